This is an optimization exercise on Yosys and OpenROAD, whose aim is small area, a short achievable clock period and few clock cycles per item, not a production implementation. RTL that was checked went through simulation tests only; none was proved equivalent to the original. Order is by start time. A run may have started before the one above it ended, and the first run may already hold edits. Not every run is shown, and edits may drop behaviour that the tests do not exercise. The RTL of runs 2 and 3 was laid out without a check of its function. Power is estimated from default activity; no workload was simulated.

**flow/run.sh**
```bash
#!/bin/bash
# synth_recipe.tcl (not shown) runs the flow's synth.tcl, then flattens the netlist and writes it again
# the make line also repeats each setting of config.mk as NAME=value (left out here)
make -C /OpenROAD-flow-scripts/flow DESIGN_CONFIG=/design/flow/config.mk WORK_HOME=/design/flow/orfs CLKGATE_MAP_FILE= SYNTH_SCRIPT=/design/flow/synth_recipe.tcl finish
```
**flow/config.mk**
```make
export PLATFORM = sky130hd
export DESIGN_NAME = pl0_alu
export DESIGN_NICKNAME = pl0_alu
export VERILOG_FILES = /design/flow/design.v
export SDC_FILE = /design/flow/constraint.sdc
export NUM_CORES = 4
export LEC_CHECK = 0
export CAP_MARGIN = 35
export CORE_MARGIN = 2
export CORE_UTILIZATION = 40
export SLEW_MARGIN = 30
```
**flow/constraint.sdc**
```tcl
create_clock -name core_clock -period 18.0 [get_ports {clk}]
set_input_delay 3.6000 -clock core_clock [delete_from_list [all_inputs] [get_ports {clk}]]
set_output_delay 3.6000 -clock core_clock [all_outputs]
set_load 0.01 [all_outputs]
```
**flow/design.v**
```verilog
module pl0_alu (
    input  wire        clk,
    input  wire        rst,           
    input  wire        in_valid,
    output wire        in_ready,
    input  wire [7:0]  in_op,         
    input  wire [1:0]  in_width,      
    input  wire [63:0] in_l,          
    input  wire [63:0] in_r,          
    output wire        out_valid,
    input  wire        out_ready,
    output wire [63:0] out_result,    
    output wire        out_div_zero   
);
    localparam [7:0] OP_MINUSIFY = 8'h0A;
    localparam [7:0] OP_ISODD    = 8'h0B;
    localparam [7:0] OP_ADD      = 8'h0C;
    localparam [7:0] OP_SUB      = 8'h0D;
    localparam [7:0] OP_MUL      = 8'h0E;
    localparam [7:0] OP_DIV      = 8'h0F;
    localparam [7:0] OP_EQ       = 8'h10;
    localparam [7:0] OP_NE       = 8'h11;
    localparam [7:0] OP_LT       = 8'h12;
    localparam [7:0] OP_GT       = 8'h13;
    localparam [7:0] OP_LE       = 8'h14;
    localparam [7:0] OP_GE       = 8'h15;
    localparam [1:0] S_IDLE = 2'd0;
    localparam [1:0] S_DIV  = 2'd1;
    localparam [1:0] S_DONE = 2'd2;
    function [63:0] narrow;
        input [63:0] x;
        input [1:0]  w;
        begin
            case (w)
                2'd0:    narrow = {{48{x[15]}}, x[15:0]};
                2'd1:    narrow = {{32{x[31]}}, x[31:0]};
                default: narrow = x;
            endcase
        end
    endfunction
    reg [1:0]  state;
    reg [1:0]  width_q;
    reg [63:0] result_q;
    reg        div_zero_q;
    reg [63:0] dividend_q;    
    reg [63:0] divisor_q;
    reg [63:0] rem_q;
    reg [6:0]  count_q;
    reg        neg_q;
    wire signed [63:0] a = narrow(in_l, in_width);
    wire signed [63:0] b = narrow(in_r, in_width);
    wire [63:0] sum  = a + b;
    wire [63:0] diff = a - b;
    wire [63:0] prod = a * b;
    reg [63:0] acc;
    always @(*) begin
        case (in_op)
            OP_MINUSIFY: acc = 64'd0 - b;
            OP_ISODD:    acc = {63'd0, b[0]};
            OP_ADD:      acc = sum;
            OP_SUB:      acc = diff;
            OP_MUL:      acc = prod;
            OP_EQ:       acc = {63'd0, a == b};
            OP_NE:       acc = {63'd0, a != b};
            OP_LT:       acc = {63'd0, a <  b};
            OP_GT:       acc = {63'd0, a >  b};
            OP_LE:       acc = {63'd0, a <= b};
            OP_GE:       acc = {63'd0, a >= b};
            default:     acc = 64'd0;
        endcase
    end
    wire [64:0] rem_shift = {rem_q, dividend_q[63]};
    wire [64:0] rem_sub   = rem_shift - {1'b0, divisor_q};
    wire        q_bit     = ~rem_sub[64];
    wire [63:0] quotient  = neg_q ? (64'd0 - dividend_q) : dividend_q;
    assign in_ready     = (state == S_IDLE);
    assign out_valid    = (state == S_DONE);
    assign out_result   = result_q;
    assign out_div_zero = div_zero_q;
    always @(posedge clk) begin
        if (rst) begin
            state <= S_IDLE;
        end else begin
            case (state)
                S_IDLE: begin
                    if (in_valid) begin
                        width_q <= in_width;
                        if (in_op == OP_DIV) begin
                            if (b == 64'd0) begin
                                result_q   <= 64'd0;
                                div_zero_q <= 1'b1;
                                state      <= S_DONE;
                            end else begin
                                dividend_q <= a[63] ? (64'd0 - a) : a;
                                divisor_q  <= b[63] ? (64'd0 - b) : b;
                                rem_q      <= 64'd0;
                                neg_q      <= a[63] ^ b[63];
                                count_q    <= 7'd64;
                                div_zero_q <= 1'b0;
                                state      <= S_DIV;
                            end
                        end else begin
                            result_q   <= narrow(acc, in_width);
                            div_zero_q <= 1'b0;
                            state      <= S_DONE;
                        end
                    end
                end
                S_DIV: begin
                    if (count_q == 7'd0) begin
                        result_q <= narrow(quotient, width_q);
                        state    <= S_DONE;
                    end else begin
                        rem_q      <= q_bit ? rem_sub[63:0] : rem_shift[63:0];
                        dividend_q <= {dividend_q[62:0], q_bit};
                        count_q    <= count_q - 7'd1;
                    end
                end
                S_DONE: begin
                    if (out_ready)
                        state <= S_IDLE;
                end
                default: state <= S_IDLE;
            endcase
        end
    end
endmodule
```
==> results of run 1 <==
-- critical path: cells and delay by family --
| family | cells | cell delay [ns] |
|---|---|---|
| adder cells (fa/ha/maj) | 12 | 5.80 |
| buffers and inverters | 10 | 2.68 |
| XOR/XNOR | 1 | 0.20 |
| AND/OR/NAND/NOR | 5 | 1.32 |
| AO/OA/AOI/OAI | 8 | 2.54 |
-- synthesized netlist by cell type, types with 12 or more instances --
cell	count
inv_1	2220
fa_1	1836
nand2_1	1484
nor2_1	966
ha_1	567
clkbuf_1	527
a21oi_1	518
xnor2_1	388
and2_1	357
o21ai_0	271
edfxtp_1	267
a21o_1	145
xor2_1	116
nor3_1	80
nand3_1	76
buf_1	66
o21bai_1	60
o22ai_1	58
o31ai_1	58
o221ai_1	55
a31oi_1	50
nand2b_1	48
and3_1	46
nand4_1	46
nor4_1	44
a211oi_1	37
o21a_1	37
or3_1	37
nor2b_1	36
a221oi_1	25
o211ai_1	25
a221o_1	24
buf_2	23
clkinv_1	23
a22oi_1	16
buf_4	15
inv_2	15
o41ai_1	15
a21oi_2	14
or2_2	14
or4_1	12
-- through the flow --
stage	hold WS, ns	worst slack [ns]	cell area [sq um]
finish	0.5982	2.111	98820
global route	0.6397	1.968	98750
CTS	0.5971	2.449	98660
detailed placement	0.5865	1.844	97670
global placement	0.5821	1.094	97450
floorplan	0.5466	2.448	92020
-- metal layers --
layer	GRT usage (%)	wire, um	vias to the layer above
met4	19.58	28430	26
met2	54.56	182300	5279
li1	-	-	33416
met3	10.12	51050	1126
met1	49.43	172500	41923
met5	0	179	-
-- state kept, by name, summed over array words and instances (netlist names) --
name	flops
dividend_q	64
divisor_q	64
rem_q	64
result_q	64
count_q	7
state	2
width_q	2
div_zero_q	1
neg_q	1
-- worst max path at each step --
stage	slack (ns)	cells after the start	endpoint
4_1_cts	2.45	35	result_q[51]$_DFFE_PP_
3_5_place_dp	1.84	35	result_q[51]$_DFFE_PP_
5_1_grt	1.97	36	result_q[59]$_DFFE_PP_
3_3_place_gp	1.09	35	result_q[60]$_DFFE_PP_
2_1_floorplan	2.45	15	count_q[0]$_SDFFCE_PN0P_
6_report	2.11	36	result_q[60]$_DFFE_PP_
-- cell usage in the layout (no fill, tap or decap), types with 267 or more instances in the layout --
cell / instances
fa_1: 1836
and2_1: 357
o21ai_0: 267
nand2_1: 1483
xnor2_1: 386
ha_1: 567
nor2_1: 965
inv_1: 2213
a21oi_1: 502
edfxtp_1: 267
-- cell type report --
class,instances,area [sq um]
fill,22939,130600
multi-input combinational,7775,73270
inverter,2259,8486
sequential,269,8058
timing repair buffer,487,4161
tap,3026,3786
clock buffer,32,737.0
clock inverter,20,260.3
antenna,26,65.06
-- kinds of logic after synthesis --
kind of cell	after synthesis	synth area share, %
muxes	16	0.2135
DFF	269	8.757
AOI/OAI and AO/OA	1539	10.70
and+or+nand+nor	3312	15.91
xor gates and xnor gates	505	4.822
adders and majority gates	2403	47.65
buffers and inverters	2896	11.95
==> results_dict.tcl, run 1 <==
set metrics [dict create \
    viasPerCell 5.885 \
    cpMostUsedCell "fa_1" \
    clockBufferDepth 3 \
    cap_violations 0 \
    antenna_found_initial 32 \
    rr_endpoint "rem_q[11]$_SDFFCE_PN0P_" \
    yosys-top-cells-area "fa_1, inv_1, edfxtp_1" \
    rrSetupSlack_ns 12.39 \
    dp_hpwl_um 345600 \
    worstPathArrival_ns 16.19 \
    setup_tns_ns 0 \
    cts-buffers-inserted 28 \
    vias 81770 \
    grt.overflow.total 0 \
    dpl.cell_count 13810 \
    worstHoldPathType "flip-flop to flip-flop" \
    synth_cells 10940 \
    fin_nets 13365 \
    drive_above_1_share_pct 4.732 \
    final_core_util_pct 43.07 \
    cts_tree "built" \
    rsz0062_at_grt "false" \
    relSlewSlack_pct 28.14 \
    synth.top_cell.area_share_pct 39.94 \
    io_pins 209 \
    fp.dieArea_sq_um 233900 \
    status "timing/DRC/antenna clean" \
    wl_um 434400 \
    drtPass1Iterations 8 \
    tightest_slew_ns 1.078 \
    synth_area_leader_cell "fa_1" \
    synth_edf_count 267 \
    finalNonFillerCells 13894 \
    core-area_sq_um 229500 \
    finalCritPeriodShare_pct 88.27 \
    synth_ff_type "edfxtp_1" \
    fp.dieH_um 483.6 \
    fp-row-count 176 \
    critPathCaptureType "flip-flop" \
    netlist_area_sq_um 92020 \
    clock_latency_ns 0.61 \
    clock_sinks 269 \
    critPathMaxStageDelay_ns 0.81 \
    io_buffers 208 \
    ys_seq_elements 269 \
    clock_skew_ns 0.03777 \
    crit_path_start_kind "primary input" \
    root_buffer "clkbuf_16" \
    grt_use_total_pct 36.98 \
    ff2ff_path_depth 17 \
    die_width_um 483.6 \
    grt_pass1_wl_um 621300 \
    critPathMaxFanout 23 \
    hold_buffers 0 \
    htreeDepth 1 \
    slew_violations 0 \
    whs_endpoint "rem_q[63]$_SDFFCE_PN0P_" \
    async_flop_share_pct 0 \
    crit_type "primary input to flip-flop" \
    grt_pass1_vias 84345 \
    drtIter0Drc 9466 \
    syn_nets 13485 \
    wl_per_cell_um 31.27 \
    hold_violations 0 \
    fmax_mhz 62.94 \
    r2r_start "dividend_q[63]$_DFFE_PP_" \
    routabilityCongestion 1.040 \
    synth-seq-area-share_pct 8.757 \
    grt_max_degree 136 \
    worstPathRequired_ns 18.30 \
    slowest_stage "inv_2" \
    startpoint "in_width[0]" \
    clk_pin_slew_ns 0.07 \
    drc 0 \
    finalSetupViolations 0 \
    finalCriticalPeriod_ns 15.89 \
    min-delay-start "rem_q[62]$_SDFFCE_PN0P_" \
    synth.distinct_cells 112 \
    areaGrowthSynthToFinish_pct 7.390 \
    start_util_pct 40.10 \
    ant_nets 0 \
    cts_resized 0 \
    yosysWarnings 1 \
    hold_depth 2 \
    syn_area_per_cell_sq_um 8.411 \
    post_cts_buffers 0 \
]
Testbench counts, summed over its fixed seeds: cycles 198,150, ops 24,000.
Power of run 1 is not shown: default switching activity piles up to over one toggle a cycle in this logic, so the estimate is an artifact.
==> inputs of run 2 (changes only) <==
==> flow/design.v (replaced) <==
module pl0_alu (
    input  wire        clk,
    input  wire        rst,           
    input  wire        in_valid,
    output wire        in_ready,
    input  wire [7:0]  in_op,         
    input  wire [1:0]  in_width,      
    input  wire [63:0] in_l,          
    input  wire [63:0] in_r,          
    output wire        out_valid,
    input  wire        out_ready,
    output wire [63:0] out_result,    
    output wire        out_div_zero   
);
    localparam [4:0] OP_MINUSIFY = 5'h0A;
    localparam [4:0] OP_ISODD    = 5'h0B;
    localparam [4:0] OP_ADD      = 5'h0C;
    localparam [4:0] OP_SUB      = 5'h0D;
    localparam [4:0] OP_MUL      = 5'h0E;
    localparam [4:0] OP_DIV      = 5'h0F;
    localparam [4:0] OP_EQ       = 5'h10;
    localparam [4:0] OP_NE       = 5'h11;
    localparam [4:0] OP_LT       = 5'h12;
    localparam [4:0] OP_GT       = 5'h13;
    localparam [4:0] OP_LE       = 5'h14;
    localparam [4:0] OP_GE       = 5'h15;
    localparam [1:0] PH_FIRST = 2'd0;    
    localparam [1:0] PH_ALIGN = 2'd1;    
    localparam [1:0] PH_STEP  = 2'd2;    
    function [63:0] narrow;
        input [63:0] x;
        input [1:0]  w;
        begin
            case (w)
                2'd0:    narrow = {{48{x[15]}}, x[15:0]};
                2'd1:    narrow = {{32{x[31]}}, x[31:0]};
                default: narrow = x;
            endcase
        end
    endfunction
    function [63:0] lowbits;
        input [63:0] x;
        input [1:0]  w;
        begin
            case (w)
                2'd0:    lowbits = {48'd0, x[15:0]};
                2'd1:    lowbits = {32'd0, x[31:0]};
                default: lowbits = x;
            endcase
        end
    endfunction
    function [6:0] lzc;
        input [63:0] x;
        reg [7:0] nz;
        reg [2:0] lzb [0:7];
        reg [2:0] hi;
        reg [7:0] by;
        integer i, j;
        begin
            for (i = 0; i < 8; i = i + 1) begin
                by = x[8*i +: 8];
                nz[i] = |by;
                lzb[i] = by[7] ? 3'd0 : by[6] ? 3'd1 : by[5] ? 3'd2 :
                         by[4] ? 3'd3 : by[3] ? 3'd4 : by[2] ? 3'd5 :
                         by[1] ? 3'd6 : 3'd7;
            end
            hi = nz[7] ? 3'd0 : nz[6] ? 3'd1 : nz[5] ? 3'd2 : nz[4] ? 3'd3 :
                 nz[3] ? 3'd4 : nz[2] ? 3'd5 : nz[1] ? 3'd6 : 3'd7;
            if (nz == 8'd0) lzc = 7'd64;
            else            lzc = {1'b0, hi, lzb[3'd7 - hi]};
        end
    endfunction
    function [63:0] booth_pp;
        input [2:0]  d;
        input [63:0] m;
        reg one, two;
        begin
            one = d[1] ^ d[0];
            two = (d == 3'b011) | (d == 3'b100);
            booth_pp = ((one ? m : 64'd0) | (two ? {m[62:0], 1'b0} : 64'd0))
                       ^ {64{d[2]}};
        end
    endfunction
    reg        in_ready_q;
    reg        a_v;           
    reg [4:0]  op_q;
    reg        mul_q, div_q;
    reg [1:0]  w_q;
    reg [1:0]  ph_q;
    reg        last_q;        
    reg [63:0] l_q;           
    reg [63:0] r_q;           
    reg [63:0] acc_q;         
    reg [5:0]  cnt_q;         
    reg        neg_q;         
    reg        bprev_q;       
    reg        h_v, s_v;      
    reg [64:0] h_q, s_q;      
    assign in_ready     = in_ready_q;
    assign out_valid    = h_v;
    assign out_result   = h_q[63:0];
    assign out_div_zero = h_q[64];
    wire [63:0] a_n = narrow(l_q, w_q);
    wire [63:0] b_n = narrow(r_q, w_q);
    wire        a_neg = a_n[63];
    wire        b_neg = b_n[63];
    wire is_first = (ph_q == PH_FIRST);
    wire is_align = (ph_q == PH_ALIGN);
    wire is_step  = (ph_q == PH_STEP);
    wire [63:0] mb = is_first ? b_n : r_q;
    wire        bp = is_first ? 1'b0 : bprev_q;
    wire [63:0] pp0 = booth_pp({mb[1:0], bp}, l_q);
    wire [63:0] pp1 = {booth_pp(mb[3:1], l_q), 2'b11} ^ {62'd0, {2{~mb[3]}}};
    wire [63:0] csa_s = acc_q ^ pp0 ^ pp1;
    wire [63:0] csa_c = {((acc_q[62:0] & pp0[62:0]) | (acc_q[62:0] & pp1[62:0]) |
                          (pp0[62:0] & pp1[62:0])), mb[1]};
    wire op_add = (op_q == OP_ADD);
    wire op_neg = (op_q == OP_MINUSIFY);
    reg  [63:0] ax, ay;
    reg         acin;
    always @(*) begin
        if (mul_q) begin
            ax = csa_s;  ay = csa_c;  acin = mb[3];
        end else if (div_q) begin
            ax = is_first ? 64'd0 : l_q;  ay = ~r_q;  acin = 1'b1;
        end else begin
            ax = op_neg ? 64'd0 : l_q;
            ay = op_add ? r_q : ~r_q;
            acin = ~op_add;
        end
    end
    wire [64:0] sum65 = {1'b0, ax} + {1'b0, ay} + {64'd0, acin};
    wire [63:0] sum   = sum65[63:0];
    wire        carry = sum65[64];
    wire [63:0] ng_in = is_first ? l_q : acc_q;
    wire [63:0] ng    = 64'd0 - ng_in;
    reg  dsign, asg, bsg;
    always @(*) begin
        case (w_q)
            2'd0:    begin dsign = sum[15]; asg = l_q[15]; bsg = r_q[15]; end
            2'd1:    begin dsign = sum[31]; asg = l_q[31]; bsg = r_q[31]; end
            default: begin dsign = sum[63]; asg = l_q[63]; bsg = r_q[63]; end
        endcase
    end
    wire lt = (asg != bsg) ? asg : dsign;
    wire eq = (lowbits(l_q ^ r_q, w_q) == 64'd0);
    reg [63:0] simple_res;
    always @(*) begin
        case (op_q)
            OP_ISODD: simple_res = {63'd0, r_q[0]};
            OP_EQ:    simple_res = {63'd0, eq};
            OP_NE:    simple_res = {63'd0, ~eq};
            OP_LT:    simple_res = {63'd0, lt};
            OP_GT:    simple_res = {63'd0, ~lt & ~eq};
            OP_LE:    simple_res = {63'd0, lt | eq};
            OP_GE:    simple_res = {63'd0, ~lt};
            default:  simple_res = narrow(sum, w_q);    
        endcase
    end
    wire mul_done = (mb[63:3] == 61'd0) | (mb[63:3] == {61{1'b1}});
    wire mul_next_last = (mb[63:7] == 57'd0) | (mb[63:7] == {57{1'b1}});
    wire b_zero = (lowbits(r_q, w_q) == 64'd0);
    wire [6:0] lza = lzc(l_q);
    wire [6:0] lzb = lzc(r_q);
    wire [7:0] sh  = {1'b0, lzb} - {1'b0, lza};      
    wire       q_zero = sh[7];
    wire [63:0] div_end = neg_q ? (carry ? {~acc_q[62:0], 1'b1} : {ng[62:0], 1'b0})
                                : {acc_q[62:0], carry};
    reg        done_c;
    reg [64:0] new_res;
    always @(*) begin
        done_c  = 1'b0;
        new_res = {1'b0, simple_res};
        if (mul_q) begin
            done_c  = mul_done;
            new_res = {1'b0, narrow(sum, w_q)};
        end else if (div_q) begin
            case (ph_q)
                PH_FIRST: begin done_c = b_zero; new_res = {b_zero, 64'd0}; end
                PH_ALIGN: begin done_c = q_zero; new_res = 65'd0; end
                default:  begin done_c = (cnt_q == 6'd0);
                                new_res = {1'b0, narrow(div_end, w_q)}; end
            endcase
        end else begin
            done_c = 1'b1;
        end
    end
    wire full = h_v & s_v;
    wire fin  = a_v & done_c & ~full;           
    wire step = a_v & ~done_c & (mul_q | div_q);
    wire pop  = h_v & out_ready;
    wire in_mul = (in_op[4:0] == OP_MUL);
    wire in_div = (in_op[4:0] == OP_DIV);
    wire [1:0] cnt_now = {1'b0, h_v} + {1'b0, s_v};
    wire [1:0] cnt_nxt = cnt_now + {1'b0, fin} - {1'b0, pop};
    reg        a_v_nxt, last_nxt;
    always @(*) begin
        if (in_ready_q) begin
            a_v_nxt  = in_valid;
            last_nxt = ~(in_mul | in_div);
        end else if (step) begin
            a_v_nxt  = 1'b1;
            if (mul_q)         last_nxt = mul_next_last;
            else if (is_first) last_nxt = 1'b0;
            else if (is_align) last_nxt = (sh[6:0] == 7'd0);
            else               last_nxt = (cnt_q == 6'd1);
        end else begin
            a_v_nxt  = a_v & ~fin;
            last_nxt = last_q;
        end
    end
    always @(posedge clk) begin
        if (rst) begin
            in_ready_q <= 1'b1;
            a_v        <= 1'b0;
            h_v        <= 1'b0;
            s_v        <= 1'b0;
        end else begin
            a_v        <= a_v_nxt;
            in_ready_q <= ~a_v_nxt | (last_nxt & (cnt_nxt != 2'd2));
            if (~h_v | pop) begin
                h_v <= s_v | fin;
                s_v <= 1'b0;
            end else if (fin) begin
                s_v <= 1'b1;
            end
        end
        last_q <= last_nxt;
        if (~h_v | pop)
            h_q <= s_v ? s_q : new_res;
        if (fin)
            s_q <= new_res;
        if (in_ready_q) begin
            op_q  <= in_op[4:0];
            mul_q <= in_mul;
            div_q <= in_div;
            w_q   <= in_width;
            l_q   <= in_l;
            r_q   <= in_r;
            ph_q  <= PH_FIRST;
        end else if (step) begin
            if (mul_q) begin
                ph_q    <= PH_STEP;
                l_q     <= {l_q[59:0], 4'd0};
                r_q     <= {{4{mb[63]}}, mb[63:4]};
                bprev_q <= mb[3];
                acc_q   <= sum;
            end else begin
                case (ph_q)
                    PH_FIRST: begin
                        ph_q  <= PH_ALIGN;
                        l_q   <= lowbits(a_neg ? ng : l_q, w_q);
                        r_q   <= lowbits(b_neg ? sum : r_q, w_q);
                        neg_q <= a_neg ^ b_neg;
                    end
                    PH_ALIGN: begin
                        ph_q  <= PH_STEP;
                        r_q   <= r_q << sh[5:0];
                        cnt_q <= sh[5:0];
                        acc_q <= 64'd0;
                    end
                    default: begin
                        if (carry) l_q <= sum;
                        r_q   <= {1'b0, r_q[63:1]};
                        acc_q <= {acc_q[62:0], carry};
                        cnt_q <= cnt_q - 6'd1;
                    end
                endcase
            end
        end
        if (in_ready_q & in_mul)
            acc_q <= 64'd0;
    end
endmodule
==> run 2 against run 1 <==
  * Still clean on timing, DRC and antenna
  * Via count fell by 51%
  * Critical path depth fell by 13
  * Non-clock buffer count fell by 125
  * First-iteration DRC count fell by 40%
  * Design area fell by 56%
  * Synthesized area fell by 58%
  * Die area fell by 58%
  * Core utilization rose by 2.3 points
  * Largest cell class unchanged
==> results_dict.tcl, run 2 <==
set metrics [dict create \
    crit_path_start_kind "flip-flop" \
    drive_above_1_share_pct 9.704 \
    irDropWorstVdd_mv 0.06870 \
    met2_usage_pct 49.34 \
    rsz0062_at_grt "false" \
    wl_um 178700 \
    pre_cts_ws_ns 8.927 \
    htreeDepth 2 \
    yosysWarnings 3 \
    io_pins 209 \
    final_cell_mix "nand2_1, a21oi_1, nor2_1" \
    grt_pass1_vias 37768 \
    worstPathArrival_ns 9.45 \
    antenna_found_initial 0 \
    yosys-top-cells-area "edfxtp_1, xnor2_1, a21oi_1" \
    top_usage_layer "met2" \
    critPathTopFamily "compound AO/OA/AOI/OAI gates" \
    use_met3_pct 9.591 \
    clock_skew_ns 0.03750 \
    setup_tns_ns 0 \
    setup_slack_ns 8.937 \
    combPwrFrac_pct 55.1 \
    fp-row-count 114 \
    fp.dieH_um 315.3 \
    synth-seq-area-share_pct 24.98 \
    grt_pass1_wl_um 259300 \
    nFillCells 9572 \
    hold_buffers 0 \
    finalCritPeriodShare_pct 50.35 \
    seqPwrFrac_pct 25.2 \
    synth_area_leader_cell "edfxtp_1" \
    final_core_util_pct 45.35 \
    pwr_density_cell_nw_per_um2 119.5 \
    synth.top_cell.area_share_pct 21.31 \
    critPathMaxStageDelay_ns 0.81 \
    synth_cells 4770 \
    grt_max_degree 83 \
    crit_buf_inv 4 \
    clkPwrFrac_pct 19.7 \
    clk_pin_slew_ns 0.06 \
    die_width_um 315.3 \
    sw_frac_of_total_pct 46.91 \
    drtIter0Drc 5693 \
    tightest_slew_ns 1.127 \
    clock_latency_ns 0.65 \
    critPathCaptureType "flip-flop" \
    wl_per_cell_um 29.91 \
    root_buffer "clkbuf_16" \
    syn_nets 5059 \
    synth.distinct_cells 90 \
    fin_nets 4951 \
    ys_seq_elements 346 \
    syn_area_per_cell_sq_um 8.124 \
    worstHoldPathType "flip-flop to flip-flop" \
    relSlewSlack_pct 24.33 \
    finalSetupViolations 0 \
    grt.overflow.total 0 \
    synth_ff_type "edfxtp_1" \
    cts_resized 0 \
    status "timing/DRC/antenna clean" \
    grt_use_total_pct 34.97 \
    drtPass1Iterations 9 \
    io_buffers 205 \
    critPathMaxFanout 65 \
    start_util_pct 40.25 \
    yosysMostFrequentCell "clkbuf_1" \
    ant_nets 0 \
    switchingPower_mw 2.447 \
    synth_edf_count 275 \
    reg.largest.list "h_q: 65 flops, s_q: 65 flops" \
    finalCriticalPeriod_ns 9.063 \
    drc 0 \
    synth_common_cells "clkbuf_1, nand2_1, a21oi_1" \
    netlist_area_sq_um 38750 \
    cts_tree "built" \
    core-area_sq_um 96280 \
    hold_violations 0 \
    p_leak_nw 16.47 \
    vias 40321 \
    crit_chain "or2_2 > nand2_1 > ha_2 > buf_4 > nand2_1 > xnor2_1 > fa_1 > a2bb2oi_1 > fa_1 > fa_1 > nand2b_1 > a21oi_1 > o2111ai_1 > a2111oi_1 > clkbuf_2 > o2111ai_2 > nand2_1 > buf_4 > o21ai_1 > a211oi_4 > buf_4 > o31ai_1 > mux2_2" \
    slowest_stage "dfxtp_2" \
    worstPathRequired_ns 18.38 \
    final_common_cell "nand2_1" \
    fmax_mhz 110.3 \
    clock_sinks 346 \
    cts-buffers-inserted 46 \
    viasPerCell 6.747 \
    grtUsageMet1_pct 48.17 \
    areaGrowthSynthToFinish_pct 12.68 \
    cap_violations 0 \
    dp_hpwl_um 129500 \
    intPower_mw 2.769 \
    routabilityCongestion 1.002 \
    post_cts_buffers 0 \
    crit_type "flip-flop to flip-flop" \
    slew_violations 0 \
    fp.dieArea_sq_um 99380 \
    clockBufferDepth 3 \
    async_flop_share_pct 0 \
]
[run 2: cell types whose count changed after synthesis, sizes merged, moves of 101 or more]
cell and delta:
clkbuf -101, fa -1769, nor2 -626, inv -2117
and2 -331, ha -487, a22oi +122, mux2i +179
a21o -104, xnor2 -109, nand2 -1090, a211oi +107
a21oi -136
[run 2: logic make-up (layout without fill, tap and decap cells)]
group / count (synthesis) / in the layout / share of synthesized area [%]
AO/OA/AOI/OAI: 1549 / 1549 / 26.53
XOR/XNOR: 398 / 398 / 8.996
adder cells (fa/ha/maj): 147 / 147 / 6.044
buffers and inverters: 638 / 567 / 6.332
flip-flops: 346 / 346 / 24.98
multiplexers: 314 / 314 / 10.12
other: 0 / 1 / 0
AND/OR/NAND/NOR: 1378 / 1378 / 17.00
[run 2: per-layer routing]
| layer | share of wire [%] | vias up | routed length, um |
|---|---|---|---|
| li1 | - | 17649 | - |
| met3 | 13 | 464 | 22720 |
| met2 | 41 | 2826 | 72990 |
| met1 | 40 | 19382 | 72150 |
| met4 | 6.1 | 0 | 10880 |
| met5 | 0 | - | 0 |
[run 2: final cells by class]
type	count	area [sq um]	area share (%)
Antenna cell	1	2.502	0.005731
Clock buffer	60	1309	2.997
Clock inverter	25	349.1	0.7995
Inverter	120	451.7	1.034
Multi-Input combinational cell	3786	26980	61.79
Sequential cell	346	9684	22.18
Tap cell	1276	1597	3.656
Timing Repair Buffer	362	3292	7.539
[run 2: worst paths after layout]
| path | start | to | slack (ns) | depth (start not counted) |
|---|---|---|---|---|
| worst min register to register | s_q[32]$_DFFE_PP_ | h_q[32]$_DFFE_PP_ | 0.54 | 1 |
| worst min-delay path | s_q[32]$_DFFE_PP_ | h_q[32]$_DFFE_PP_ | 0.54 | 1 |
| worst max-delay path | ph_q[1]$_SDFFE_PP0P_ | h_q[52]$_DFFE_PP_ | 8.94 | 23 |
| worst max register to register | ph_q[1]$_SDFFE_PP0P_ | h_q[52]$_DFFE_PP_ | 8.94 | 23 |
[run 2: power by group through the flow]
stage               clock [mW]  sequential, mW  combinational [mW]
CTS                       1.04            1.30                2.74
finish                    1.03            1.31                2.88
global route              1.06            1.33                3.04
global placement             0            1.31                2.70
detailed placement           0            1.32                2.73
floorplan                    0            1.21                1.69
[run 2: metrics by stage]
step	instances	power [mW]	instance area, sq um	hold WS (ns)
floorplan	4770	2.903	38750	0.4489
finish	5976	5.217	43670	0.5418
detailed placement	5878	4.044	41800	0.5160
global placement	5864	4.010	41660	0.5117
global route	5975	5.430	43660	0.5574
CTS	5963	5.080	43460	0.5461
==> inputs of run 3 (changes only) <==
==> flow/design.v (replaced) <==
module pl0_alu (
    input  wire        clk,
    input  wire        rst,           
    input  wire        in_valid,
    output wire        in_ready,
    input  wire [7:0]  in_op,         
    input  wire [1:0]  in_width,      
    input  wire [63:0] in_l,          
    input  wire [63:0] in_r,          
    output wire        out_valid,
    input  wire        out_ready,
    output wire [63:0] out_result,    
    output wire        out_div_zero   
);
    localparam [4:0] OP_MINUSIFY = 5'h0A;
    localparam [4:0] OP_ISODD    = 5'h0B;
    localparam [4:0] OP_ADD      = 5'h0C;
    localparam [4:0] OP_SUB      = 5'h0D;
    localparam [4:0] OP_MUL      = 5'h0E;
    localparam [4:0] OP_DIV      = 5'h0F;
    localparam [4:0] OP_EQ       = 5'h10;
    localparam [4:0] OP_NE       = 5'h11;
    localparam [4:0] OP_LT       = 5'h12;
    localparam [4:0] OP_GT       = 5'h13;
    localparam [4:0] OP_LE       = 5'h14;
    localparam [4:0] OP_GE       = 5'h15;
    localparam [1:0] PH_FIRST = 2'd0;    
    localparam [1:0] PH_ALIGN = 2'd1;    
    localparam [1:0] PH_STEP  = 2'd2;    
    function [63:0] narrow;
        input [63:0] x;
        input [1:0]  w;
        begin
            case (w)
                2'd0:    narrow = {{48{x[15]}}, x[15:0]};
                2'd1:    narrow = {{32{x[31]}}, x[31:0]};
                default: narrow = x;
            endcase
        end
    endfunction
    function [63:0] lowbits;
        input [63:0] x;
        input [1:0]  w;
        begin
            case (w)
                2'd0:    lowbits = {48'd0, x[15:0]};
                2'd1:    lowbits = {32'd0, x[31:0]};
                default: lowbits = x;
            endcase
        end
    endfunction
    function [6:0] lzc;
        input [63:0] x;
        reg [7:0] nz;
        reg [2:0] lzb [0:7];
        reg [2:0] hi;
        reg [7:0] by;
        integer i, j;
        begin
            for (i = 0; i < 8; i = i + 1) begin
                by = x[8*i +: 8];
                nz[i] = |by;
                lzb[i] = by[7] ? 3'd0 : by[6] ? 3'd1 : by[5] ? 3'd2 :
                         by[4] ? 3'd3 : by[3] ? 3'd4 : by[2] ? 3'd5 :
                         by[1] ? 3'd6 : 3'd7;
            end
            hi = nz[7] ? 3'd0 : nz[6] ? 3'd1 : nz[5] ? 3'd2 : nz[4] ? 3'd3 :
                 nz[3] ? 3'd4 : nz[2] ? 3'd5 : nz[1] ? 3'd6 : 3'd7;
            if (nz == 8'd0) lzc = 7'd64;
            else            lzc = {1'b0, hi, lzb[3'd7 - hi]};
        end
    endfunction
    function [63:0] booth_pp;
        input [2:0]  d;
        input [63:0] m;
        reg one, two;
        begin
            one = d[1] ^ d[0];
            two = (d == 3'b011) | (d == 3'b100);
            booth_pp = ((one ? m : 64'd0) | (two ? {m[62:0], 1'b0} : 64'd0))
                       ^ {64{d[2]}};
        end
    endfunction
    function neg_pow2;
        input [63:0] x;
        begin
            neg_pow2 = ((~x[63:1] & x[62:0]) == 63'd0);
        end
    endfunction
    reg        in_ready_q;
    reg        a_v;           
    reg [4:0]  op_q;
    reg        k_mul, k_div;  
    reg [1:0]  w_q;
    reg        f_first, f_align, f_step, f_mfin, f_dfin;    
    reg        last_q;        
    reg        x_zero, x_acc, y_inv;                
    reg [63:0] l_q;           
    reg        l_top;         
    reg [63:0] r_q;           
    reg [63:0] acc_q;         
    reg [63:0] c_q;           
    reg [5:0]  cnt_q;         
    reg        neg_q;         
    reg        bprev_q;       
    reg        p_v;           
    reg [63:0] p_val;         
    reg [1:0]  p_w;
    reg [4:0]  p_op;
    reg        p_bit;         
    reg        p_sd, p_asg, p_eq, p_dz;
    reg        h_v, s_v;      
    reg [64:0] h_q, s_q;      
    assign in_ready     = in_ready_q;
    assign out_valid    = h_v;
    assign out_result   = h_q[63:0];
    assign out_div_zero = h_q[64];
    wire [63:0] a_n = narrow(l_q, w_q);
    wire [63:0] b_n = narrow(r_q, w_q);
    wire        a_neg = a_n[63];
    wire        b_neg = b_n[63];
    wire [64:0] ax = x_acc ? {1'b0, acc_q} : (x_zero ? 65'd0 : {l_top, l_q});
    wire [64:0] ay = x_acc ? {1'b0, c_q} : ({1'b0, r_q} ^ {65{y_inv}});
    wire [64:0] sum65;
    wire        carry_unused;
    pl0_add65 u_add (.a(ax), .b(ay), .ci(y_inv), .s(sum65), .co(carry_unused));
    wire [63:0] sum  = sum65[63:0];
    wire        qbit = ~sum65[64];      
    reg  asg, bsg;
    always @(*) begin
        case (w_q)
            2'd0:    begin asg = l_q[15]; bsg = r_q[15]; end
            2'd1:    begin asg = l_q[31]; bsg = r_q[31]; end
            default: begin asg = l_q[63]; bsg = r_q[63]; end
        endcase
    end
    wire eq = (lowbits(l_q ^ r_q, w_q) == 64'd0);
    wire op_arith = (op_q == OP_ADD) | (op_q == OP_SUB) | (op_q == OP_MINUSIFY);
    wire fit_a = (a_n[63:15] == 49'd0) | (a_n[63:15] == {49{1'b1}});
    wire fit_b = (b_n[63:15] == 49'd0) | (b_n[63:15] == {49{1'b1}});
    wire swap  = f_first & ~fit_b & fit_a;    
    wire [63:0] mc = swap ? r_q : l_q;                        
    wire [63:0] mb = f_first ? (swap ? a_n : b_n) : r_q;      
    wire        bp = f_first ? 1'b0 : bprev_q;
    wire [63:0] pp0 = booth_pp({mb[1:0], bp}, mc);
    wire [63:0] pp1 = {booth_pp(mb[3:1], mc), 2'b11} ^ {62'd0, {2{~mb[3]}}};
    wire [63:0] s1 = acc_q ^ c_q ^ pp0;
    wire [63:0] c1 = {(acc_q[62:0] & c_q[62:0]) | (acc_q[62:0] & pp0[62:0]) |
                      (c_q[62:0] & pp0[62:0]), mb[1]};
    wire [63:0] s2 = s1 ^ c1 ^ pp1;
    wire [63:0] c2 = {(s1[62:0] & c1[62:0]) | (s1[62:0] & pp1[62:0]) |
                      (c1[62:0] & pp1[62:0]), mb[3]};
    wire mul_more = ~((mb[63:3] == 61'd0) | (mb[63:3] == {61{1'b1}}));
    wire        b_zero = (lowbits(r_q, w_q) == 64'd0);
    wire [63:0] ng_in  = f_first ? l_q : acc_q;
    wire [63:0] ng;
    pl0_neg64 u_neg (.x(ng_in), .y(ng));
    wire [6:0]  la = lzc(a_n ^ {64{a_neg}}) - {6'd0, a_neg & neg_pow2(a_n)};
    wire [6:0]  lb = lzc(b_n ^ {64{b_neg}}) - {6'd0, b_neg & neg_pow2(b_n)};
    reg  [6:0]  la_q, lb_q;
    wire [7:0]  sh = {1'b0, lb_q} - {1'b0, la_q};    
    wire        q_zero = sh[7];
    wire [63:0] div_end = f_dfin ? ng : {acc_q[62:0], qbit};
    wire done_c = f_mfin | f_dfin | (f_step & k_div & (cnt_q == 6'd0) & ~neg_q) |
                  (f_align & q_zero) |
                  (f_first & (~(k_mul | k_div) | (k_div & b_zero)));
    wire [63:0] p_in = (k_div & (f_first | f_align)) ? 64'd0 :
                       k_div ? div_end : sum;
    reg  pd_sign;
    always @(*) begin
        case (p_w)
            2'd0:    pd_sign = p_val[15];
            2'd1:    pd_sign = p_val[31];
            default: pd_sign = p_val[63];
        endcase
    end
    wire p_lt = p_sd ? p_asg : pd_sign;
    reg  p_bitres;
    always @(*) begin
        case (p_op)
            OP_ISODD: p_bitres = p_eq;           
            OP_EQ:    p_bitres = p_eq;
            OP_NE:    p_bitres = ~p_eq;
            OP_LT:    p_bitres = p_lt;
            OP_GT:    p_bitres = ~p_lt & ~p_eq;
            OP_LE:    p_bitres = p_lt | p_eq;
            default:  p_bitres = ~p_lt;          
        endcase
    end
    wire [64:0] new_res = {p_dz, p_bit ? {63'd0, p_bitres} : narrow(p_val, p_w)};
    wire full   = h_v & s_v;
    wire p_move = p_v & ~full;                    
    wire adv    = a_v & (~p_v | ~full);           
    wire fin    = adv & done_c;                   
    wire step   = adv & ~done_c;                  
    wire pop    = h_v & out_ready;
    wire in_mul = (in_op[4:0] == OP_MUL);
    wire in_div = (in_op[4:0] == OP_DIV);
    wire in_add = (in_op[4:0] == OP_ADD);
    wire in_neg = (in_op[4:0] == OP_MINUSIFY);
    wire h_v_nxt = (~h_v | pop) ? (s_v | p_move) : 1'b1;
    wire s_v_nxt = (~h_v | pop) ? 1'b0 : (s_v | p_move);
    wire p_v_nxt = fin | (p_v & ~p_move);
    reg        a_v_nxt, last_nxt;
    always @(*) begin
        if (in_ready_q) begin
            a_v_nxt  = in_valid;
            last_nxt = ~(in_mul | in_div);
        end else if (step) begin
            a_v_nxt  = 1'b1;
            if (k_mul)        last_nxt = ~mul_more;
            else if (f_first) last_nxt = 1'b0;
            else if (f_align) last_nxt = (sh[6:0] == 7'd0) & ~neg_q;
            else              last_nxt = (cnt_q == 6'd0) | ((cnt_q == 6'd1) & ~neg_q);
        end else begin
            a_v_nxt  = a_v & ~fin;
            last_nxt = last_q;
        end
    end
    always @(posedge clk) begin
        if (rst) begin
            in_ready_q <= 1'b1;
            a_v        <= 1'b0;
            p_v        <= 1'b0;
            h_v        <= 1'b0;
            s_v        <= 1'b0;
        end else begin
            a_v        <= a_v_nxt;
            in_ready_q <= ~a_v_nxt | (last_nxt & (~p_v_nxt | ~(h_v_nxt & s_v_nxt)));
            h_v        <= h_v_nxt;
            s_v        <= s_v_nxt;
            p_v        <= p_v_nxt;
        end
        if (~p_v | ~full) begin
            p_val <= p_in;
            p_w   <= w_q;
            p_op  <= op_q;
            p_bit <= ~(k_mul | k_div | op_arith);
            p_sd  <= (asg != bsg);
            p_asg <= asg;
            p_eq  <= (op_q == OP_ISODD) ? r_q[0] : eq;
            p_dz  <= k_div & f_first;
        end
        last_q <= last_nxt;
        if (~h_v | pop)
            h_q <= s_v ? s_q : new_res;
        if (~s_v)
            s_q <= new_res;
        if (in_ready_q) begin
            op_q    <= in_op[4:0];
            k_mul   <= in_mul;
            k_div   <= in_div;
            w_q     <= in_width;
            l_q     <= in_l;
            r_q     <= in_r;
            f_first <= 1'b1;
            f_align <= 1'b0;
            f_step  <= 1'b0;
            f_mfin  <= 1'b0;
            f_dfin  <= 1'b0;
            x_zero  <= in_neg | in_div;
            x_acc   <= 1'b0;
            y_inv   <= ~in_add;
            acc_q   <= 64'd0;
            c_q     <= 64'd0;
        end else if (adv) begin
            f_first <= 1'b0;
            if (k_mul) begin
                l_q     <= {mc[59:0], 4'd0};
                r_q     <= {{4{mb[63]}}, mb[63:4]};
                bprev_q <= mb[3];
                acc_q   <= s2;
                c_q     <= c2;
                f_step  <= mul_more;
                f_mfin  <= ~mul_more;
                x_acc   <= ~mul_more;
                y_inv   <= 1'b0;
            end else if (f_first) begin
                l_q     <= lowbits(a_neg ? ng : l_q, w_q);
                l_top   <= 1'b0;
                r_q     <= lowbits(b_neg ? sum : r_q, w_q);
                neg_q   <= a_neg ^ b_neg;
                la_q    <= la;
                lb_q    <= lb;
                f_align <= 1'b1;
                x_zero  <= 1'b0;
                y_inv   <= 1'b1;
            end else if (f_align) begin
                r_q     <= r_q << sh[5:0];
                cnt_q   <= sh[5:0];
                f_align <= 1'b0;
                f_step  <= 1'b1;
            end else begin
                l_q     <= sum;
                l_top   <= sum65[64];
                y_inv   <= qbit;
                r_q     <= {1'b0, r_q[63:1]};
                acc_q   <= {acc_q[62:0], qbit};
                cnt_q   <= cnt_q - 6'd1;
                if (cnt_q == 6'd0) begin
                    f_step <= 1'b0;
                    f_dfin <= 1'b1;
                end
            end
        end
    end
endmodule
module pl0_add65 (
    input  wire [64:0] a,
    input  wire [64:0] b,
    input  wire        ci,
    output wire [64:0] s,
    output wire        co
);
    wire [65:0] g [0:7];
    wire [65:0] p [0:7];
    assign g[0] = {a & b, ci};
    assign p[0] = {a ^ b, 1'b0};
    genvar l, i;
    generate
        for (l = 0; l < 7; l = l + 1) begin : lvl
            for (i = 0; i < 66; i = i + 1) begin : bit_
                if (((i >> l) & 1) == 1) begin : join_
                    assign g[l+1][i] = g[l][i] | (p[l][i] & g[l][((i >> l) << l) - 1]);
                    assign p[l+1][i] = p[l][i] & p[l][((i >> l) << l) - 1];
                end else begin : pass_
                    assign g[l+1][i] = g[l][i];
                    assign p[l+1][i] = p[l][i];
                end
            end
        end
    endgenerate
    assign s  = p[0][65:1] ^ g[7][64:0];
    assign co = g[7][65];
endmodule
module pl0_neg64 (
    input  wire [63:0] x,
    output wire [63:0] y
);
    wire [63:0] o [0:6];     
    assign o[0] = {x[62:0], 1'b0};
    genvar l, i;
    generate
        for (l = 0; l < 6; l = l + 1) begin : lvl
            for (i = 0; i < 64; i = i + 1) begin : bit_
                if (((i >> l) & 1) == 1) begin : join_
                    assign o[l+1][i] = o[l][i] | o[l][((i >> l) << l) - 1];
                end else begin : pass_
                    assign o[l+1][i] = o[l][i];
                end
            end
        end
    endgenerate
    assign y = x ^ o[6];
endmodule
==> flow/flow/run.sh (new file) <==
#!/bin/bash
# Standard synthesis and layout; repair_timing is asked for extra setup
# margin so that it sizes and buffers the paths for speed. The SDC and the
# clock period are the design's.
set -euo pipefail
bash standard.sh SETUP_SLACK_MARGIN=13 finish > make_finish.log 2>&1
==> flow/standard.sh (new file) <==
#!/bin/bash
# synth_recipe.tcl (not shown) runs the flow's synth.tcl, then flattens the netlist and writes it again
# the make line also repeats each setting of config.mk as NAME=value (left out here)
make -C /OpenROAD-flow-scripts/flow DESIGN_CONFIG=/design/flow/config.mk WORK_HOME=/design/flow/orfs CLKGATE_MAP_FILE= SYNTH_SCRIPT=/design/flow/synth_recipe.tcl "${@:-finish}"
--- a/flow/config.mk
+++ b/flow/config.mk
@@ -8,4 +8,4 @@
 export CAP_MARGIN = 35
 export CORE_MARGIN = 2
-export CORE_UTILIZATION = 40
+export CORE_UTILIZATION = 55
 export SLEW_MARGIN = 30
removed: flow/run.sh
==> run 3 against run 2 <==
  * Worst setup slack better by 3.9 ns
  * Largest cell class unchanged
  * Core utilization up 20 points
  * Design area up 23%
  * Register-to-register slack better by 3.9 ns
  * Clock-buffer cell count up 37
  * Power down 26%
==> results_dict.tcl, run 3 <==
set metrics [dict create \
    clockBufferDepth 3 \
    r2r_start "l_q[19]$_DFFE_PP_" \
    worstPathArrival_ns 5.72 \
    dp_hpwl_um 147700 \
    rr_endpoint "acc_q[52]$_SDFFE_PP0P_" \
    worstPathRequired_ns 18.57 \
    final_cell_mix "nand2_1, nor2_1, o21ai_0" \
    final_core_util_pct 65.36 \
    syn_nets 5875 \
    cap_violations 0 \
    ant_nets 0 \
    io_pins 209 \
    vias 48814 \
    hold_violations 0 \
    netlist_area_sq_um 45660 \
    antenna_found_initial 18 \
    status "timing/DRC/antenna clean" \
    fmax_mhz 194.3 \
    finalCriticalPeriod_ns 5.147 \
    start_util_pct 55.60 \
    reg.largest.list "h_q: 65 flops, s_q: 65 flops" \
    crit_type "flip-flop to flip-flop" \
    p_leak_nw 20.44 \
    synth_edf_count 303 \
    die_width_um 292.1 \
    relSlewSlack_pct 24.89 \
    critPathCaptureType "flip-flop" \
    fp-row-count 105 \
    worstHoldPathType "flip-flop to flip-flop" \
    wl_um 217700 \
    synth_cells 5512 \
    startpoint "l_q[19]$_DFFE_PP_" \
    synth.top_cell.area_share_pct 19.93 \
    areaGrowthSynthToFinish_pct 17.55 \
    hold_depth 0 \
    yosysMostFrequentCell "nand2_1" \
    rsz0062_at_grt "true" \
    fin_nets 5946 \
    grt_pass1_vias 44356 \
    drtIter0Drc 8039 \
    core-area_sq_um 82110 \
    ff2ff_path_depth 15 \
    synth.distinct_cells 97 \
    synth_area_leader_cell "edfxtp_1" \
    whs_endpoint "p_op[3]$_DFFE_PN_" \
    setup_tns_ns 0 \
    fp.dieH_um 292.1 \
    hold_buffers 0 \
    ys_seq_elements 507 \
    dpl.cell_count 6444 \
    io_buffers 205 \
    async_flop_share_pct 0 \
    fp.dieArea_sq_um 85330 \
    grt_pass1_wl_um 304900 \
    grt_max_degree 139 \
    drtPass1Iterations 10 \
    drc 0 \
    wl_per_cell_um 32.41 \
    pwr_density_cell_nw_per_um2 71.86 \
    root_buffer "clkbuf_16" \
    finalCritPeriodShare_pct 28.60 \
    grt.overflow.total 0 \
    finalNonFillerCells 6717 \
    yosysWarnings 5 \
    synth_ff_type "edfxtp_1" \
    routabilityCongestion 1.060 \
    synth-seq-area-share_pct 28.87 \
    htreeDepth 2 \
    drive_above_1_share_pct 13.97 \
    tightest_slew_ns 1.115 \
    final_common_cell "nand2_1" \
    critPathMaxFanout 13 \
    slew_violations 0 \
    clock_latency_ns 0.71 \
    finalSetupViolations 0 \
    cts_tree "built" \
    min-delay-start "op_q[3]$_DFFE_PP_" \
    cts-buffers-inserted 59 \
    clock_sinks 507 \
    rrSetupSlack_ns 12.85 \
    crit_path_start_kind "flip-flop" \
    power.total_mw 3.856 \
    clk_pin_slew_ns 0.07 \
    clock_skew_ns 0.06033 \
    viasPerCell 7.267 \
    syn_area_per_cell_sq_um 8.283 \
    yosys-top-cells-area "edfxtp_1, dfxtp_1, xnor2_1" \
    grt_use_total_pct 48.28 \
    synth_common_cells "nand2_1, nor2_1, o21ai_0" \
    irDropWorstVdd_mv 0.08368 \
]
[run 3: cell type report]
| class | count | area (sq um) |
|---|---|---|
| repair buffers | 529 | 5126 |
| diodes | 13 | 32.53 |
| multi-input cells | 4347 | 31380 |
| fillers | 6976 | 28440 |
| well taps | 1070 | 1339 |
| clock buffers | 97 | 1853 |
| flip-flops and latches | 507 | 13200 |
| clock inverters | 15 | 191.4 |
| inverters | 139 | 545.5 |
[run 3: per-layer routing]
layer	routed length (um)	track usage [%]	vias up
met5	243	0.2836	-
met4	14970	24.98	20
met3	37730	22.72	974
met2	86180	66.75	4142
met1	78590	62.40	23324
li1	-	-	20354
[run 3: logic make-up after synthesis]
group,Yosys count,share of synthesized area [%]
AOI/OAI and AO/OA,1679,23.97
muxes,336,8.646
xor gates and xnor gates,392,7.520
buffers and inverters,659,5.807
DFF,507,28.87
adders and majority gates,222,8.282
and+or+nand+nor,1717,16.90
[run 3: worst max path at each step]
stage	end	slack (ns)	cells past startpoint
final	acc_q[52]$_SDFFE_PP0P_	12.85	15
after global routing	acc_q[50]$_SDFFE_PP0P_	12.83	18
after CTS	acc_q[47]$_SDFFE_PP0P_	13.00	17
after detailed placement	acc_q[20]$_SDFFE_PP0P_	10.51	18
after global placement	acc_q[46]$_SDFFE_PP0P_	10.67	18
after floorplan	in_ready_q$_SDFF_PP1_	13.00	5
[run 3: where the power goes]
group	switching [mW]	total, mW	internal [mW]
Combinational	0.754	1.19	0.435
Clock	0.553	1.29	0.733
Sequential	0.0564	1.38	1.33
Total	1.36	3.86	2.49
[run 3: per-stage QoR]
stage | instance area, sq um | setup WS (ns) | hold WS [ns]
final | 53670 | 12.85 | 0.4460
after global routing | 53640 | 12.83 | 0.4647
after CTS | 51720 | 13.00 | 0.4514
after detailed placement | 48540 | 10.51 | 0.4356
after global placement | 48410 | 10.67 | 0.4239
after floorplan | 45690 | 13.00 | 0.4180
[run 3: what timing repair did]
| action | in CTS | in global routing |
|---|---|---|
| pin swaps | 31 | 213 |
| endpoints found under the setup margin | 326 | 175 |
| setup buffers | 58 | 62 |
| gates cloned | 6 | 10 |
| endpoints found under the hold margin | 0 | 0 |
| resized for setup | 185 | 224 |
[run 3: critical path: stages, from the launching register on]
cell and delay [ns]:
edfxtp_1 0.63, nor4_1 0.56, nand4_1 0.17, a21oi_1 0.21
o2bb2ai_1 0.17, buf_6 0.20, nand3_4 0.10, buf_12 0.16
buf_4 0.19, o21ai_0 0.88, a22oi_2 0.24, xnor2_2 0.20
fa_1 0.49, fa_1 0.49, mux2i_1 0.07, a211oi_1 0.22
==> inputs of run 4 (changes only) <==
--- a/flow/design.v
+++ b/flow/design.v
@@ -104,4 +104,5 @@
     reg        neg_q;         
     reg        bprev_q;       
+    reg        sw_q;          
     reg        p_v;           
     reg [63:0] p_val;         
@@ -137,7 +138,5 @@
     wire eq = (lowbits(l_q ^ r_q, w_q) == 64'd0);
     wire op_arith = (op_q == OP_ADD) | (op_q == OP_SUB) | (op_q == OP_MINUSIFY);
-    wire fit_a = (a_n[63:15] == 49'd0) | (a_n[63:15] == {49{1'b1}});
-    wire fit_b = (b_n[63:15] == 49'd0) | (b_n[63:15] == {49{1'b1}});
-    wire swap  = f_first & ~fit_b & fit_a;    
+    wire swap  = sw_q;                        
     wire [63:0] mc = swap ? r_q : l_q;                        
     wire [63:0] mb = f_first ? (swap ? a_n : b_n) : r_q;      
@@ -199,4 +198,8 @@
     wire in_add = (in_op[4:0] == OP_ADD);
     wire in_neg = (in_op[4:0] == OP_MINUSIFY);
+    wire in_fit_l = (in_width == 2'd0) | ((in_l[31:15] == 17'd0) | (in_l[31:15] == {17{1'b1}})) &
+                    ((in_width == 2'd1) | (in_l[63:31] == 33'd0) | (in_l[63:31] == {33{1'b1}}));
+    wire in_fit_r = (in_width == 2'd0) | ((in_r[31:15] == 17'd0) | (in_r[31:15] == {17{1'b1}})) &
+                    ((in_width == 2'd1) | (in_r[63:31] == 33'd0) | (in_r[63:31] == {33{1'b1}}));
     wire h_v_nxt = (~h_v | pop) ? (s_v | p_move) : 1'b1;
     wire s_v_nxt = (~h_v | pop) ? 1'b0 : (s_v | p_move);
@@ -210,5 +213,5 @@
             a_v_nxt  = 1'b1;
             if (k_mul)        last_nxt = ~mul_more;
-            else if (f_first) last_nxt = 1'b0;
+            else if (f_first) last_nxt = (lb < la);       
             else if (f_align) last_nxt = (sh[6:0] == 7'd0) & ~neg_q;
             else              last_nxt = (cnt_q == 6'd0) | ((cnt_q == 6'd1) & ~neg_q);
@@ -254,4 +257,5 @@
             l_q     <= in_l;
             r_q     <= in_r;
+            sw_q    <= in_fit_l & ~in_fit_r;
             f_first <= 1'b1;
             f_align <= 1'b0;
@@ -266,4 +270,5 @@
         end else if (adv) begin
             f_first <= 1'b0;
+            sw_q    <= 1'b0;
             if (k_mul) begin
                 l_q     <= {mc[59:0], 4'd0};
==> run 4 against run 3 <==
  * Highest routed layer unchanged
  * Critical path depth up 12
  * Non-clock buffer count fell by 22
  * Combinational power grew 34%
  * Still clean
  * Maximum frequency shrank 11%
  * Cell count grew 0.95%
  * Design area is 3.0% higher
  * Hold slack gained 0.0075 ns
  * First-iteration DRC count is 20% higher
  * Sequential share of layout area down 0.66 points
  * Register-to-register slack got worse by 0.61 ns
  * Clock power is 5% lower
==> results_dict.tcl, run 4 <==
set metrics [dict create \
    critPathTopFamily "compound AO/OA/AOI/OAI gates" \
    worstPathArrival_ns 6.36 \
    finalSetupViolations 0 \
    hold_buffers 0 \
    reg.largest.list "h_q: 65 flops, s_q: 65 flops" \
    synth.distinct_cells 111 \
    crit_type "flip-flop to flip-flop" \
    critPathMaxFanout 7 \
    clkPwrFrac_pct 28.5 \
    final_common_cell "nand2_1" \
    viasPerCell 7.499 \
    fmax_mhz 173.8 \
    routabilityCongestion 1.095 \
    fp.dieArea_sq_um 88990 \
    status "timing/DRC/antenna clean" \
    combPwrFrac_pct 37.3 \
    antenna_found_initial 20 \
    use_met3_pct 23.67 \
    ant_nets 0 \
    critPathCaptureType "flip-flop" \
    hold_violations 0 \
    drtIter0Drc 9607 \
    worstHoldPathType "flip-flop to flip-flop" \
    nFillCells 7255 \
    final_cell_area_sq_um 55300 \
    cts_tree "built" \
    syn_area_per_cell_sq_um 8.584 \
    grt.overflow.total 0 \
    finalCriticalPeriod_ns 5.753 \
    htreeDepth 2 \
    top_usage_layer "met2" \
    grtUsageMet1_pct 64.52 \
    yosysWarnings 5 \
    clock_latency_ns 0.72 \
    seqPwrFrac_pct 34.2 \
    clock_sinks 508 \
    syn_nets 5919 \
    cap_violations 0 \
    start_util_pct 55.69 \
    finalCritPeriodShare_pct 31.96 \
    crit_buf_inv 9 \
    areaGrowthSynthToFinish_pct 16.07 \
    met2_usage_pct 69.41 \
    wl_um 233300 \
    crit_path_start_kind "flip-flop" \
    root_buffer "clkbuf_16" \
    drive_above_1_share_pct 14.73 \
    irDropWorstVdd_mv 0.08546 \
    grt_use_total_pct 50.25 \
    io_buffers 205 \
    cts-buffers-inserted 58 \
    dp_hpwl_um 163500 \
    grt_max_degree 114 \
    multi_input_area_sq_um 33080 \
    sw_frac_of_total_pct 39.08 \
    p_leak_nw 20.47 \
    drc 0 \
    core-area_sq_um 85550 \
    die_width_um 298.3 \
    yosysMostFrequentCell "nand2_1" \
    synth_common_cells "nand2_1, clkbuf_1, nor2_1" \
    rsz0062_at_grt "true" \
    clk_pin_slew_ns 0.07 \
    drtPass1Iterations 8 \
    tightest_slew_ns 1.131 \
    power.total_mw 4.301 \
    relSlewSlack_pct 24.61 \
    fp-row-count 107 \
    synth_ff_type "edfxtp_1" \
    synth.top_cell.area_share_pct 19.16 \
    synth_edf_count 304 \
    worstPathRequired_ns 18.61 \
    clock_skew_ns 0.04886 \
    final_cell_mix "nand2_1, nor2_1, o21ai_0" \
    synth_area_leader_cell "edfxtp_1" \
    yosys-top-cells-area "edfxtp_1, dfxtp_1, xnor2_1" \
    critPathMaxStageDelay_ns 0.45 \
    fp.dieH_um 298.3 \
    ys_seq_elements 508 \
    async_flop_share_pct 0 \
    synth_cells 5550 \
    clockBufferDepth 3 \
    wl_per_cell_um 34.41 \
    pwr_density_cell_nw_per_um2 77.78 \
    slowest_stage "a2111o_1" \
    setup_tns_ns 0 \
    vias 50849 \
    synth-seq-area-share_pct 27.73 \
    final_core_util_pct 64.64 \
    intPower_mw 2.620 \
    switchingPower_mw 1.681 \
    placed_cell_area_sq_um 50620 \
    final-seq-area_sq_um 13230 \
    cpMostUsedCell "buf_12" \
    fin_nets 5956 \
    grt_pass1_vias 46232 \
    whs_ns 0.4535 \
    grt_pass1_wl_um 328200 \
    io_pins 209 \
    slew_violations 0 \
    netlist_area_sq_um 47640 \
]
[run 4: cell types whose count changed after synthesis, moves of 42 or more]
| cell | before | now |
|---|---|---|
| mux2_2 | 27 | 73 |
| nand2_1 | 748 | 632 |
| o21ai_0 | 446 | 370 |
| nor2_1 | 447 | 398 |
| mux2i_1 | 265 | 222 |
| a21oi_1 | 351 | 309 |
| buf_2 | 12 | 54 |
[run 4: final cells by class]
type | count | area share (%)
Multi-Input combinational cell | 4363 | 59.82
Timing Repair inverter | 2 | 0.03168
Tap cell | 1144 | 2.589
Antenna cell | 1 | 0.004525
Timing Repair Buffer | 507 | 9.103
Clock inverter | 31 | 0.6019
Inverter | 147 | 1.084
Clock buffer | 78 | 2.833
Sequential cell | 508 | 23.93
[run 4: final timing paths]
| path | slack, ns | cells past startpoint | end | startpoint |
|---|---|---|---|---|
| worst max-delay path | 12.25 | 27 | in_ready_q$_SDFF_PP1_ | w_q[1]$_DFFE_PP_ |
| worst min-delay path | 0.45 | 0 | p_op[3]$_DFFE_PN_ | op_q[3]$_DFFE_PP_ |
| worst max register to register | 12.25 | 27 | in_ready_q$_SDFF_PP1_ | w_q[1]$_DFFE_PP_ |
| worst min register to register | 0.45 | 0 | p_op[3]$_DFFE_PN_ | op_q[3]$_DFFE_PP_ |
[run 4: per-layer routing]
metal	up-vias	routed length (um)
li1	20798	-
met2	4564	92100
met1	24430	82930
met3	1029	40960
met4	28	16950
met5	-	374
[run 4: stage by stage]
step / std cells / setup WS (ns)
after floorplan: 5550 / 12.58
after global placement: 6518 / 10.82
after detailed placement: 6528 / 10.93
after CTS: 6736 / 12.43
after global routing: 6780 / 12.12
final: 6781 / 12.25
[run 4: cell families after synthesis]
| logic type | after synthesis | share of synthesized area (%) |
|---|---|---|
| AOI/OAI and AO/OA | 1718 | 24.69 |
| xor gates and xnor gates | 385 | 7.094 |
| adders and majority gates | 228 | 8.094 |
| buffers and inverters | 679 | 5.667 |
| DFF | 508 | 27.73 |
| muxes | 380 | 10.39 |
| and+or+nand+nor | 1652 | 16.32 |
[run 4: power by group through the flow]
| stage | clock network [mW] | registers, mW | logic (mW) |
|---|---|---|---|
| after floorplan | 0 | 1.44 | 0.867 |
| after global placement | 0 | 1.50 | 1.37 |
| after detailed placement | 0 | 1.50 | 1.39 |
| after CTS | 1.22 | 1.47 | 1.46 |
| after global routing | 1.26 | 1.48 | 1.65 |
| final | 1.23 | 1.47 | 1.60 |
[run 4: what timing repair did]
item	4_1_cts	5_1_grt
setup endpoints to repair	298	90
gates cloned	12	2
hold endpoints to repair	0	0
setup buffers	87	24
resized for setup	326	95
pin swaps	44	47
Testbench counts for the RTL of run 4, summed over its fixed seeds: cycles 58,799, ops 24,000.
==> inputs of run 5 (changes only) <==
--- a/flow/design.v
+++ b/flow/design.v
@@ -25,7 +25,4 @@
     localparam [4:0] OP_LE       = 5'h14;
     localparam [4:0] OP_GE       = 5'h15;
-    localparam [1:0] PH_FIRST = 2'd0;    
-    localparam [1:0] PH_ALIGN = 2'd1;    
-    localparam [1:0] PH_STEP  = 2'd2;    
     function [63:0] narrow;
         input [63:0] x;
@@ -110,5 +107,5 @@
     reg [4:0]  p_op;
     reg        p_bit;         
-    reg        p_sd, p_asg, p_eq, p_dz;
+    reg        p_sd, p_asg, p_dz;
     reg        h_v, s_v;      
     reg [64:0] h_q, s_q;      
@@ -136,5 +133,4 @@
         endcase
     end
-    wire eq = (lowbits(l_q ^ r_q, w_q) == 64'd0);
     wire op_arith = (op_q == OP_ADD) | (op_q == OP_SUB) | (op_q == OP_MINUSIFY);
     wire swap  = sw_q;                        
@@ -143,5 +139,6 @@
     wire        bp = f_first ? 1'b0 : bprev_q;
     wire [63:0] pp0 = booth_pp({mb[1:0], bp}, mc);
-    wire [63:0] pp1 = {booth_pp(mb[3:1], mc), 2'b11} ^ {62'd0, {2{~mb[3]}}};
+    wire [63:0] pp1_m = booth_pp(mb[3:1], mc);
+    wire [63:0] pp1 = {pp1_m[61:0], {2{mb[3]}}};    
     wire [63:0] s1 = acc_q ^ c_q ^ pp0;
     wire [63:0] c1 = {(acc_q[62:0] & c_q[62:0]) | (acc_q[62:0] & pp0[62:0]) |
@@ -174,9 +171,10 @@
         endcase
     end
+    wire p_eq = (lowbits(p_val, p_w) == 64'd0);   
     wire p_lt = p_sd ? p_asg : pd_sign;
     reg  p_bitres;
     always @(*) begin
         case (p_op)
-            OP_ISODD: p_bitres = p_eq;           
+            OP_ISODD: p_bitres = p_asg;          
             OP_EQ:    p_bitres = p_eq;
             OP_NE:    p_bitres = ~p_eq;
@@ -198,8 +196,15 @@
     wire in_add = (in_op[4:0] == OP_ADD);
     wire in_neg = (in_op[4:0] == OP_MINUSIFY);
-    wire in_fit_l = (in_width == 2'd0) | ((in_l[31:15] == 17'd0) | (in_l[31:15] == {17{1'b1}})) &
-                    ((in_width == 2'd1) | (in_l[63:31] == 33'd0) | (in_l[63:31] == {33{1'b1}}));
-    wire in_fit_r = (in_width == 2'd0) | ((in_r[31:15] == 17'd0) | (in_r[31:15] == {17{1'b1}})) &
-                    ((in_width == 2'd1) | (in_r[63:31] == 33'd0) | (in_r[63:31] == {33{1'b1}}));
+    function fits16;
+        input [63:0] x;
+        input [1:0]  w;
+        begin
+            fits16 = (w == 2'd0) |
+                     (((x[31:15] == 17'd0) | (x[31:15] == {17{1'b1}})) &
+                      ((w != 2'd2) | ((x[63] == x[31]) & (x[47] == x[31]))));
+        end
+    endfunction
+    wire in_fit_l = fits16(in_l, in_width);
+    wire in_fit_r = fits16(in_r, in_width);
     wire h_v_nxt = (~h_v | pop) ? (s_v | p_move) : 1'b1;
     wire s_v_nxt = (~h_v | pop) ? 1'b0 : (s_v | p_move);
@@ -213,5 +218,5 @@
             a_v_nxt  = 1'b1;
             if (k_mul)        last_nxt = ~mul_more;
-            else if (f_first) last_nxt = (lb < la);       
+            else if (f_first) last_nxt = 1'b0;
             else if (f_align) last_nxt = (sh[6:0] == 7'd0) & ~neg_q;
             else              last_nxt = (cnt_q == 6'd0) | ((cnt_q == 6'd1) & ~neg_q);
@@ -241,6 +246,5 @@
             p_bit <= ~(k_mul | k_div | op_arith);
             p_sd  <= (asg != bsg);
-            p_asg <= asg;
-            p_eq  <= (op_q == OP_ISODD) ? r_q[0] : eq;
+            p_asg <= (op_q == OP_ISODD) ? r_q[0] : asg;
             p_dz  <= k_div & f_first;
         end
==> flow/flow/run.sh (replaced) <==
#!/bin/bash
# Standard synthesis and layout, with two changes to how it is made:
# repair_timing is asked for extra setup margin so that it sizes and buffers
# the paths for speed, and the port buffers are plain buffers (buf_4). The
# SDC and the clock period are the design's.
set -euo pipefail
bash standard.sh SETUP_SLACK_MARGIN=13.2 \
    "BUFFER_PORTS_ARGS=-buffer_cell sky130_fd_sc_hd__buf_4" \
    finish > make_finish.log 2>&1
--- a/flow/config.mk
+++ b/flow/config.mk
@@ -8,4 +8,4 @@
 export CAP_MARGIN = 35
 export CORE_MARGIN = 2
-export CORE_UTILIZATION = 55
+export CORE_UTILIZATION = 50
 export SLEW_MARGIN = 30
==> run 5 against run 4 <==
  * Still clean on timing, DRC and antenna
  * Clock skew is 0.0010 ns lower
  * First-iteration DRC count is 9.4% lower
  * Maximum frequency is 16% higher
  * Routed wire length is 3.1% lower
  * Critical path type is now flip-flop to primary output
  * Largest power group is now sequential cells
  * Highest routed layer unchanged
==> results_dict.tcl, run 5 <==
set metrics [dict create \
    final_cell_mix "nand2_1, nor2_1, o21ai_0" \
    grt.overflow.total 0 \
    synth-seq-area-share_pct 28.94 \
    finalSetupViolations 0 \
    finalNonFillerCells 6627 \
    status "timing/DRC/antenna clean" \
    clockBufferDepth 3 \
    reg.largest.list "h_q: 65 flops, s_q: 65 flops" \
    synth.top_cell.area_share_pct 19.97 \
    worstPathRequired_ns 14.40 \
    worstPathArrival_ns 1.34 \
    hold_violations 0 \
    vias 47614 \
    critPathTopFamily "flip-flops" \
    netlist_area_sq_um 45560 \
    relSlewSlack_pct 31.30 \
    worstHoldPathType "flip-flop to flip-flop" \
    drtPass1Iterations 9 \
    synth_cells 5374 \
    synth_common_cells "nand2_1, clkbuf_1, o21ai_0" \
    clock_skew_ns 0.04786 \
    drive_above_1_share_pct 17.04 \
    antenna_found_initial 13 \
    fp.dieArea_sq_um 93550 \
    crit_type "flip-flop to primary output" \
    seqPwrFrac_pct 34.0 \
    irDropWorstVdd_mv 0.08086 \
    cts-buffers-inserted 61 \
    grt_pass1_vias 43446 \
    ys_seq_elements 507 \
    areaGrowthSynthToFinish_pct 16.30 \
    fin_nets 5757 \
    pwr_density_cell_nw_per_um2 83.08 \
    io_pins 209 \
    die_width_um 305.9 \
    root_buffer "clkbuf_16" \
    clock_sinks 507 \
    crit_path_start_kind "flip-flop" \
    yosysMostFrequentCell "nand2_1" \
    fp.dieH_um 305.9 \
    start_util_pct 50.54 \
    routabilityCongestion 1.073 \
    grt_max_degree 99 \
    fp-row-count 110 \
    synth.distinct_cells 104 \
    synth_ff_type "edfxtp_1" \
    slew_violations 0 \
    finalCriticalPeriod_ns 4.941 \
    synth_edf_count 303 \
    sw_frac_of_total_pct 38.20 \
    final_common_cell "nand2_1" \
    viasPerCell 7.185 \
    core-area_sq_um 90150 \
    clkPwrFrac_pct 31.9 \
    critPathMaxStageDelay_ns 0.46 \
    dp_hpwl_um 161200 \
    yosysWarnings 5 \
    clk_pin_slew_ns 0.06 \
    ant_nets 0 \
    setup_tns_ns 0 \
    dpl.cell_count 6418 \
    clock_latency_ns 0.75 \
    rsz0062_at_grt "true" \
    htreeDepth 2 \
    synth_area_leader_cell "edfxtp_1" \
    switchingPower_mw 1.681 \
    drc 0 \
    slowest_stage "edfxtp_1" \
    yosys-top-cells-area "edfxtp_1, dfxtp_1, fa_1" \
    grt_pass1_wl_um 318700 \
    fmax_mhz 202.4 \
    critPathCaptureType "primary output" \
    p_leak_nw 19.72 \
    syn_area_per_cell_sq_um 8.478 \
    crit_buf_inv 1 \
    drtIter0Drc 8706 \
    wl_per_cell_um 34.13 \
    intPower_mw 2.720 \
    tightest_slew_ns 1.002 \
    nFillCells 8178 \
    cts_tree "built" \
    io_buffers 205 \
    crit_chain "buf_6" \
    cap_violations 0 \
    finalCritPeriodShare_pct 27.45 \
    wl_um 226200 \
    syn_nets 5737 \
    combPwrFrac_pct 34.1 \
    async_flop_share_pct 0 \
    grt_use_total_pct 46.90 \
    critPathMaxFanout 1 \
]
==> run 5: power groups by stage <==
stage                     Sequential, mW  Clock [mW]  Combinational, mW
after global routing                1.51        1.44               1.56
after detailed placement            1.51           0               1.29
after global placement              1.51           0               1.28
after CTS                           1.49        1.40               1.36
final                               1.50        1.40               1.50
after floorplan                     1.45           0              0.789
==> run 5: what timing repair did <==
item | 4_1_cts | 5_1_grt
cloned | 11 | 2
resized for setup | 190 | 124
setup buffers | 37 | 29
setup endpoints to repair | 241 | 209
pin swaps | 29 | 25
hold buffers | 0 | 0
==> run 5: per-layer routing <==
| metal | vias up | GRT usage (%) | wire length (um) |
|---|---|---|---|
| li1 | 20014 | - | - |
| met1 | 22950 | 62.82 | 84510 |
| met2 | 3858 | 63.91 | 88630 |
| met3 | 772 | 20.63 | 38280 |
| met4 | 20 | 22.74 | 14280 |
| met5 | - | 1.137 | 480 |
==> run 5: area by class of cell <==
class / instances / area (sq um) / share of cell area (%)
inverter: 136 / 515.5 / 0.9729
clock buffer: 76 / 1695 / 3.200
multi-input combinational: 4224 / 31150 / 58.80
sequential: 507 / 13200 / 24.92
tap: 1176 / 1471 / 2.777
timing repair buffer: 464 / 4409 / 8.322
antenna: 4 / 10.01 / 0.01889
clock inverter: 40 / 526.8 / 0.9942
==> run 5: final timing paths <==
path | cells past startpoint | slack, ns | endpoint | startpoint
min | 2 | 0.44 | s_q[20]$_DFF_P_ | s_q[20]$_DFF_P_
min reg2reg | 2 | 0.44 | s_q[20]$_DFF_P_ | s_q[20]$_DFF_P_
max | 1 | 13.06 | out_result[16] | h_q[16]$_DFFE_PN_
max reg2reg | 11 | 13.07 | last_q$_DFF_P_ | sw_q$_SDFFCE_PN0N_
==> run 5: through the flow <==
step | hold WS [ns] | total power [mW] | utilization, % | setup slack (ns) | area, sq um
2_1_floorplan | 0.4117 | 2.239 | - | 13.06 | 45600
3_3_place_gp | 0.4260 | 2.795 | 53.32 | 11.37 | 48070
3_5_place_dp | 0.4306 | 2.806 | 53.54 | 11.35 | 48270
4_1_cts | 0.4455 | 4.249 | 57.67 | 13.07 | 51990
5_1_grt | 0.4521 | 4.505 | 58.76 | 13.07 | 52980
6_report | 0.4446 | 4.402 | 58.77 | 13.06 | 52980
==> run 5: tightest hold or removal path, delay by kind of cell, from the launching register on <==
kind / cells / cell delay, ns
simple gates: 2 / 0.11
flops: 1 / 0.31
==> run 5: cell families (layout without fill, tap and decap cells) <==
group | count (synthesis) | count (layout) | share of synthesized area (%)
other | 0 | 4 | 0
AO/OA/AOI/OAI | 1685 | 1685 | 24.78
flip-flops | 507 | 507 | 28.94
AND/OR/NAND/NOR | 1639 | 1639 | 16.66
adder cells (fa/ha/maj) | 221 | 221 | 8.277
multiplexers | 357 | 357 | 9.763
XOR/XNOR | 322 | 322 | 6.190
buffers and inverters | 643 | 716 | 5.397
Testbench counts for the RTL of run 5, summed over its fixed seeds: cycles 59,811, ops 24,000.
==> inputs of run 6 (changes only) <==
--- a/flow/design.v
+++ b/flow/design.v
@@ -79,10 +79,4 @@
         end
     endfunction
-    function neg_pow2;
-        input [63:0] x;
-        begin
-            neg_pow2 = ((~x[63:1] & x[62:0]) == 63'd0);
-        end
-    endfunction
     reg        in_ready_q;
     reg        a_v;           
@@ -90,5 +84,5 @@
     reg        k_mul, k_div;  
     reg [1:0]  w_q;
-    reg        f_first, f_align, f_step, f_mfin, f_dfin;    
+    reg        f_first, f_align, f_shift, f_step, f_mfin, f_dfin;    
     reg        last_q;        
     reg        x_zero, x_acc, y_inv;                
@@ -152,8 +146,7 @@
     wire [63:0] ng;
     pl0_neg64 u_neg (.x(ng_in), .y(ng));
-    wire [6:0]  la = lzc(a_n ^ {64{a_neg}}) - {6'd0, a_neg & neg_pow2(a_n)};
-    wire [6:0]  lb = lzc(b_n ^ {64{b_neg}}) - {6'd0, b_neg & neg_pow2(b_n)};
-    reg  [6:0]  la_q, lb_q;
-    wire [7:0]  sh = {1'b0, lb_q} - {1'b0, la_q};    
+    wire [6:0]  la = lzc(l_q);
+    wire [6:0]  lb = lzc(r_q);
+    wire [7:0]  sh = {1'b0, lb} - {1'b0, la};    
     wire        q_zero = sh[7];
     wire [63:0] div_end = f_dfin ? ng : {acc_q[62:0], qbit};
@@ -219,5 +212,6 @@
             if (k_mul)        last_nxt = ~mul_more;
             else if (f_first) last_nxt = 1'b0;
-            else if (f_align) last_nxt = (sh[6:0] == 7'd0) & ~neg_q;
+            else if (f_align) last_nxt = 1'b0;
+            else if (f_shift) last_nxt = (cnt_q == 6'd0) & ~neg_q;
             else              last_nxt = (cnt_q == 6'd0) | ((cnt_q == 6'd1) & ~neg_q);
         end else begin
@@ -264,4 +258,5 @@
             f_first <= 1'b1;
             f_align <= 1'b0;
+            f_shift <= 1'b0;
             f_step  <= 1'b0;
             f_mfin  <= 1'b0;
@@ -290,13 +285,14 @@
                 r_q     <= lowbits(b_neg ? sum : r_q, w_q);
                 neg_q   <= a_neg ^ b_neg;
-                la_q    <= la;
-                lb_q    <= lb;
                 f_align <= 1'b1;
                 x_zero  <= 1'b0;
                 y_inv   <= 1'b1;
             end else if (f_align) begin
-                r_q     <= r_q << sh[5:0];
                 cnt_q   <= sh[5:0];
                 f_align <= 1'b0;
+                f_shift <= 1'b1;
+            end else if (f_shift) begin
+                r_q     <= r_q << cnt_q;
+                f_shift <= 1'b0;
                 f_step  <= 1'b1;
             end else begin
==> run 6 against run 5 <==
  * Still clean
  * Synthesized area decreased by 5.3%
  * Power decreased by 10%
  * Via count decreased by 7.6%
  * Sequential power decreased by 3%
  * Flip-flop and latch count decreased by 13
  * Sequential share of layout area increased by 0.88 points
  * Design area decreased by 6.3%
  * Combinational power decreased by 15%
  * Register-to-register slack got worse by 0.15 ns
  * Core utilization decreased by 0.59 points
  * Cell count decreased by 5.9%
  * Largest power group unchanged
  * Highest routed layer unchanged
==> results_dict.tcl, run 6 <==
set metrics [dict create \
    status "timing/DRC/antenna clean" \
    syn_nets 5357 \
    relSlewSlack_pct 29.49 \
    power.total_mw 3.962 \
    drive_above_1_share_pct 17.06 \
    worstHoldPathType "flip-flop to flip-flop" \
    synth_edf_count 289 \
    grt_max_degree 92 \
    crit_type "flip-flop to flip-flop" \
    cts-buffers-inserted 58 \
    pwr_density_cell_nw_per_um2 79.84 \
    slew_violations 0 \
    synthSimpleGateAreaFrac_pct 15.77 \
    synthAdderAreaFrac_pct 8.540 \
    clock_skew_ns 0.02477 \
    clock_latency_ns 0.70 \
    drtPass1Iterations 7 \
    critPathCaptureType "flip-flop" \
    final_cell_area_sq_um 49620 \
    pre_cts_ws_ns 11.06 \
    tightest_slew_ns 1.048 \
    fmax_mhz 196.8 \
    final_common_cell "nand2_1" \
    clk_pin_slew_ns 0.07 \
    slowest_stage "nor4_1" \
    synth_comb_area_leader "compound AO/OA/AOI/OAI gates" \
    hold_buffers 0 \
    worstPathArrival_ns 5.67 \
    synth_compound_area_share_pct 23.36 \
    fp.dieArea_sq_um 88630 \
    grt_pass1_wl_um 289200 \
    grt_use_total_pct 44.30 \
    wl_per_cell_um 32.74 \
    htreeDepth 2 \
    root_buffer "clkbuf_16" \
    grt.overflow.total 0 \
    synth-seq-area-share_pct 29.63 \
    fin_nets 5382 \
    routabilityCongestion 1.109 \
    synth.area.mux_share_pct 10.96 \
    grt_pass1_vias 40619 \
    wl_um 204100 \
    finalCritPeriodShare_pct 28.23 \
    yosys-top-cells-area "edfxtp_1, dfxtp_1, fa_1" \
    syn_area_per_cell_sq_um 8.625 \
    core-area_sq_um 85280 \
    dp_hpwl_um 144300 \
    finalCriticalPeriod_ns 5.081 \
    critPathMaxStageDelay_ns 0.81 \
    reg.largest.list "h_q: 65 flops, s_q: 65 flops" \
    worstPathRequired_ns 18.59 \
    crit_path_start_kind "flip-flop" \
    die_width_um 297.7 \
    rsz0062_at_grt "true" \
    hold_violations 0 \
    start_util_pct 50.58 \
    crit_chain "clkbuf_8 > inv_1 > buf_4 > a21oi_1 > o221ai_1 > nor4_1 > nand3_1 > or4_1 > and4_4 > o41ai_2" \
    clock_sinks 494 \
    viasPerCell 7.060 \
    ant_nets 0 \
    io_buffers 205 \
    drc 0 \
    setup_tns_ns 0 \
    synth_ff_type "edfxtp_1" \
    areaGrowthSynthToFinish_pct 15.04 \
    drtIter0Drc 6345 \
    finalSetupViolations 0 \
    netlist_area_sq_um 43130 \
    p_leak_nw 18.17 \
    synth_common_cells "nand2_1, nor2_1, clkbuf_1" \
    clockBufferDepth 3 \
    synth_cells 5001 \
    cts_tree "built" \
    yosysWarnings 5 \
    placed_cell_area_sq_um 45510 \
    synthXorXnorAreaFrac_pct 6.254 \
    async_flop_share_pct 0 \
    vias 44012 \
    synth_area_leader_cell "edfxtp_1" \
    setup_slack_ns 12.92 \
    synth.distinct_cells 93 \
    ys_seq_elements 494 \
    synth.top_cell.area_share_pct 20.12 \
    antenna_found_initial 19 \
    yosysMostFrequentCell "nand2_1" \
    critPathMaxFanout 58 \
    fp-row-count 107 \
    cap_violations 0 \
    irDropWorstVdd_mv 0.07817 \
    io_pins 209 \
    fp.dieH_um 297.7 \
    final_cell_mix "nand2_1, nor2_1, buf_4" \
]
==> run 6: per-layer routing <==
layer | vias to the layer above | track usage, % | part of all wire (%)
li1 | 18595 | - | -
met1 | 21350 | 58.42 | 38
met2 | 3359 | 61.84 | 40
met3 | 698 | 17.79 | 16
met4 | 10 | 23.61 | 6.4
met5 | - | 0 | 0.039
==> run 6: final cells by class <==
class	count	area, sq um
Sequential cell	494	12800
Clock buffer	89	1765
Multi-Input combinational cell	3892	28910
Timing Repair Buffer	442	3949
Clock inverter	21	205.2
Antenna cell	14	35.03
Fill cell	7826	35660
Tap cell	1144	1431
Inverter	138	526.8
==> run 6: repair_timing <==
action | in CTS | in global routing
cloned | 2 | 4
pin swaps | 17 | 38
setup endpoints to repair | 333 | 160
setup buffers | 56 | 37
hold endpoints to repair | 0 | 0
resized for setup | 120 | 85
==> run 6: worst paths after layout <==
check	start	endpoint	slack, ns	depth (start not counted)
max	f_first$_SDFFE_PP1P_	in_ready_q$_SDFF_PP1_	12.92	10
min	op_q[3]$_DFFE_PP_	p_op[3]$_DFFE_PN_	0.44	0
max reg2reg	f_first$_SDFFE_PP1P_	in_ready_q$_SDFF_PP1_	12.92	10
min reg2reg	op_q[3]$_DFFE_PP_	p_op[3]$_DFFE_PN_	0.44	0
==> run 6: power by group <==
part / leakage (nW) / internal [mW] / switching, mW
sequential: 4.80 / 1.33 / 0.113
combinational: 12.4 / 0.467 / 0.806
clock: 0.961 / 0.696 / 0.545
==> run 6: kinds of logic (layout without fill, tap and decap cells) <==
| logic type | count (synthesis) | count (layout) |
|---|---|---|
| and+or+nand+nor | 1479 | 1479 |
| AOI/OAI and AO/OA | 1521 | 1521 |
| xor gates and xnor gates | 308 | 308 |
| muxes | 370 | 370 |
| adders and majority gates | 214 | 214 |
| buffers and inverters | 615 | 690 |
| other | 0 | 14 |
| DFF | 494 | 494 |
==> run 6: metrics by stage <==
stage | std cells | hold WS [ns] | utilization, %
finish | 6234 | 0.4394 | 58.18
global route | 6220 | 0.4491 | 58.14
detailed placement | 5998 | 0.4277 | 53.36
floorplan | 5001 | 0.4117 | -
global placement | 5989 | 0.4235 | 53.17
CTS | 6166 | 0.4392 | 57.00
==> run 6: critical path, delay by kind of cell (launching register included) <==
kind | cells | cell delay, ns
AND/OR/NAND/NOR | 4 | 1.95
flip-flops | 1 | 0.59
buffers and inverters | 3 | 1.04
AO/OA/AOI/OAI | 3 | 1.31
Testbench counts for the RTL of run 6, summed over its fixed seeds: cycles 61,116, ops 24,000.
==> inputs of run 7 (changes only) <==
--- a/flow/config.mk
+++ b/flow/config.mk
@@ -9,3 +9,5 @@
 export CORE_MARGIN = 2
 export CORE_UTILIZATION = 50
+export CTS_CLUSTER_DIAMETER = 120
+export CTS_CLUSTER_SIZE = 18
 export SLEW_MARGIN = 30
==> run 7 against run 6 <==
  * Still clean on timing, DRC and antenna
  * Routed wire length fell by 0.84%
  * Core utilization fell by 1.4 points
  * Design area is 2.4% lower
  * Synthesized area did not move
  * Sequential share of layout area is 0.62 points higher
  * Critical path type unchanged
  * Critical endpoint unchanged
  * Highest routed layer unchanged
==> results_dict.tcl, run 7 <==
set metrics [dict create \
    syn_area_per_cell_sq_um 8.625 \
    startpoint "l_q[23]$_DFFE_PP_" \
    grt_max_degree 92 \
    final_core_util_pct 56.81 \
    tightest_slew_ns 1.140 \
    grt_use_total_pct 44.05 \
    finalCriticalPeriod_ns 4.873 \
    io_pins 209 \
    hold_depth 2 \
    grt.overflow.total 0 \
    r2r_start "l_q[23]$_DFFE_PP_" \
    grtUsageMet1_pct 58.98 \
    htreeDepth 2 \
    final_cell_mix "nand2_1, nor2_1, buf_4" \
    use_met3_pct 16.57 \
    yosys-top-cells-area "edfxtp_1, dfxtp_1, fa_1" \
    setup_tns_ns 0 \
    power.total_mw 3.582 \
    worstPathRequired_ns 18.50 \
    whs_ns 0.4442 \
    rrSetupSlack_ns 13.13 \
    antenna_found_initial 19 \
    synth_area_leader_cell "edfxtp_1" \
    crit_type "flip-flop to flip-flop" \
    status "timing/DRC/antenna clean" \
    fp.dieArea_sq_um 88630 \
    synth_edf_count 289 \
    p_leak_nw 17.65 \
    final_common_cell "nand2_1" \
    drtIter0Drc 6553 \
    async_flop_share_pct 0 \
    drc 0 \
    areaGrowthSynthToFinish_pct 12.33 \
    irDropWorstVdd_mv 0.07093 \
    clock_sinks 494 \
    cap_violations 0 \
    synth_ff_type "edfxtp_1" \
    clk_pin_slew_ns 0.08 \
    finalSetupViolations 0 \
    routabilityCongestion 1.109 \
    critPathCaptureType "flip-flop" \
    wl_um 202400 \
    final_cell_area_sq_um 48450 \
    finalNonFillerCells 6175 \
    rsz0062_at_grt "true" \
    setup_slack_ns 13.13 \
    clock_latency_ns 0.63 \
    viasPerCell 7.049 \
    fmax_mhz 205.2 \
    drtPass1Iterations 10 \
    yosysMostFrequentCell "nand2_1" \
    clock_skew_ns 0.03976 \
    yosysWarnings 5 \
    ant_nets 0 \
    io_buffers 205 \
    relSlewSlack_pct 23.29 \
    crit_path_start_kind "flip-flop" \
    grt_pass1_vias 40262 \
    die_width_um 297.7 \
    cts_tree "built" \
    pre_cts_ws_ns 11.06 \
    reg.largest.list "h_q: 65 flops, s_q: 65 flops" \
    synth.distinct_cells 93 \
    start_util_pct 50.58 \
    vias 43525 \
    root_buffer "clkbuf_16" \
    grt_pass1_wl_um 287900 \
    finalCritPeriodShare_pct 27.07 \
    critPathMaxFanout 8 \
    ff2ff_path_depth 18 \
    drive_above_1_share_pct 16.15 \
    min-delay-start "s_q[22]$_DFF_P_" \
    wl_per_cell_um 32.78 \
    fp-row-count 107 \
    synth_common_cells "nand2_1, nor2_1, clkbuf_1" \
    ys_seq_elements 494 \
    slew_violations 0 \
    top_usage_layer "met2" \
    hold_violations 0 \
    synth_cells 5001 \
    synth.top_cell.area_share_pct 20.12 \
    hold_buffers 0 \
    cts-buffers-inserted 36 \
    placed_cell_area_sq_um 45510 \
    fin_nets 5350 \
    clockBufferDepth 3 \
    met2_usage_pct 61.43 \
    syn_nets 5357 \
    pwr_density_cell_nw_per_um2 73.93 \
    worstPathArrival_ns 5.37 \
    dp_hpwl_um 144300 \
    core-area_sq_um 85280 \
    netlist_area_sq_um 43130 \
    dpl.cell_count 5998 \
    synth-seq-area-share_pct 29.63 \
    worstHoldPathType "flip-flop to flip-flop" \
    fp.dieH_um 297.7 \
]
## run 7: per-layer routing
layer  vias up  wire length (um)
met5         -               125
met4        18             12450
met3       633             30820
met2      3161             82000
li1      18501                 -
met1     21212             77000
## run 7: repair_timing
action	in CTS	in global routing
setup buffers	54	31
pin swaps	19	26
gates resized for setup	99	58
gates cloned	1	4
setup endpoints to repair	273	101
## run 7: worst max-delay path, cell delays in order, from the launching register on
cell	delay (ns)
edfxtp_1	0.46
or4_4	0.59
a311oi_4	0.46
o211ai_1	0.18
a31oi_2	0.34
nor2_4	0.13
nor3_2	0.18
a221oi_1	0.13
a21oi_2	0.24
o221ai_1	0.22
ha_1	0.38
o21ai_2	0.09
a21oi_2	0.18
o31a_1	0.22
o32ai_4	0.15
nor2_4	0.17
a21oi_1	0.08
a41o_1	0.24
o41ai_1	0.29
## run 7: cell type report
class                   count  area [sq um]
inverters                 138         526.8
fillers                  7937         36830
multi-input cells        3892         28870
well taps                1144          1431
clock buffers              55          1013
flip-flops and latches    494         12800
diodes                      9         22.52
clock inverters            11         120.1
repair buffers            432          3665
## run 7: logic make-up (layout without fill, tap and decap cells)
| logic type | after synthesis | in the layout | synth area share (%) |
|---|---|---|---|
| adders and majority gates | 214 | 214 | 8.540 |
| buffers and inverters | 615 | 636 | 5.477 |
| other | 0 | 9 | 0 |
| muxes | 370 | 370 | 10.96 |
| xor gates and xnor gates | 308 | 308 | 6.254 |
| DFF | 494 | 494 | 29.63 |
| and+or+nand+nor | 1479 | 1479 | 15.77 |
| AOI/OAI and AO/OA | 1521 | 1521 | 23.36 |
## run 7: where the power goes
| group | switching (mW) | total, mW | internal, mW |
|---|---|---|---|
| registers | 0.112 | 1.44 | 1.33 |
| clock network | 0.473 | 0.876 | 0.403 |
| logic | 0.804 | 1.26 | 0.458 |
| total | 1.39 | 3.58 | 2.19 |
## run 7: path summary, 6_finish.rpt
path	end
worst max register to register	in_ready_q$_SDFF_PP1_
worst min register to register	s_q[22]$_DFF_P_
worst min-delay path	s_q[22]$_DFF_P_
worst max-delay path	in_ready_q$_SDFF_PP1_
==> inputs of run 8 (changes only) <==
--- a/flow/design.v
+++ b/flow/design.v
@@ -143,12 +143,11 @@
     wire mul_more = ~((mb[63:3] == 61'd0) | (mb[63:3] == {61{1'b1}}));
     wire        b_zero = (lowbits(r_q, w_q) == 64'd0);
-    wire [63:0] ng_in  = f_first ? l_q : acc_q;
-    wire [63:0] ng;
-    pl0_neg64 u_neg (.x(ng_in), .y(ng));
+    wire [63:0] ng;                           
+    pl0_neg64 u_neg (.x(l_q), .y(ng));
     wire [6:0]  la = lzc(l_q);
     wire [6:0]  lb = lzc(r_q);
     wire [7:0]  sh = {1'b0, lb} - {1'b0, la};    
     wire        q_zero = sh[7];
-    wire [63:0] div_end = f_dfin ? ng : {acc_q[62:0], qbit};
+    wire [63:0] div_end = f_dfin ? sum : {acc_q[62:0], qbit};
     wire done_c = f_mfin | f_dfin | (f_step & k_div & (cnt_q == 6'd0) & ~neg_q) |
                   (f_align & q_zero) |
@@ -294,4 +293,5 @@
             end else if (f_shift) begin
                 r_q     <= r_q << cnt_q;
+                acc_q   <= {64{neg_q}};
                 f_shift <= 1'b0;
                 f_step  <= 1'b1;
@@ -301,9 +301,11 @@
                 y_inv   <= qbit;
                 r_q     <= {1'b0, r_q[63:1]};
-                acc_q   <= {acc_q[62:0], qbit};
+                acc_q   <= {acc_q[62:0], qbit ^ neg_q};
                 cnt_q   <= cnt_q - 6'd1;
                 if (cnt_q == 6'd0) begin
                     f_step <= 1'b0;
                     f_dfin <= 1'b1;
+                    x_acc  <= 1'b1;
+                    y_inv  <= 1'b1;
                 end
             end
==> run 8 against run 7 <==
  * Still clean
  * Maximum frequency shrank 3.3%
  * Clock skew shrank 0.0019 ns
  * Power shrank 6.6%
  * Synthesized area shrank 4.3%
  * Design area shrank 4.5%
  * Largest cell class unchanged
  * Sequential power is essentially flat
==> results_dict.tcl, run 8 <==
set metrics [dict create \
    netlist_area_sq_um 41290 \
    clk_pin_slew_ns 0.09 \
    cap_violations 0 \
    finalCritPeriodShare_pct 27.99 \
    fp-row-count 105 \
    ff2ff_path_depth 19 \
    clock_sinks 495 \
    synth_common_cells "nand2_1, nor2_1, clkbuf_1" \
    synth_ff_type "edfxtp_1" \
    htreeDepth 2 \
    worstPathRequired_ns 18.47 \
    clock_skew_ns 0.03785 \
    grt.overflow.total 0 \
    critPathTopFamily "simple AND/OR/NAND/NOR gates" \
    ys_seq_elements 495 \
    drtPass1Iterations 8 \
    hold_buffers 0 \
    wl_um 194000 \
    grt_pass1_vias 39692 \
    synth_edf_count 289 \
    final-seq-area_sq_um 12810 \
    viasPerCell 7.086 \
    async_flop_share_pct 0 \
    start_util_pct 50.37 \
    yosysWarnings 5 \
    syn_area_per_cell_sq_um 8.513 \
    fmax_mhz 198.5 \
    min-delay-start "op_q[3]$_DFFE_PP_" \
    yosysMostFrequentCell "nand2_1" \
    fp.dieArea_sq_um 84910 \
    irDropWorstVdd_mv 0.07218 \
    antenna_found_initial 17 \
    crit_buf_inv 0 \
    rsz0062_at_grt "true" \
    dp_hpwl_um 137900 \
    synth.distinct_cells 97 \
    ant_nets 0 \
    drc 0 \
    finalSetupViolations 0 \
    synth.top_cell.area_share_pct 21.02 \
    yosys-top-cells-area "edfxtp_1, dfxtp_1, fa_1" \
    synth_cells 4851 \
    synth-seq-area-share_pct 31.00 \
    grt_use_total_pct 44.19 \
    cp.depth 19 \
    relSlewSlack_pct 29.43 \
    syn_nets 5207 \
    p_leak_nw 17.12 \
    tightest_slew_ns 1.047 \
    root_buffer "clkbuf_16" \
    power.total_mw 3.345 \
    hold_violations 0 \
    routabilityCongestion 1.019 \
    critPathMaxStageDelay_ns 0.55 \
    die_width_um 291.4 \
    drive_above_1_share_pct 15.58 \
    slowest_stage "or4_4" \
    hold_depth 0 \
    critPathCaptureType "flip-flop" \
    final_common_cell "nand2_1" \
    cts_tree "built" \
    critPathMaxFanout 4 \
    top_usage_layer "met2" \
    met2_usage_pct 63.02 \
    pwr_density_cell_nw_per_um2 72.30 \
    multi_input_area_sq_um 27080 \
    io_pins 209 \
    core-area_sq_um 81980 \
    grt_pass1_wl_um 277900 \
    r2r_start "r_q[37]$_DFFE_PP_" \
    status "timing/DRC/antenna clean" \
    startpoint "r_q[37]$_DFFE_PP_" \
    drtIter0Drc 6933 \
    setup_slack_ns 12.96 \
    wl_per_cell_um 32.65 \
    vias 42098 \
    clockBufferDepth 3 \
    fin_nets 5196 \
    setup_tns_ns 0 \
    pre_cts_ws_ns 11.26 \
    slew_violations 0 \
    crit_chain "or4_4 > or4b_4 > or3_4 > nor2_4 > nor2_4 > or4_4 > a21oi_4 > o21ai_4 > a311oi_2 > ha_1 > a21o_1 > a21oi_2 > o21bai_1 > a21o_1 > a31oi_4 > or2_4 > nand3b_1 > a21oi_2 > o21ai_1" \
    final_cell_mix "nand2_1, nor2_1, buf_4" \
    reg.largest.list "h_q: 65 flops, s_q: 65 flops" \
    rrSetupSlack_ns 12.96 \
    io_buffers 205 \
    grt_max_degree 106 \
    worstHoldPathType "flip-flop to flip-flop" \
    areaGrowthSynthToFinish_pct 12.04 \
    crit_type "flip-flop to flip-flop" \
    nFillCells 7709 \
    worstPathArrival_ns 5.50 \
    crit_path_start_kind "flip-flop" \
    fp.dieH_um 291.4 \
    grtUsageMet1_pct 61.17 \
    cts-buffers-inserted 35 \
    use_met3_pct 13.77 \
    synth_area_leader_cell "edfxtp_1" \
    clock_latency_ns 0.62 \
    finalCriticalPeriod_ns 5.038 \
]
run 8: cell count changes after synthesis, sizes merged, moves of 18 or more:
cell | before | now
a2bb2oi | 11 | 29
clkbuf | 407 | 375
and3 | 23 | 83
o22ai | 72 | 26
nand2 | 555 | 614
a21oi | 334 | 373
mux2i | 207 | 90
mux4 | 73 | 50
run 8: what timing repair did:
action,CTS,global route
cloned,5,5
pin swaps,31,34
resized for setup,89,74
setup buffers,35,37
endpoints found under the setup margin,166,100
run 8: path summary, 6_finish.rpt:
check	end
worst max-delay path	in_ready_q$_SDFF_PP1_
worst min-delay path	p_op[3]$_DFFE_PN_
worst max register to register	in_ready_q$_SDFF_PP1_
worst min register to register	p_op[3]$_DFFE_PN_
run 8: per-layer routing:
metal  up-vias  wire (um)
met1     20566      75820
met5         -        100
met3       566      28230
met2      3133      79400
li1      17823          -
met4        10      10430
run 8: final cells by class:
type | count | share of cell area [%]
clock buffer | 54 | 2.115
sequential | 495 | 27.70
inverter | 118 | 0.9844
clock inverter | 8 | 0.1758
antenna | 6 | 0.03245
tap | 1070 | 2.894
timing repair buffer | 406 | 7.578
multi-input combinational | 3784 | 58.53
run 8: per-stage QoR:
stage,utilization [%],cells,hold slack (ns),cell area [sq um]
final,56.44,5941,0.4432,46270
after global routing,56.42,5935,0.4609,46250
after CTS,55.38,5886,0.4432,45400
after detailed placement,53.11,5784,0.4268,43540
after global placement,52.96,5777,0.4239,43420
after floorplan,-,4851,0.4117,41330
run 8: cells by family after synthesis:
| logic type | share of synthesized area [%] |
|---|---|
| AO/OA/AOI/OAI | 24.16 |
| adder cells (fa/ha/maj) | 8.920 |
| multiplexers | 7.563 |
| buffers and inverters | 5.308 |
| flip-flops | 31.00 |
| XOR/XNOR | 6.002 |
| AND/OR/NAND/NOR | 17.04 |
run 8: worst register-to-register path, cell delays in order, from the launching register on:
cell and delay [ns]:
edfxtp_1 0.48, or4_4 0.55, or4b_4 0.55, or3_4 0.38, nor2_4 0.12, nor2_4 0.07
or4_4 0.44, a21oi_4 0.16, o21ai_4 0.09, a311oi_2 0.29, ha_1 0.27, a21o_1 0.20
a21oi_2 0.18, o21bai_1 0.08, a21o_1 0.22, a31oi_4 0.32, or2_4 0.20, nand3b_1 0.09
a21oi_2 0.13, o21ai_1 0.09
run 8: report_power, final:
group | leakage [nW] | internal [mW] | switching, mW | total (mW)
Sequential | 4.81 | 1.32 | 0.103 | 1.42
Clock | 0.512 | 0.385 | 0.459 | 0.845
Combinational | 11.8 | 0.394 | 0.686 | 1.08
Total | 17.1 | 2.10 | 1.25 | 3.35
Testbench counts for the RTL of run 8, summed over its fixed seeds: cycles 61,116, ops 24,000.
==> inputs of run 9 (changes only) <==
--- a/flow/design.v
+++ b/flow/design.v
@@ -96,4 +96,5 @@
     reg        bprev_q;       
     reg        sw_q;          
+    reg        sm_l, sm_r;    
     reg        p_v;           
     reg [63:0] p_val;         
@@ -141,5 +142,6 @@
     wire [63:0] c2 = {(s1[62:0] & c1[62:0]) | (s1[62:0] & pp1[62:0]) |
                       (c1[62:0] & pp1[62:0]), mb[3]};
-    wire mul_more = ~((mb[63:3] == 61'd0) | (mb[63:3] == {61{1'b1}}));
+    wire mul_more = f_first ? ~(swap ? sm_l : sm_r)
+                            : ~((r_q[63:3] == 61'd0) | (r_q[63:3] == {61{1'b1}}));
     wire        b_zero = (lowbits(r_q, w_q) == 64'd0);
     wire [63:0] ng;                           
@@ -199,4 +201,14 @@
     wire in_fit_l = fits16(in_l, in_width);
     wire in_fit_r = fits16(in_r, in_width);
+    function small3;
+        input [63:0] x;
+        input [1:0]  w;
+        begin
+            small3 = ((x[15:3] == 13'd0) | (x[15:3] == {13{1'b1}})) &
+                     ((w == 2'd0) |
+                      (((x[31:15] == 17'd0) | (x[31:15] == {17{1'b1}})) &
+                       ((w == 2'd1) | (x[63:31] == 33'd0) | (x[63:31] == {33{1'b1}}))));
+        end
+    endfunction
     wire h_v_nxt = (~h_v | pop) ? (s_v | p_move) : 1'b1;
     wire s_v_nxt = (~h_v | pop) ? 1'b0 : (s_v | p_move);
@@ -255,4 +267,6 @@
             r_q     <= in_r;
             sw_q    <= in_fit_l & ~in_fit_r;
+            sm_l    <= small3(in_l, in_width);
+            sm_r    <= small3(in_r, in_width);
             f_first <= 1'b1;
             f_align <= 1'b0;
==> run 9 against run 8 <==
  * Design area increased by 1.9%
  * Clock-buffer cell count increased by 2
  * Die area down 0.37%
  * Routed wire length rose by 0.17%
  * Via count is 0.61% lower
  * Critical path depth rose by 3
  * Combinational power up 13%
==> results_dict.tcl, run 9 <==
set metrics [dict create \
    clock_sinks 497 \
    cts_tree "built" \
    slowest_stage "edfxtp_1" \
    yosys-top-cells-area "edfxtp_1, dfxtp_1, fa_1" \
    antenna_found_initial 13 \
    grt_pass1_vias 38638 \
    setup_tns_ns 0 \
    clockBufferDepth 3 \
    status "timing/DRC/antenna clean" \
    ff2ff_path_depth 22 \
    start_util_pct 50.35 \
    grt_use_total_pct 43.51 \
    drtIter0Drc 6595 \
    worstPathRequired_ns 18.50 \
    io_buffers 205 \
    fp-row-count 105 \
    drc 0 \
    wl_per_cell_um 32.39 \
    wirelength_met1_um 73570 \
    htreeDepth 2 \
    hold_violations 0 \
    reg.largest.list "h_q: 65 flops, s_q: 65 flops" \
    antenna_cells 0 \
    grt.overflow.total 0 \
    areaGrowthSynthToFinish_pct 14.63 \
    critPathMaxFanout 3 \
    finalCritPeriodShare_pct 27.50 \
    wl_um 194300 \
    die_width_um 290.8 \
    synth_common_cells "nand2_1, a21oi_1, nor2_1" \
    cap_violations 0 \
    async_flop_share_pct 0 \
    finalSetupViolations 0 \
    final_cell_mix "nand2_1, a21oi_1, buf_4" \
    final_core_util_pct 57.71 \
    synth_edf_count 291 \
    grt_max_degree 165 \
    tightest_slew_ns 1.063 \
    crit_path_start_kind "flip-flop" \
    critPathMaxStageDelay_ns 0.47 \
    dr_wl_met3_um 28490 \
    hold_buffers 0 \
    final_common_cell "nand2_1" \
    top_layer "met5" \
    rr_endpoint "in_ready_q$_SDFF_PP1_" \
    synth.top_cell.area_share_pct 21.24 \
    min-delay-start "s_q[23]$_DFF_P_" \
    core-area_sq_um 81720 \
    pwr_density_cell_nw_per_um2 73.61 \
    dp_hpwl_um 133500 \
    vias 41843 \
    finalCriticalPeriod_ns 4.950 \
    clk_pin_slew_ns 0.09 \
    io_pins 209 \
    viasPerCell 6.975 \
    syn_area_per_cell_sq_um 8.525 \
    rrSetupSlack_ns 13.05 \
    drtPass1Iterations 9 \
    fin_nets 5260 \
    fp.dieArea_sq_um 84590 \
    power.total_mw 3.471 \
    hold_depth 2 \
    synth.distinct_cells 99 \
    whs_endpoint "s_q[23]$_DFF_P_" \
    yosysWarnings 5 \
    relSlewSlack_pct 28.41 \
    irDropWorstVdd_mv 0.07247 \
    fmax_mhz 202.0 \
    met2_length_um 79110 \
    yosysMostFrequentCell "nand2_1" \
    synth_ff_type "edfxtp_1" \
    syn_nets 5182 \
    worstPathArrival_ns 5.45 \
    slew_violations 0 \
    ant_nets 0 \
    synth_area_leader_cell "edfxtp_1" \
    drive_above_1_share_pct 17.57 \
    ys_seq_elements 497 \
    grt_pass1_wl_um 272400 \
    clock_skew_ns 0.06433 \
    crit_type "flip-flop to flip-flop" \
    critPathCaptureType "flip-flop" \
    fp.dieH_um 290.8 \
    routabilityCongestion 1.048 \
    rsz0062_at_grt "true" \
    root_buffer "clkbuf_16" \
    netlist_area_sq_um 41140 \
    startpoint "l_q[9]$_DFFE_PP_" \
    clock_latency_ns 0.65 \
    p_leak_nw 17.42 \
    worstHoldPathType "flip-flop to flip-flop" \
    cts-buffers-inserted 34 \
    crit_chain "nor3_2 > nand4b_1 > a21o_1 > a21o_4 > a21oi_2 > buf_6 > o311ai_4 > a21oi_4 > a41oi_4 > o221ai_4 > nand3_2 > ha_4 > nor2b_4 > o21ai_2 > a21oi_2 > o21ai_2 > a21boi_2 > o21a_2 > o21a_1 > a21oi_1 > o31ai_2 > a21bo_2" \
    r2r_start "l_q[9]$_DFFE_PP_" \
    synth-seq-area-share_pct 31.26 \
    synth_cells 4826 \
]
[run 9: cell types whose count changed in the layout (fill, tap and decap cells not counted), moves of 28 or more]
cell and delta:
and3_1 -64, nor3b_1 +60, buf_4 +61, nor3_1 -36, nand4_1 +28, a21oi_1 +87
[run 9: routing by layer]
metal / vias to the layer above / global-route usage, %
met5: - / 0
met3: 630 / 15.04
met2: 2997 / 62.52
met4: 12 / 21.99
li1: 17883 / -
met1: 20321 / 57.94
[run 9: logic make-up (layout without fill, tap and decap cells)]
kind of cell | Yosys count | in the layout | synth area share, %
mux | 247 | 249 | 7.819
flops | 497 | 497 | 31.26
xor+xnor | 284 | 284 | 6.046
buf+inv | 561 | 662 | 5.310
simple gates | 1504 | 1504 | 16.79
fa+ha+maj | 214 | 214 | 8.953
compound gates | 1519 | 1519 | 23.82
[run 9: cell type report]
class                           count  area, sq um
Fill cell                        7546        34560
Tap cell                         1070         1339
Clock inverter                      5        65.06
Inverter                          124        476.7
Sequential cell                   497        12880
Multi-Input combinational cell   3770        27310
Clock buffer                       56        954.7
Timing Repair Buffer              477         4141
[run 9: worst max path at each step]
stage / endpoint / slack (ns) / depth (start not counted)
2_1_floorplan: sm_l$_DFFE_PP_ / 13.11 / 6
4_1_cts: in_ready_q$_SDFF_PP1_ / 13.06 / 20
6_report: in_ready_q$_SDFF_PP1_ / 13.05 / 22
5_1_grt: in_ready_q$_SDFF_PP1_ / 12.98 / 22
3_3_place_gp: y_inv$_DFFE_PP_ / 11.69 / 18
3_5_place_dp: y_inv$_DFFE_PP_ / 11.68 / 18
[run 9: worst max-delay path, delay by kind of cell, from the launching register on]
kind | cells | cell delay, ns
compound gates | 16 | 3.03
fa+ha+maj | 1 | 0.23
buf+inv | 1 | 0.18
flops | 1 | 0.47
simple gates | 4 | 0.87
[run 9: metrics by stage]
stage,hold slack (ns),area (sq um),std cells,setup WS [ns]
floorplan,0.4117,41160,4826,13.11
global placement,0.4278,43410,5784,11.69
detailed placement,0.4319,43530,5793,11.68
CTS,0.4499,45850,5920,13.06
global route,0.4580,47160,5999,12.98
finish,0.4467,47160,5999,13.05
[run 9: where the power goes]
| group | leakage, nW | internal (mW) | switching (mW) |
|---|---|---|---|
| clock | 0.487 | 0.372 | 0.459 |
| combinational | 12.1 | 0.446 | 0.770 |
| sequential | 4.83 | 1.33 | 0.0935 |
[run 9: repair_timing]
action | CTS | global route
gates resized for setup | 132 | 98
gates cloned | 7 | 7
setup endpoints to repair | 257 | 108
setup buffers | 59 | 63
pin swaps | 45 | 68
Testbench counts for the RTL of run 9, summed over its fixed seeds: cycles 61,116, ops 24,000.

## port drivers added, routing unchanged
No port has a modelled driver above. Below, the same layouts with a new extraction and two added sets of constraints.
Step 1: set_driving_cell puts a clkbuf_16 on clk and a buf_2 on each other input, an assumption about the parent block.
Step 2 also shifts input and output timing later by t, the mid clock arrival at the registers, as if the neighbouring blocks saw the same clock.
Three values: ideal ports, drivers, drivers and shift; two values: the first two.
run | shift t [ns] | setup WS [ns] | worst register clock-pin slew, ns
run 1 | 0.644 | 2.111 / 2.141 / 1.497 | 0.08 / 0.08
run 2 | 0.712 | 8.937 / 8.937 / 8.937 | 0.07 / 0.07
run 3 | 0.752 | 12.853 / 12.853 / 12.213 | 0.07 / 0.07
run 4 | 0.766 | 12.247 / 12.247 / 12.016 | 0.07 / 0.07
run 5 | 0.793 | 13.059 / 12.987 / 12.653 | 0.08 / 0.08
run 6 | 0.754 | 12.919 / 12.919 / 12.646 | 0.07 / 0.07
run 7 | 0.679 | 13.127 / 13.127 / 12.637 | 0.10 / 0.10
run 8 | 0.671 | 12.962 / 12.962 / 12.625 | 0.10 / 0.10
run 9 | 0.691 | 13.050 / 13.050 / 12.495 | 0.10 / 0.10
After both steps every run listed still meets setup and hold. The setup slack of run 3, which loses most, moves by 0.000 ns with the drivers and by -0.640 ns with both steps.
